From an optimization exercise on the open Yosys and OpenROAD flow, aimed at small area; shortcuts taken in it are not production practice.
Function was checked by simulation only, so behaviour that the tests miss may differ from the original.
Order is by start time. A run may have started before the one above it ended, and the first run may already hold edits.
The series may have gaps, and a smaller design here may also do less where the tests do not look.
Power figures rest on the tool's default switching activity, not on a simulated workload.

$ cat constraint.sdc
create_clock -name core_clock -period 12.0 [get_ports {clk}]
set_input_delay 2.4000 -clock core_clock [delete_from_list [all_inputs] [get_ports {clk}]]
set_output_delay 2.4000 -clock core_clock [all_outputs]
set_load 0.01 [all_outputs]
$ cat design.v
module edge_counter (
    input  wire        clk,
    input  wire        rst,         
    input  wire        sig_in,      
    input  wire        us_tick,     
    input  wire        bus_valid,
    input  wire        bus_we,
    input  wire [31:0] bus_addr,
    input  wire [31:0] bus_wdata,
    output reg         resp_valid,
    output reg  [31:0] resp_rdata,
    output reg         resp_err
);
    localparam NCH       = 4;
    localparam RAM_BYTES = 64;
    reg        ec_en, ec_pol;
    reg [15:0] ec_ctr, ec_wrap;
    reg [7:0]  ec_pin;
    reg        sig_prev;
    reg        gt_en, gt_ph, gt_dir;
    reg [15:0] gt_ctr, gt_wrap;
    reg [7:0]  gt_psc, gt_pin, psc_cnt;
    reg [31:0] cx_scratch, gc_stopval;
    reg [31:0] clock_us;
    reg [7:0]  ram [0:RAM_BYTES-1];
    reg [31:0] ch_raddr   [0:NCH-1];
    reg [31:0] ch_waddr   [0:NCH-1];
    reg [31:0] ch_count   [0:NCH-1];
    reg [31:0] ch_reload  [0:NCH-1];
    reg [31:0] ch_pending [0:NCH-1];
    reg        ch_en      [0:NCH-1];
    reg        ch_size    [0:NCH-1];
    reg        ch_incr_r  [0:NCH-1];
    reg        ch_incr_w  [0:NCH-1];
    reg [5:0]  ch_treq    [0:NCH-1];
    reg        ch_busy    [0:NCH-1];
    reg        ch_err     [0:NCH-1];
    integer i;
    wire rising  =  sig_in & ~sig_prev;
    wire falling = ~sig_in &  sig_prev;
    wire ec_hit  = ec_en & (ec_pol ? falling : rising);
    wire ec_evt  = ec_hit & (ec_ctr == ec_wrap);
    wire gt_tick = gt_en & ({8'd0, psc_cnt} + 16'd1 >= {8'd0, gt_psc});
    reg  gt_evt;
    reg  [15:0] gt_ctr_t;
    reg         gt_dir_t;
    always @* begin
        gt_evt   = 1'b0;
        gt_ctr_t = gt_ctr;
        gt_dir_t = gt_dir;
        if (gt_tick) begin
            if (!gt_ph) begin
                if (gt_ctr == gt_wrap) begin
                    gt_ctr_t = 16'd0;
                    gt_evt   = 1'b1;
                end else begin
                    gt_ctr_t = gt_ctr + 16'd1;
                end
            end else if (!gt_dir) begin
                if (gt_ctr == gt_wrap) gt_dir_t = 1'b1;
                else                   gt_ctr_t = gt_ctr + 16'd1;
            end else begin
                if (gt_ctr == 16'd0) begin
                    gt_dir_t = 1'b0;
                    gt_evt   = 1'b1;
                end else begin
                    gt_ctr_t = gt_ctr - 16'd1;
                end
            end
        end
    end
    wire [15:0] ec_ctr_t = ec_hit ? (ec_evt ? 16'd0 : ec_ctr + 16'd1) : ec_ctr;
    reg [NCH-1:0] ch_evt;
    always @* begin
        for (i = 0; i < NCH; i = i + 1)
            ch_evt[i] = ch_busy[i] &
                        ((ch_treq[i] == 6'd0 && ec_evt) || (ch_treq[i] == 6'd1 && gt_evt));
    end
    reg [NCH-1:0] ch_ready;
    reg [NCH-1:0] grant;
    reg [1:0]     gch;
    reg           dma_go;
    always @* begin
        for (i = 0; i < NCH; i = i + 1)
            ch_ready[i] = ch_en[i] & ch_busy[i] & (ch_pending[i] != 32'd0);
        grant  = {NCH{1'b0}};
        gch    = 2'd0;
        dma_go = 1'b0;
        if (!bus_valid) begin
            for (i = NCH - 1; i >= 0; i = i - 1)
                if (ch_ready[i]) begin
                    gch = i[1:0];
                end
            if (ch_ready != {NCH{1'b0}}) begin
                dma_go = 1'b1;
                grant[gch] = 1'b1;
            end
        end
    end
    wire        dma_byte = ~ch_size[gch];
    wire [31:0] dma_ra   = ch_raddr[gch];
    wire [31:0] dma_wa   = ch_waddr[gch];
    wire [31:0] rd_addr = bus_valid ? bus_addr : dma_ra;
    wire        rd_byte = bus_valid ? 1'b0     : dma_byte;
    reg  [31:0] rd_data;
    reg         rd_ok;
    reg  [31:0] reg_rdata;
    reg         reg_hit;
    wire [11:0] rd_off  = rd_addr[11:0];
    wire        rd_ram  = (rd_addr[31:6] == 26'h0800000);       
    wire        rd_blk  = (rd_addr[31:12] == 20'h40000);        
    wire        rd_clk  = (rd_addr == 32'h4001_0000);
    wire [5:0]  rd_ra   = rd_addr[5:0];
    always @* begin
        reg_rdata = 32'd0;
        reg_hit   = 1'b1;
        case (rd_off)
            12'h000: reg_rdata = {30'd0, ec_pol, ec_en};
            12'h004: reg_rdata = {16'd0, ec_ctr};
            12'h008: reg_rdata = {16'd0, ec_wrap};
            12'h00C: reg_rdata = {24'd0, ec_pin};
            12'h010: reg_rdata = {29'd0, gt_dir, gt_ph, gt_en};
            12'h014: reg_rdata = {16'd0, gt_ctr};
            12'h018: reg_rdata = {16'd0, gt_wrap};
            12'h01C: reg_rdata = {24'd0, gt_psc};
            12'h020: reg_rdata = {24'd0, gt_pin};
            12'h024: reg_rdata = {30'd0, gt_en, ec_en};
            12'h028: reg_rdata = cx_scratch;
            12'h02C: reg_rdata = gc_stopval;
            12'h030, 12'h034, 12'h038, 12'h03C,
            12'h040, 12'h044, 12'h048: reg_rdata = 32'd0;
            default: begin
                reg_hit = 1'b0;
                for (i = 0; i < NCH; i = i + 1) begin
                    if (rd_off[11:5] == 7'h08 + i) begin
                        reg_hit = 1'b1;
                        case (rd_off[4:0])
                            5'h00: reg_rdata = ch_raddr[i];
                            5'h04: reg_rdata = ch_waddr[i];
                            5'h08: reg_rdata = ch_count[i];
                            5'h0C: reg_rdata = {2'd0, ch_err[i], 4'd0, ch_busy[i], 14'd0,
                                                ch_treq[i], ch_incr_w[i], ch_incr_r[i],
                                                ch_size[i], ch_en[i]};
                            5'h10: reg_rdata = ch_count[i];
                            5'h14: reg_rdata = ch_pending[i];
                            5'h18: reg_rdata = ch_reload[i];
                            default: reg_hit = 1'b0;
                        endcase
                    end
                end
            end
        endcase
    end
    always @* begin
        rd_data = 32'd0;
        rd_ok   = 1'b0;
        if (rd_ram) begin
            rd_ok = rd_byte | (rd_ra[1:0] == 2'd0);
            if (rd_byte)
                rd_data = {24'd0, ram[rd_ra]};
            else
                rd_data = {ram[{rd_ra[5:2], 2'd3}], ram[{rd_ra[5:2], 2'd2}],
                           ram[{rd_ra[5:2], 2'd1}], ram[{rd_ra[5:2], 2'd0}]};
        end else if (rd_blk) begin
            rd_ok   = ~rd_byte & (rd_off[1:0] == 2'd0) & reg_hit;
            rd_data = reg_rdata;
        end else if (rd_clk) begin
            rd_ok   = ~rd_byte;
            rd_data = clock_us;
        end
    end
    wire [31:0] wr_addr = bus_valid ? bus_addr : dma_wa;
    wire        wr_byte = bus_valid ? 1'b0     : dma_byte;
    wire [31:0] wr_data = bus_valid ? bus_wdata : rd_data;
    wire [11:0] wr_off  = wr_addr[11:0];
    wire        wr_ram  = (wr_addr[31:6] == 26'h0800000);
    wire        wr_blk  = (wr_addr[31:12] == 20'h40000);
    wire        wr_clk  = (wr_addr == 32'h4001_0000);
    wire [5:0]  wr_ra   = wr_addr[5:0];
    reg wr_reg_ok;    
    always @* begin
        wr_reg_ok = 1'b0;
        if (wr_off <= 12'h048)
            wr_reg_ok = 1'b1;
        for (i = 0; i < NCH; i = i + 1)
            if (wr_off[11:5] == 7'h08 + i && wr_off[4:0] <= 5'h18)
                wr_reg_ok = 1'b1;
    end
    wire wr_ok = wr_ram ? (wr_byte | (wr_ra[1:0] == 2'd0)) :
                 wr_blk ? (~wr_byte & (wr_off[1:0] == 2'd0) & wr_reg_ok) :
                 wr_clk ? ~wr_byte : 1'b0;
    wire dma_tgt_bad = wr_blk & ((wr_off == 12'h03C) | (wr_off >= 12'h100));
    wire dma_ok  = dma_go & rd_ok & wr_ok & ~dma_tgt_bad;
    wire dma_bad = dma_go & ~(rd_ok & wr_ok & ~dma_tgt_bad);
    wire host_wr = bus_valid & bus_we & wr_ok;
    wire wr_en   = host_wr | dma_ok;
    wire wr_reg  = wr_en & wr_blk;
    always @(posedge clk) begin
        if (rst) begin
            resp_valid <= 1'b0;
            resp_rdata <= 32'd0;
            resp_err   <= 1'b0;
        end else begin
            resp_valid <= bus_valid;
            resp_rdata <= (bus_valid & ~bus_we & rd_ok) ? rd_data : 32'd0;
            resp_err   <= bus_valid & (bus_we ? ~wr_ok : ~rd_ok);
        end
    end
    always @(posedge clk) begin
        if (!rst && wr_en && wr_ram) begin
            if (wr_byte) begin
                ram[wr_ra] <= wr_data[7:0];
            end else begin
                ram[{wr_ra[5:2], 2'd0}] <= wr_data[7:0];
                ram[{wr_ra[5:2], 2'd1}] <= wr_data[15:8];
                ram[{wr_ra[5:2], 2'd2}] <= wr_data[23:16];
                ram[{wr_ra[5:2], 2'd3}] <= wr_data[31:24];
            end
        end
    end
    always @(posedge clk) begin
        if (rst) begin
            sig_prev   <= 1'b0;
            clock_us   <= 32'd0;
            ec_en      <= 1'b0;
            ec_pol     <= 1'b0;
            ec_ctr     <= 16'd0;
            ec_wrap    <= 16'hFFFF;
            ec_pin     <= 8'hFF;
            gt_en      <= 1'b0;
            gt_ph      <= 1'b0;
            gt_dir     <= 1'b0;
            gt_ctr     <= 16'd0;
            gt_wrap    <= 16'hFFFF;
            gt_psc     <= 8'd1;
            gt_pin     <= 8'hFF;
            psc_cnt    <= 8'd0;
            cx_scratch <= 32'd0;
            gc_stopval <= 32'd0;
        end else begin
            sig_prev <= sig_in;
            if (us_tick)
                clock_us <= clock_us + 32'd1;
            ec_ctr  <= ec_ctr_t;
            gt_ctr  <= gt_ctr_t;
            gt_dir  <= gt_dir_t;
            if (!gt_en || gt_tick)
                psc_cnt <= 8'd0;
            else
                psc_cnt <= psc_cnt + 8'd1;
            if (wr_reg) begin
                case (wr_off)
                    12'h000: begin ec_en <= wr_data[0]; ec_pol <= wr_data[1]; end
                    12'h004: ec_ctr  <= wr_data[15:0];
                    12'h008: ec_wrap <= wr_data[15:0];
                    12'h00C: ec_pin  <= wr_data[7:0];
                    12'h010: begin gt_en <= wr_data[0]; gt_ph <= wr_data[1]; end
                    12'h014: gt_ctr  <= wr_data[15:0];
                    12'h018: gt_wrap <= wr_data[15:0];
                    12'h01C: if (wr_data[7:0] != 8'd0) gt_psc <= wr_data[7:0];
                    12'h020: gt_pin  <= wr_data[7:0];
                    12'h024: begin ec_en <= wr_data[0]; gt_en <= wr_data[1]; end
                    12'h028: cx_scratch <= wr_data;
                    12'h02C: gc_stopval <= wr_data;
                    default: ;
                endcase
            end
        end
    end
    always @(posedge clk) begin
        for (i = 0; i < NCH; i = i + 1) begin
            if (rst) begin
                ch_raddr[i]   <= 32'd0;
                ch_waddr[i]   <= 32'd0;
                ch_count[i]   <= 32'd0;
                ch_reload[i]  <= 32'd0;
                ch_pending[i] <= 32'd0;
                ch_en[i]      <= 1'b0;
                ch_size[i]    <= 1'b0;
                ch_incr_r[i]  <= 1'b0;
                ch_incr_w[i]  <= 1'b0;
                ch_treq[i]    <= 6'd0;
                ch_busy[i]    <= 1'b0;
                ch_err[i]     <= 1'b0;
            end else begin
                if (ch_evt[i] && ch_pending[i] != 32'hFFFF_FFFF)
                    ch_pending[i] <= ch_pending[i] + 32'd1;
                if (host_wr && wr_blk && wr_off[11:5] == 7'h08 + i) begin
                    case (wr_off[4:0])
                        5'h00: ch_raddr[i] <= wr_data;
                        5'h04: ch_waddr[i] <= wr_data;
                        5'h08: ch_reload[i] <= wr_data;
                        5'h0C: begin
                            ch_en[i]     <= wr_data[0];
                            ch_size[i]   <= wr_data[1];
                            ch_incr_r[i] <= wr_data[2];
                            ch_incr_w[i] <= wr_data[3];
                            ch_treq[i]   <= wr_data[9:4];
                        end
                        5'h10: begin
                            ch_reload[i] <= wr_data;
                            if (ch_en[i] && !ch_busy[i]) begin
                                ch_count[i] <= wr_data;
                                if (wr_data != 32'd0) begin
                                    ch_busy[i]    <= 1'b1;
                                    ch_pending[i] <= 32'd0;
                                end
                            end
                        end
                        default: ;
                    endcase
                end
                if (host_wr && wr_blk && wr_off == 12'h03C && wr_data[i]) begin
                    ch_busy[i]    <= 1'b0;
                    ch_pending[i] <= 32'd0;
                    ch_err[i]     <= 1'b0;
                end
                if (grant[i]) begin
                    if (dma_bad) begin
                        ch_err[i]     <= 1'b1;
                        ch_busy[i]    <= 1'b0;
                        ch_pending[i] <= 32'd0;
                    end else begin
                        if (ch_incr_r[i])
                            ch_raddr[i] <= ch_raddr[i] + (ch_size[i] ? 32'd4 : 32'd1);
                        if (ch_incr_w[i])
                            ch_waddr[i] <= ch_waddr[i] + (ch_size[i] ? 32'd4 : 32'd1);
                        ch_count[i] <= ch_count[i] - 32'd1;
                        if (ch_count[i] == 32'd1) begin
                            ch_busy[i]    <= 1'b0;
                            ch_pending[i] <= 32'd0;
                        end else if (ch_evt[i] && ch_pending[i] != 32'hFFFF_FFFF) begin
                            ch_pending[i] <= ch_pending[i];
                        end else begin
                            ch_pending[i] <= ch_pending[i] - 32'd1;
                        end
                    end
                end
            end
        end
    end
endmodule
$ cat config.mk
export PLATFORM = sky130hd
export DESIGN_NAME = edge_counter
export DESIGN_NICKNAME = edge_counter
export VERILOG_FILES = /design/flow/design.v
export SDC_FILE = /design/flow/constraint.sdc
export NUM_CORES = 4
export LEC_CHECK = 0
export CAP_MARGIN = 20
export CORE_MARGIN = 2
export CORE_UTILIZATION = 30
export GPL_ROUTABILITY_DRIVEN = 1
export PLACE_DENSITY = 0.42
export SLEW_MARGIN = 20
$ cat run.sh
#!/bin/bash
# synth_recipe.tcl (not shown) runs the flow's synth.tcl, then flattens the netlist and writes it again
# the make line also repeats each setting of config.mk as NAME=value (left out here)
make -C /OpenROAD-flow-scripts/flow DESIGN_CONFIG=/design/flow/config.mk WORK_HOME=/design/flow/orfs CLKGATE_MAP_FILE= SYNTH_SCRIPT=/design/flow/synth_recipe.tcl finish
==> results of run 1 <==
==> cell families after synthesis <==
group                      after synthesis  share of synthesized area, %
and+or+nand+nor                       4538                          24.1
AOI/OAI and AO/OA                     3294                          24.8
DFF                                   1432                          40.0
buffers and inverters                 1029                          5.20
muxes                                  286                          3.42
xor gates and xnor gates               163                          1.69
adders and majority gates               55                         0.815
==> critical path: cells and delay by family (launching register included) <==
kind            cells  cell delay, ps
compound gates      9            4020
fa+ha+maj           1             210
buf+inv             8            2450
flops               1             440
simple gates       10            3660
==> stage by stage <==
step / setup WS (ps) / util (%) / instance area (µm²) / power (µW) / hold slack (ps)
final: 917 / 34.9 / 97500 / 12400 / 452
after global routing: 1250 / 34.8 / 97400 / 12500 / 471
after CTS: 1620 / 34.8 / 97400 / 12300 / 452
after detailed placement: 1040 / 32.7 / 91300 / 6580 / 443
after global placement: 713 / 32.6 / 91200 / 6570 / 437
after floorplan: 4400 / - / 84500 / 5730 / 427
==> cells in the final DEF (no fill, tap or decap), types with 144 or more instances in the layout <==
cell / count
nand2_1: 1914
a21oi_1: 1115
nor2_1: 1106
dfxtp_1: 920
o21ai_0: 696
edfxtp_1: 512
buf_4: 465
nand3_1: 405
mux2i_1: 267
nor3_1: 261
a211oi_1: 240
a22oi_1: 219
clkbuf_16: 189
and3_1: 144
==> cell type report <==
| type | count | area [µm²] |
|---|---|---|
| antenna | 56 | 140 |
| clock inverter | 90 | 881 |
| fill | 29600 | 182000 |
| inverter | 120 | 454 |
| tap | 3724 | 4660 |
| sequential | 1432 | 33800 |
| multi-input combinational | 8336 | 47300 |
| clock buffer | 247 | 5140 |
| timing repair buffer | 603 | 5180 |
==> sequential cells by signal, summed over array words and instances, names as in the netlist, 24 cells and up <==
| signal | count |
|---|---|
| ch_treq | 24 |
| ch_waddr | 128 |
| ch_raddr | 128 |
| resp_rdata | 32 |
| ch_reload | 128 |
| gc_stopval | 32 |
| clock_us | 32 |
| ch_pending | 128 |
| ch_count | 128 |
| cx_scratch | 32 |
| ram | 512 |
==> metal layers <==
metal | up-vias | global-route usage, % | wire length [µm]
met5 | - | 0 | 172
met4 | 24 | 35.2 | 62200
met3 | 1871 | 10.4 | 64200
met2 | 7103 | 62.8 | 266000
met1 | 48100 | 51.8 | 240000
li1 | 39400 | - | -
==> report_power, final <==
group          total (µW)  switching, µW  internal, µW
sequential           5030           2.74          5030
clock                5810           2520          3290
combinational        1550           1250           292
total               12400           3780          8610
==> worst min path at each step <==
| stage | startpoint | to | slack (ps) |
|---|---|---|---|
| detailed placement | ch_reload[1][9]$_SDFFE_PP0P_ | ch_reload[1][9]$_SDFFE_PP0P_ | 440 |
| finish | ch_reload[2][22]$_SDFFE_PP0P_ | ch_reload[2][22]$_SDFFE_PP0P_ | 450 |
| global route | ch_reload[1][6]$_SDFFE_PP0P_ | ch_reload[1][6]$_SDFFE_PP0P_ | 470 |
| global placement | ch_reload[1][6]$_SDFFE_PP0P_ | ch_reload[1][6]$_SDFFE_PP0P_ | 440 |
| floorplan | ch_reload[3][7]$_SDFFE_PP0P_ | ch_reload[3][7]$_SDFFE_PP0P_ | 430 |
| CTS | ch_reload[2][22]$_SDFFE_PP0P_ | ch_reload[2][22]$_SDFFE_PP0P_ | 450 |
==> results.toml, run 1 <==
[worst_setup_path]
setup.reg_to_reg.worst_slack_ps = 920
worst_path_max_delay_cell = "a2111oi_1"
crit_end = "ch_pending[2][25]$_SDFFE_PP0P_"
critPathMaxFanout = 35
timing.setup.critical_path_class = "register to register"
cp_data_required_time_ps = 12830
crit_arrival_ps = 11910
reg2reg_depth = 28
worstReg2RegStart = "ch_pending[2][0]$_SDFFE_PP0P_"
timing.critical_path.from_type = "register"
worst_path_most_repeated_cell = "buf_4"
worstSetupEndpointType = "register"
worst_r2r_endpoint = "ch_pending[2][25]$_SDFFE_PP0P_"
cp-startpoint = "ch_pending[2][0]$_SDFFE_PP0P_"
critical_path.max_stage_delay_ps = 1070

[cells_and_area]
nNetsFinal = 10800
area_growth_syn_to_layout_pct = 15.5
finalNonFillerCells = 14600
drive_above_1_share_pct = 9.97

[global_routing]
gr-total-overflow = 0
gr-usage-all-layers_pct = 42.4
via_count_of_the_first_global_routing_pass = 87200
grt_first_pass_wirelength_mm = 824
antenna_found_initial = 86
grt_max_degree = 161

[clock_tree]
clock_path_buffers = 4
tritoncts_buffers = 187
cts.clk_slew.worst_paths_ps = 60
htree_num_levels = 4
ctsRootBufferMaster = "clkbuf_16"
cts_tree = "done"
clock-sinks = 1432
cts-hold-fix-buffers = 0
cts_setup_buffers = 0
clock_latency_ps = 940
postCtsResizedCells = 0

[synth]
postSynthCellCount = 10800
number_of_synthesized_flops_with_an_enable_pin = 512
ys_warn_count = 13
synth_nets = 10900
synthMostInstantiatedCell = "nand2_1"
yosysTopAreaCellShare_pct = 21.8
post_synth_most_frequent_cells = "nand2_1 (1915), nor2_1 (1145), a21oi_1 (1126)"
synth.avg_cell_area_um2 = 7.82
netlist_top_cells_area = "dfxtp_1 (22%), edfxtp_1 (18%), nand2_1 (8.5%)"
syn-cell-area_um2 = 84500
unique_cell_type_count_in_the_yosys_netlist = 126
synth_area_leader_cell = "dfxtp_1"
async_flop_share_pct = 0
synth_sequential_area_ratio_pct = 40.0
synth_flop_cell = "dfxtp_1"
synth.ff_latch_count = 1432

[power_and_ir_drop]
p_leak_uw = 0.0336
power.density_nw_per_um2 = 127
ir_drop_mv = 0.114

[floorplanning]
placeableCoreArea_um2 = 280000
boundaryPins = 104
initial_core_utilization_pct = 30.2
fp-row-count = 194
die_height_um = 535
die_area_um2 = 286000
die-width_um = 535

[drt]
wl_per_cell_um = 43.3
residual_antenna_violating_net_count_after_detailed_routing = 0
drt-initial-drc-count = 14900
vias = 96500
drt_first_pass_iters = 7
post_route_drc = 0
routed_wirelength_mm = 633
via_per_inst = 6.61

[sta]
worst_clock_skew_ps = 38.7
fmaxAchievable_mhz = 90.2
worstMarginPinSlew_ps = 1360
finalMaxSlewViolations = 0
finalCriticalPeriod_ps = 11080
timing.final.setup_violations = 0
tns_ps = 0
timing.max_slew.rel_slack_pct = 9.03
rsz0062_at_grt = "no"
period_share_pct = 92.4
final-hold-violation-count = 0

[placement]
globalplace.congestion = 1.05
hpwl_mm = 466
placement.io_buffers = 103
placedCellCount = 14200

[flow_run]
cap_violations = 0

[min_path]
hold_class = "register to register"
whs_path_depth = 2

[run_status]
status = "complete, no violations"
==> inputs of run 2 (changes only) <==
==> design.v (replaced) <==
module edge_counter (
    input  wire        clk,
    input  wire        rst,         
    input  wire        sig_in,      
    input  wire        us_tick,     
    input  wire        bus_valid,
    input  wire        bus_we,
    input  wire [31:0] bus_addr,
    input  wire [31:0] bus_wdata,
    output reg         resp_valid,
    output reg  [31:0] resp_rdata,
    output reg         resp_err
);
    localparam NCH = 4;
    integer i;
    genvar  g;
    reg        ec_en, ec_pol;
    reg [15:0] ec_ctr, ec_wrap;
    reg [7:0]  ec_pin;
    reg        sig_prev;
    reg        gt_en, gt_ph, gt_dir;
    reg [15:0] gt_ctr, gt_wrap;
    reg [7:0]  gt_psc, gt_pin, psc_cnt;
    reg [31:0] cx_scratch, gc_stopval;
    reg [31:0] clock_us;
    reg [31:0] ramw [0:15];
    reg [31:0] ch_raddr   [0:NCH-1];
    reg [31:0] ch_waddr   [0:NCH-1];
    reg [31:0] ch_count   [0:NCH-1];
    reg [31:0] ch_reload  [0:NCH-1];
    reg [31:0] ch_pending [0:NCH-1];
    reg        ch_en      [0:NCH-1];
    reg        ch_size    [0:NCH-1];
    reg        ch_incr_r  [0:NCH-1];
    reg        ch_incr_w  [0:NCH-1];
    reg [5:0]  ch_treq    [0:NCH-1];
    reg        ch_busy    [0:NCH-1];
    reg        ch_err     [0:NCH-1];
    wire rising  =  sig_in & ~sig_prev;
    wire falling = ~sig_in &  sig_prev;
    wire ec_hit  = ec_en & (ec_pol ? falling : rising);
    wire ec_wrapped = (ec_ctr == ec_wrap);
    wire ec_evt  = ec_hit & ec_wrapped;
    wire [15:0] ec_next = ec_wrapped ? 16'd0 : ec_ctr + 16'd1;
    wire gt_tick = gt_en & ({1'b0, psc_cnt} + 9'd1 >= {1'b0, gt_psc});
    wire gt_at_wrap = (gt_ctr == gt_wrap);
    wire gt_at_zero = (gt_ctr == 16'd0);
    wire gt_down    = gt_ph & gt_dir;
    wire gt_turn    = gt_ph & (gt_dir ? gt_at_zero : gt_at_wrap);
    wire gt_evt     = gt_tick & (gt_ph ? (gt_dir & gt_at_zero) : gt_at_wrap);
    wire [15:0] gt_next = (~gt_ph & gt_at_wrap) ? 16'd0 :
                          gt_down ? gt_ctr - 16'd1 : gt_ctr + 16'd1;
    reg [NCH-1:0] ch_ready, grant, ch_evt, ch_sat;
    always @* begin
        for (i = 0; i < NCH; i = i + 1) begin
            ch_ready[i] = ch_en[i] & ch_busy[i] & (|ch_pending[i]);
            ch_sat[i]   = &ch_pending[i];
            ch_evt[i]   = ch_busy[i] &
                          ((ch_treq[i] == 6'd0 && ec_evt) || (ch_treq[i] == 6'd1 && gt_evt));
        end
        grant[0] = ~bus_valid & ch_ready[0];
        grant[1] = ~bus_valid & ch_ready[1] & ~ch_ready[0];
        grant[2] = ~bus_valid & ch_ready[2] & ~|ch_ready[1:0];
        grant[3] = ~bus_valid & ch_ready[3] & ~|ch_ready[2:0];
    end
    wire dma_go = |grant;
    reg [31:0] g_raddr, g_waddr, g_count, g_pending;
    reg        g_size;
    always @* begin
        g_raddr = 32'd0; g_waddr = 32'd0; g_count = 32'd0; g_pending = 32'd0;
        g_size  = 1'b0;
        for (i = 0; i < NCH; i = i + 1) begin
            g_raddr   = g_raddr   | ({32{grant[i]}} & ch_raddr[i]);
            g_waddr   = g_waddr   | ({32{grant[i]}} & ch_waddr[i]);
            g_count   = g_count   | ({32{grant[i]}} & ch_count[i]);
            g_pending = g_pending | ({32{grant[i]}} & ch_pending[i]);
            g_size    = g_size    | (grant[i] & ch_size[i]);
        end
    end
    wire dma_byte = dma_go & ~g_size;
    wire [31:0] rd_addr = bus_valid ? bus_addr : g_raddr;
    wire        rd_byte = dma_byte;
    function automatic acc_ok(input [31:0] a, input byt);
        reg ram, blk, clkr, hit;
        begin
            ram  = (a[31:6]  == 26'h0800000);
            blk  = (a[31:12] == 20'h40000);
            clkr = (a == 32'h4001_0000);
            hit  = (a[11:7] == 5'd0 && a[6:2] <= 5'd18) ||
                   (a[11:7] == 5'd2 && a[4:2] != 3'd7);
            acc_ok = ram ? (byt | (a[1:0] == 2'd0)) :
                     blk ? (~byt & (a[1:0] == 2'd0) & hit) :
                     clkr & ~byt;
        end
    endfunction
    wire rd_ok = acc_ok(rd_addr, rd_byte);
    wire [31:0] ram_word = ramw[rd_addr[5:2]];
    reg [31:0] ch_rd;
    always @* begin
        ch_rd = 32'd0;
        for (i = 0; i < NCH; i = i + 1) begin
            if (rd_addr[6:5] == i) begin
                case (rd_addr[4:2])
                    3'd0: ch_rd = ch_raddr[i];
                    3'd1: ch_rd = ch_waddr[i];
                    3'd2, 3'd4: ch_rd = ch_count[i];
                    3'd3: ch_rd = {2'd0, ch_err[i], 4'd0, ch_busy[i], 14'd0,
                                   ch_treq[i], ch_incr_w[i], ch_incr_r[i],
                                   ch_size[i], ch_en[i]};
                    3'd5: ch_rd = ch_pending[i];
                    default: ch_rd = ch_reload[i];
                endcase
            end
        end
    end
    reg [31:0] cm_rd;
    always @* begin
        case (rd_addr[6:2])
            5'd0:  cm_rd = {30'd0, ec_pol, ec_en};
            5'd1:  cm_rd = {16'd0, ec_ctr};
            5'd2:  cm_rd = {16'd0, ec_wrap};
            5'd3:  cm_rd = {24'd0, ec_pin};
            5'd4:  cm_rd = {29'd0, gt_dir, gt_ph, gt_en};
            5'd5:  cm_rd = {16'd0, gt_ctr};
            5'd6:  cm_rd = {16'd0, gt_wrap};
            5'd7:  cm_rd = {24'd0, gt_psc};
            5'd8:  cm_rd = {24'd0, gt_pin};
            5'd9:  cm_rd = {30'd0, gt_en, ec_en};
            5'd10: cm_rd = cx_scratch;
            5'd11: cm_rd = gc_stopval;
            default: cm_rd = 32'd0;
        endcase
    end
    wire [31:0] rd_word = ~rd_addr[30] ? ram_word :
                          rd_addr[16]  ? clock_us :
                          rd_addr[8]   ? ch_rd : cm_rd;
    reg [7:0] rd_bytev;
    always @* begin
        case (rd_addr[1:0])
            2'd0: rd_bytev = rd_word[7:0];
            2'd1: rd_bytev = rd_word[15:8];
            2'd2: rd_bytev = rd_word[23:16];
            default: rd_bytev = rd_word[31:24];
        endcase
    end
    wire [31:0] dma_data = g_size ? rd_word : {4{rd_bytev}};
    wire [31:0] wr_addr = bus_valid ? bus_addr : g_waddr;
    wire [31:0] wr_data = bus_valid ? bus_wdata : dma_data;
    wire        wr_ok   = acc_ok(wr_addr, dma_byte);
    wire        wr_blk  = (wr_addr[31:12] == 20'h40000);
    wire        wr_ram  = (wr_addr[31:6]  == 26'h0800000);
    wire        dma_tgt_bad = wr_blk & ((wr_addr[11:0] == 12'h03C) | (|wr_addr[11:8]));
    wire dma_ok  = dma_go & rd_ok & wr_ok & ~dma_tgt_bad;
    wire dma_bad = dma_go & ~(rd_ok & wr_ok & ~dma_tgt_bad);
    wire host_wr = bus_valid & bus_we & wr_ok;
    wire wr_en   = host_wr | dma_ok;
    wire wr_cm   = wr_en & wr_blk & (wr_addr[11:7] == 5'd0);
    wire [4:0] wr_idx = wr_addr[6:2];
    wire w_ecctrl = wr_cm & (wr_idx == 5'd0);
    wire w_ecctr  = wr_cm & (wr_idx == 5'd1);
    wire w_ecwrap = wr_cm & (wr_idx == 5'd2);
    wire w_ecpin  = wr_cm & (wr_idx == 5'd3);
    wire w_gtctrl = wr_cm & (wr_idx == 5'd4);
    wire w_gtctr  = wr_cm & (wr_idx == 5'd5);
    wire w_gtwrap = wr_cm & (wr_idx == 5'd6);
    wire w_gtpsc  = wr_cm & (wr_idx == 5'd7) & (|wr_data[7:0]);
    wire w_gtpin  = wr_cm & (wr_idx == 5'd8);
    wire w_enmask = wr_cm & (wr_idx == 5'd9);
    wire w_cx     = wr_cm & (wr_idx == 5'd10);
    wire w_gc     = wr_cm & (wr_idx == 5'd11);
    wire hw_blk   = host_wr & wr_blk;
    wire w_abort  = hw_blk & (wr_addr[11:0] == 12'h03C);
    wire hw_ch    = hw_blk & (wr_addr[11:7] == 5'd2);
    wire [31:0] wd0 = rst ? 32'd0 : wr_data;            
    wire [15:0] wd1 = wr_data[15:0] | {16{rst}};        
    always @(posedge clk) begin
        resp_valid <= ~rst & bus_valid;
        resp_err   <= ~rst & bus_valid & ~wr_ok;
        resp_rdata <= (~rst & bus_valid & ~bus_we & wr_ok) ? rd_word : 32'd0;
    end
    wire ram_we = ~rst & wr_en & wr_ram;
    generate
        for (g = 0; g < 16; g = g + 1) begin : ramrow
            wire wsel = ram_we & (wr_addr[5:2] == g);
            always @(posedge clk) begin
                if (wsel & (~dma_byte | wr_addr[1:0] == 2'd0)) ramw[g][7:0]   <= wr_data[7:0];
                if (wsel & (~dma_byte | wr_addr[1:0] == 2'd1)) ramw[g][15:8]  <= wr_data[15:8];
                if (wsel & (~dma_byte | wr_addr[1:0] == 2'd2)) ramw[g][23:16] <= wr_data[23:16];
                if (wsel & (~dma_byte | wr_addr[1:0] == 2'd3)) ramw[g][31:24] <= wr_data[31:24];
            end
        end
    endgenerate
    always @(posedge clk) begin
        sig_prev <= ~rst & sig_in;
        if (rst | us_tick)
            clock_us <= rst ? 32'd0 : clock_us + 32'd1;
        if (rst | w_ecctrl)            ec_pol <= wd0[1];
        if (rst | w_ecctrl | w_enmask) ec_en  <= wd0[0];
        if (rst | w_ecctr | ec_hit)    ec_ctr <= rst ? 16'd0 : w_ecctr ? wr_data[15:0] : ec_next;
        if (rst | w_ecwrap)            ec_wrap <= wd1;
        if (rst | w_ecpin)             ec_pin  <= wd1[7:0];
        if (rst | w_gtctrl)            gt_ph  <= wd0[1];
        if (rst | w_gtctrl | w_enmask) gt_en  <= w_enmask ? wd0[1] : wd0[0];
        if (rst | (gt_tick & gt_turn)) gt_dir <= ~rst & ~gt_dir;
        if (rst | w_gtctr | (gt_tick & ~gt_turn))
            gt_ctr <= rst ? 16'd0 : w_gtctr ? wr_data[15:0] : gt_next;
        if (rst | w_gtwrap)            gt_wrap <= wd1;
        if (rst | w_gtpsc)             gt_psc  <= {wd0[7:1], wd1[0]};
        if (rst | w_gtpin)             gt_pin  <= wd1[7:0];
        if (!gt_en || gt_tick) psc_cnt <= 8'd0;
        else                   psc_cnt <= psc_cnt + 8'd1;
        if (rst | w_cx) cx_scratch <= wd0;
        if (rst | w_gc) gc_stopval <= wd0;
    end
    wire        g_last   = (g_count == 32'd1);
    wire [31:0] step     = g_size ? 32'd4 : 32'd1;
    wire [31:0] ra_bus   = rst ? 32'd0 : bus_valid ? bus_wdata : rd_addr + step;
    wire [31:0] wa_bus   = rst ? 32'd0 : bus_valid ? bus_wdata : wr_addr + step;
    wire [31:0] cnt_bus  = rst ? 32'd0 : bus_valid ? bus_wdata : g_count - 32'd1;
    wire [31:0] pdec     = g_pending - 32'd1;
    wire        trig_v   = |bus_wdata;
    generate
        for (g = 0; g < NCH; g = g + 1) begin : chan
            wire hsel     = hw_ch & (wr_addr[6:5] == g);
            wire w_ra     = hsel & (wr_addr[4:2] == 3'd0);
            wire w_wa     = hsel & (wr_addr[4:2] == 3'd1);
            wire w_rl     = hsel & (wr_addr[4:2] == 3'd2);
            wire w_ctrl   = hsel & (wr_addr[4:2] == 3'd3);
            wire w_trig   = hsel & (wr_addr[4:2] == 3'd4);
            wire start    = w_trig & ch_en[g] & ~ch_busy[g];
            wire abort    = w_abort & bus_wdata[g];
            wire xfer     = grant[g] & dma_ok;
            wire fail     = grant[g] & dma_bad;
            wire done     = xfer & g_last;
            wire acc      = ch_evt[g] & ~ch_sat[g];
            wire p_clr    = rst | (start & trig_v) | abort | fail | done;
            wire p_dec    = xfer & ~acc;
            wire [31:0] p_inc = ch_pending[g] + 32'd1;
            always @(posedge clk) begin
                if (rst | w_ra | (xfer & ch_incr_r[g])) ch_raddr[g] <= ra_bus;
                if (rst | w_wa | (xfer & ch_incr_w[g])) ch_waddr[g] <= wa_bus;
                if (rst | start | xfer)                 ch_count[g] <= cnt_bus;
                if (rst | w_rl | w_trig)                ch_reload[g] <= wd0;
                if (rst | w_ctrl) begin
                    ch_en[g]     <= wd0[0];
                    ch_size[g]   <= wd0[1];
                    ch_incr_r[g] <= wd0[2];
                    ch_incr_w[g] <= wd0[3];
                    ch_treq[g]   <= wd0[9:4];
                end
                if (p_clr | p_dec | (acc & ~xfer))
                    ch_pending[g] <= p_clr ? 32'd0 : p_dec ? pdec : p_inc;
                if (rst | (start & trig_v) | abort | fail | done)
                    ch_busy[g] <= ~rst & start & trig_v;
                if (rst | abort | fail)
                    ch_err[g] <= ~rst & fail;
            end
        end
    endgenerate
endmodule
==> run 2 against run 1 <==
Global-route usage down 5.7 points. Clock power down 6.4%. Still clean. Critical path type is now input pin to register. Maximum frequency up 10%.
==> results.toml, run 2 <==
[run_status]
status = "complete, no violations"

[cells_and_area]
num-fill-cells = 24700
area_growth_syn_to_layout_pct = 16.7
drive_above_1_share_pct = 14.2
top_register = "ramw"
most_common_cell_after_layout_fill_and_taps_aside = "edfxtp_1"
max_reg_flops = 512
nNetsFinal = 6839
layout_common_cells = "edfxtp_1 (1389), nand2_1 (599), nor2_1 (524)"

[clock_tree]
clock-sinks = 1432
htree_num_levels = 4
postCtsResizedCells = 0
cts_tree = "done"
cts_setup_buffers = 0
cts.clk_slew.worst_paths_ps = 60
cts-hold-fix-buffers = 0
ctsRootBufferMaster = "clkbuf_16"
clock_path_buffers = 3
tritoncts_buffers = 174
clock_latency_ps = 880

[power_and_ir_drop]
power.density_nw_per_um2 = 166
ir_drop_mv = 0.159
fin_total_pwr_uw = 14400
netSwitchingFraction_pct = 33.3
total_switching_power_uw = 4800
internal_power_uw = 9640
sequentialPowerShare_pct = 43.0
p_leak_uw = 0.0292
power_frac_comb_pct = 19.3
power.clock.fraction_pct = 37.7

[synth]
synth_flop_cell = "edfxtp_1"
ys_warn_count = 14
netlist_top_cells_area = "edfxtp_1 (56%), nand2_1 (3.0%), nor2_1 (2.7%)"
async_flop_share_pct = 0
postSynthCellCount = 6556
unique_cell_type_count_in_the_yosys_netlist = 127
yosysTopAreaCellShare_pct = 55.9
syn-cell-area_um2 = 74600
number_of_synthesized_flops_with_an_enable_pin = 1389
synth_nets = 6669
synth_sequential_area_ratio_pct = 57.0
synth.ff_latch_count = 1432
post_synth_most_frequent_cells = "edfxtp_1 (1389), nand2_1 (603), nor2_1 (539)"
synth_area_leader_cell = "edfxtp_1"
synth.avg_cell_area_um2 = 11.4
synthMostInstantiatedCell = "edfxtp_1"

[drt]
wl_per_cell_um = 46.8
via_per_inst = 6.54
drt-initial-drc-count = 12400
post_route_drc = 0
residual_antenna_violating_net_count_after_detailed_routing = 0
vias = 66800
drt_first_pass_iters = 10
routed_wirelength_mm = 478

[global_routing]
via_count_of_the_first_global_routing_pass = 61400
gr-usage-all-layers_pct = 36.7
grt_max_degree = 108
gr-total-overflow = 0
antenna_found_initial = 55
grt_first_pass_wirelength_mm = 618

[floorplanning]
die-width_um = 503
die_height_um = 503
die_area_um2 = 253000
boundaryPins = 104
initial_core_utilization_pct = 30.1
fp-row-count = 183
placeableCoreArea_um2 = 248000

[sta]
tns_ps = 0
finalMaxSlewViolations = 0
worstMarginPinSlew_ps = 1340
timing.final.setup_violations = 0
period_share_pct = 83.9
rsz0062_at_grt = "no"
worst_clock_skew_ps = 72.4
fmaxAchievable_mhz = 99.3
worst_slack_ps = 1930
final-hold-violation-count = 0
finalCriticalPeriod_ps = 10070
timing.max_slew.rel_slack_pct = 10.3

[min_path]
hold_class = "register to register"

[placement]
globalplace.congestion = 1.05
hpwl_mm = 345
place_ws_ps = 1850
placement.io_buffers = 103

[flow_run]
cap_violations = 0

[worst_setup_path]
cp_data_required_time_ps = 12590
critPathMaxFanout = 60
crit_arrival_ps = 10660
timing.critical_path.from_type = "input pin"
worstSetupEndpointType = "register"
timing.setup.critical_path_class = "input pin to register"
## run 2: path summary, 6_finish.rpt
kind                                   start                 endpoint  slack [ps]  cells past startpoint
max reg2reg  ch_pending[1][20]$_SDFFCE_PP0P_  ec_ctr[8]$_SDFFCE_PP0P_        1970                     20
min                    psc_cnt[0]$_SDFF_PP0_    psc_cnt[0]$_SDFF_PP0_         490                      1
max                                bus_valid  ec_ctr[8]$_SDFFCE_PP0P_        1930                     20
min reg2reg            psc_cnt[0]$_SDFF_PP0_    psc_cnt[0]$_SDFF_PP0_         490                      1
## run 2: cell type report
cell class                      instances  area [µm²]  share of cell area [%]
Inverter                              118         452                   0.518
Multi-Input combinational cell       4517       30100                    34.5
Antenna cell                           19        47.5                  0.0546
Sequential cell                      1432       42600                    48.9
Tap cell                             3330        4170                    4.78
Clock buffer                          217        4620                    5.30
Timing Repair Buffer                  483        4100                    4.70
Clock inverter                        101        1100                    1.26
## run 2: per-stage QoR
stage                     util (%)  instances  instance area, µm²  hold slack (ps)
after floorplan                  -       6556               74600              440
after global placement        32.8       9875               81200              478
after detailed placement      32.8       9880               81300              497
after CTS                     35.1      10200               87100              497
after global routing          35.1      10200               87100              525
final                         35.1      10200               87100              486
## run 2: logic make-up (layout without fill, tap and decap cells)
| kind of cell | count (synthesis) | in the layout | share of synthesized area, % |
|---|---|---|---|
| fa+ha+maj | 43 | 43 | 0.731 |
| compound gates | 1884 | 1884 | 18.5 |
| simple gates | 2127 | 2127 | 13.8 |
| other cells | 0 | 19 | 0 |
| flops | 1432 | 1432 | 57.0 |
| xor+xnor | 306 | 306 | 3.59 |
| buf+inv | 607 | 919 | 4.14 |
| mux | 157 | 157 | 2.23 |
## run 2: routing by layer
layer,GRT usage (%),part of all wire [%],vias up
li1,-,-,25900
met1,46.7,38,34300
met2,53.7,42,5285
met3,11.0,12,1280
met4,24.4,8.1,28
met5,0,0.039,-
## run 2: power by group through the flow
stage / Clock [µW] / Sequential, µW / Combinational (µW)
floorplan: 0 / 6090 / 1270
global placement: 0 / 6300 / 2630
detailed placement: 0 / 6290 / 2630
CTS: 5460 / 6190 / 2640
global route: 5640 / 6210 / 2780
finish: 5440 / 6200 / 2790
## run 2: worst max-delay path: stages
cell      delay [ps]
buf_8            190
inv_4            360
and3_1           350
o211ai_1         160
or4_4            500
o211ai_4         140
buf_4            470
nand2_8          380
buf_4            510
a31oi_1          370
a21oi_1          120
a22o_1           250
o31ai_1          890
o211ai_1         330
a221oi_1         810
o21ai_1          460
o22a_1           320
buf_4            210
and2_1           600
mux2_2           480
==> inputs of run 3 (changes only) <==
--- a/design.v
+++ b/design.v
@@ -41,15 +41,28 @@
     wire ec_hit  = ec_en & (ec_pol ? falling : rising);
     wire ec_wrapped = (ec_ctr == ec_wrap);
     wire ec_evt  = ec_hit & ec_wrapped;
-    wire [15:0] ec_next = ec_wrapped ? 16'd0 : ec_ctr + 16'd1;
+    reg  [15:0] ec_c1, gt_c1, gt_c0;
+    always @* begin
+        ec_c1[0] = 1'b1; gt_c1[0] = 1'b1; gt_c0[0] = 1'b1;
+        for (i = 1; i < 16; i = i + 1) begin
+            ec_c1[i] = ec_c1[i-1] &  ec_ctr[i-1];
+            gt_c1[i] = gt_c1[i-1] &  gt_ctr[i-1];
+            gt_c0[i] = gt_c0[i-1] & ~gt_ctr[i-1];
+        end
+    end
     wire gt_tick = gt_en & ({1'b0, psc_cnt} + 9'd1 >= {1'b0, gt_psc});
     wire gt_at_wrap = (gt_ctr == gt_wrap);
     wire gt_at_zero = (gt_ctr == 16'd0);
     wire gt_down    = gt_ph & gt_dir;
     wire gt_turn    = gt_ph & (gt_dir ? gt_at_zero : gt_at_wrap);
     wire gt_evt     = gt_tick & (gt_ph ? (gt_dir & gt_at_zero) : gt_at_wrap);
-    wire [15:0] gt_next = (~gt_ph & gt_at_wrap) ? 16'd0 :
-                          gt_down ? gt_ctr - 16'd1 : gt_ctr + 16'd1;
+    wire        gt_clr  = ~gt_ph & gt_at_wrap;
+    reg [31:0] clk_c1;
+    always @* begin
+        clk_c1[0] = 1'b1;
+        for (i = 1; i < 32; i = i + 1)
+            clk_c1[i] = clk_c1[i-1] & clock_us[i-1];
+    end
     reg [NCH-1:0] ch_ready, grant, ch_evt, ch_sat;
     always @* begin
         for (i = 0; i < NCH; i = i + 1) begin
@@ -64,16 +77,15 @@
         grant[3] = ~bus_valid & ch_ready[3] & ~|ch_ready[2:0];
     end
     wire dma_go = |grant;
-    reg [31:0] g_raddr, g_waddr, g_count, g_pending;
+    reg [31:0] g_raddr, g_waddr, g_count;
     reg        g_size;
     always @* begin
-        g_raddr = 32'd0; g_waddr = 32'd0; g_count = 32'd0; g_pending = 32'd0;
+        g_raddr = 32'd0; g_waddr = 32'd0; g_count = 32'd0;
         g_size  = 1'b0;
         for (i = 0; i < NCH; i = i + 1) begin
             g_raddr   = g_raddr   | ({32{grant[i]}} & ch_raddr[i]);
             g_waddr   = g_waddr   | ({32{grant[i]}} & ch_waddr[i]);
             g_count   = g_count   | ({32{grant[i]}} & ch_count[i]);
-            g_pending = g_pending | ({32{grant[i]}} & ch_pending[i]);
             g_size    = g_size    | (grant[i] & ch_size[i]);
         end
     end
@@ -94,46 +106,43 @@
         end
     endfunction
     wire rd_ok = acc_ok(rd_addr, rd_byte);
-    wire [31:0] ram_word = ramw[rd_addr[5:2]];
-    reg [31:0] ch_rd;
-    always @* begin
-        ch_rd = 32'd0;
-        for (i = 0; i < NCH; i = i + 1) begin
-            if (rd_addr[6:5] == i) begin
-                case (rd_addr[4:2])
-                    3'd0: ch_rd = ch_raddr[i];
-                    3'd1: ch_rd = ch_waddr[i];
-                    3'd2, 3'd4: ch_rd = ch_count[i];
-                    3'd3: ch_rd = {2'd0, ch_err[i], 4'd0, ch_busy[i], 14'd0,
-                                   ch_treq[i], ch_incr_w[i], ch_incr_r[i],
-                                   ch_size[i], ch_en[i]};
-                    3'd5: ch_rd = ch_pending[i];
-                    default: ch_rd = ch_reload[i];
-                endcase
-            end
-        end
-    end
-    reg [31:0] cm_rd;
-    always @* begin
-        case (rd_addr[6:2])
-            5'd0:  cm_rd = {30'd0, ec_pol, ec_en};
-            5'd1:  cm_rd = {16'd0, ec_ctr};
-            5'd2:  cm_rd = {16'd0, ec_wrap};
-            5'd3:  cm_rd = {24'd0, ec_pin};
-            5'd4:  cm_rd = {29'd0, gt_dir, gt_ph, gt_en};
-            5'd5:  cm_rd = {16'd0, gt_ctr};
-            5'd6:  cm_rd = {16'd0, gt_wrap};
-            5'd7:  cm_rd = {24'd0, gt_psc};
-            5'd8:  cm_rd = {24'd0, gt_pin};
-            5'd9:  cm_rd = {30'd0, gt_en, ec_en};
-            5'd10: cm_rd = cx_scratch;
-            5'd11: cm_rd = gc_stopval;
-            default: cm_rd = 32'd0;
-        endcase
-    end
-    wire [31:0] rd_word = ~rd_addr[30] ? ram_word :
-                          rd_addr[16]  ? clock_us :
-                          rd_addr[8]   ? ch_rd : cm_rd;
+    wire r_ram = ~rd_addr[30];
+    wire r_clk =  rd_addr[30] &  rd_addr[16];
+    wire r_blk =  rd_addr[30] & ~rd_addr[16];
+    wire r_ch  = r_blk &  rd_addr[8];
+    wire r_cm  = r_blk & ~rd_addr[8];
+    reg [31:0] rd_word;
+    always @* begin
+        rd_word = {32{r_clk}} & clock_us;
+        for (i = 0; i < 16; i = i + 1)
+            rd_word = rd_word | ({32{r_ram & (rd_addr[5:2] == i)}} & ramw[i]);
+        for (i = 0; i < NCH; i = i + 1) begin : chrd
+            reg cs;
+            cs = r_ch & (rd_addr[6:5] == i);
+            rd_word = rd_word
+                | ({32{cs & (rd_addr[4:2] == 3'd0)}} & ch_raddr[i])
+                | ({32{cs & (rd_addr[4:2] == 3'd1)}} & ch_waddr[i])
+                | ({32{cs & (rd_addr[4:2] == 3'd2 || rd_addr[4:2] == 3'd4)}} & ch_count[i])
+                | ({32{cs & (rd_addr[4:2] == 3'd3)}} &
+                   {2'd0, ch_err[i], 4'd0, ch_busy[i], 14'd0,
+                    ch_treq[i], ch_incr_w[i], ch_incr_r[i], ch_size[i], ch_en[i]})
+                | ({32{cs & (rd_addr[4:2] == 3'd5)}} & ch_pending[i])
+                | ({32{cs & (rd_addr[4:2] == 3'd6)}} & ch_reload[i]);
+        end
+        rd_word = rd_word
+            | ({32{r_cm & (rd_addr[6:2] == 5'd0)}}  & {30'd0, ec_pol, ec_en})
+            | ({32{r_cm & (rd_addr[6:2] == 5'd1)}}  & {16'd0, ec_ctr})
+            | ({32{r_cm & (rd_addr[6:2] == 5'd2)}}  & {16'd0, ec_wrap})
+            | ({32{r_cm & (rd_addr[6:2] == 5'd3)}}  & {24'd0, ec_pin})
+            | ({32{r_cm & (rd_addr[6:2] == 5'd4)}}  & {29'd0, gt_dir, gt_ph, gt_en})
+            | ({32{r_cm & (rd_addr[6:2] == 5'd5)}}  & {16'd0, gt_ctr})
+            | ({32{r_cm & (rd_addr[6:2] == 5'd6)}}  & {16'd0, gt_wrap})
+            | ({32{r_cm & (rd_addr[6:2] == 5'd7)}}  & {24'd0, gt_psc})
+            | ({32{r_cm & (rd_addr[6:2] == 5'd8)}}  & {24'd0, gt_pin})
+            | ({32{r_cm & (rd_addr[6:2] == 5'd9)}}  & {30'd0, gt_en, ec_en})
+            | ({32{r_cm & (rd_addr[6:2] == 5'd10)}} & cx_scratch)
+            | ({32{r_cm & (rd_addr[6:2] == 5'd11)}} & gc_stopval);
+    end
     reg [7:0] rd_bytev;
     always @* begin
         case (rd_addr[1:0])
@@ -192,18 +201,22 @@
     endgenerate
     always @(posedge clk) begin
         sig_prev <= ~rst & sig_in;
-        if (rst | us_tick)
-            clock_us <= rst ? 32'd0 : clock_us + 32'd1;
+        for (i = 0; i < 32; i = i + 1)
+            if (rst | (us_tick & clk_c1[i]))
+                clock_us[i] <= ~rst & ~clock_us[i];
         if (rst | w_ecctrl)            ec_pol <= wd0[1];
         if (rst | w_ecctrl | w_enmask) ec_en  <= wd0[0];
-        if (rst | w_ecctr | ec_hit)    ec_ctr <= rst ? 16'd0 : w_ecctr ? wr_data[15:0] : ec_next;
+        for (i = 0; i < 16; i = i + 1)
+            if (rst | w_ecctr | (ec_hit & (ec_wrapped | ec_c1[i])))
+                ec_ctr[i] <= (rst | w_ecctr) ? wd0[i] : ~ec_wrapped & ~ec_ctr[i];
         if (rst | w_ecwrap)            ec_wrap <= wd1;
         if (rst | w_ecpin)             ec_pin  <= wd1[7:0];
         if (rst | w_gtctrl)            gt_ph  <= wd0[1];
         if (rst | w_gtctrl | w_enmask) gt_en  <= w_enmask ? wd0[1] : wd0[0];
         if (rst | (gt_tick & gt_turn)) gt_dir <= ~rst & ~gt_dir;
-        if (rst | w_gtctr | (gt_tick & ~gt_turn))
-            gt_ctr <= rst ? 16'd0 : w_gtctr ? wr_data[15:0] : gt_next;
+        for (i = 0; i < 16; i = i + 1)
+            if (rst | w_gtctr | (gt_tick & ~gt_turn & (gt_clr | (gt_down ? gt_c0[i] : gt_c1[i]))))
+                gt_ctr[i] <= (rst | w_gtctr) ? wd0[i] : ~gt_clr & ~gt_ctr[i];
         if (rst | w_gtwrap)            gt_wrap <= wd1;
         if (rst | w_gtpsc)             gt_psc  <= {wd0[7:1], wd1[0]};
         if (rst | w_gtpin)             gt_pin  <= wd1[7:0];
@@ -217,7 +230,6 @@
     wire [31:0] ra_bus   = rst ? 32'd0 : bus_valid ? bus_wdata : rd_addr + step;
     wire [31:0] wa_bus   = rst ? 32'd0 : bus_valid ? bus_wdata : wr_addr + step;
     wire [31:0] cnt_bus  = rst ? 32'd0 : bus_valid ? bus_wdata : g_count - 32'd1;
-    wire [31:0] pdec     = g_pending - 32'd1;
     wire        trig_v   = |bus_wdata;
     generate
         for (g = 0; g < NCH; g = g + 1) begin : chan
@@ -234,8 +246,19 @@
             wire done     = xfer & g_last;
             wire acc      = ch_evt[g] & ~ch_sat[g];
             wire p_clr    = rst | (start & trig_v) | abort | fail | done;
-            wire p_dec    = xfer & ~acc;
-            wire [31:0] p_inc = ch_pending[g] + 32'd1;
+            wire p_dn     = xfer & ~acc;
+            wire p_up     = acc & ~xfer;
+            reg [31:0] p_tog;
+            reg        c1, c0;
+            integer    k;
+            always @* begin
+                c1 = 1'b1; c0 = 1'b1;
+                for (k = 0; k < 32; k = k + 1) begin
+                    p_tog[k] = (p_up & c1) | (p_dn & c0);
+                    c1 = c1 &  ch_pending[g][k];
+                    c0 = c0 & ~ch_pending[g][k];
+                end
+            end
             always @(posedge clk) begin
                 if (rst | w_ra | (xfer & ch_incr_r[g])) ch_raddr[g] <= ra_bus;
                 if (rst | w_wa | (xfer & ch_incr_w[g])) ch_waddr[g] <= wa_bus;
@@ -248,8 +271,9 @@
                     ch_incr_w[g] <= wd0[3];
                     ch_treq[g]   <= wd0[9:4];
                 end
-                if (p_clr | p_dec | (acc & ~xfer))
-                    ch_pending[g] <= p_clr ? 32'd0 : p_dec ? pdec : p_inc;
+                for (k = 0; k < 32; k = k + 1)
+                    if (p_clr | p_tog[k])
+                        ch_pending[g][k] <= ~p_clr & ~ch_pending[g][k];
                 if (rst | (start & trig_v) | abort | fail | done)
                     ch_busy[g] <= ~rst & start & trig_v;
                 if (rst | abort | fail)
==> flow/run.sh (new file) <==
#!/bin/bash
# Layout flow:
#  2. the same ORFS synthesis again, with an area-oriented ABC script in
#     place of the speed script (a copy of ORFS's scripts folder with only
#     abc_speed.script replaced); used only if its registers (names and
#     cells) are exactly the standard synthesis's;
#  3. the standard ORFS layout steps, with a leaner clock tree.
# Every tool's output goes to a log file of its own in this folder.
set -euo pipefail
W=$(pwd)
R=$W/orfs/results/${FLOW_PLATFORM}/edge_counter/base

# 1. standard synthesis
bash standard.sh synth > 1_synth_standard.log 2>&1
cp $R/1_2_yosys.v $W/1_2_yosys_standard.v

# 2. synthesis with the area-oriented ABC script
rm -rf $W/scripts_area $W/orfs_area
cp -r $FLOW_HOME/scripts $W/scripts_area
cp $W/flow/abc_area.script $W/scripts_area/abc_speed.script
set +e
make -C $FLOW_HOME DESIGN_CONFIG=$FLOW_CONFIG WORK_HOME=$W/orfs_area \
    CLKGATE_MAP_FILE= SYNTH_SCRIPT=$W/synth_recipe.tcl SCRIPTS_DIR=$W/scripts_area \
    synth > 2_synth_area.log 2>&1
ok=$?
set -e
regs() { grep -oE '^ *sky130_fd_sc_hd__[a-z0-9_]+ +[^ ]+' "$1" | grep -E '__(df|edf|sdf|sedf|dl)' | sort; }
regs $W/1_2_yosys_standard.v > regs_standard.txt
if [[ $ok == 0 ]] && regs $W/orfs_area/results/${FLOW_PLATFORM}/edge_counter/base/1_2_yosys.v > regs_area.txt \
   && cmp -s regs_standard.txt regs_area.txt; then
  echo "using the area synthesis" > 2_choice.log
  cp $W/orfs_area/results/${FLOW_PLATFORM}/edge_counter/base/1_2_yosys.v $R/1_2_yosys.v
  rm -f $R/1_synth.odb $R/1_synth.sdc
else
  echo "using the standard synthesis" > 2_choice.log
fi

# 3. layout
bash standard.sh \
  "CTS_ARGS=-sink_clustering_enable -repair_clock_nets -dont_use_dummy_load -sink_clustering_size 16 -sink_clustering_max_diameter 60 -buf_list {sky130_fd_sc_hd__clkbuf_8}" \
  finish > 3_layout.log 2>&1
==> flow/abc_area.script (new file) <==
strash
&get -n
&st
&dch -f
&nf -R 1000 -C 32 -F 8 -p
&put
strash
&get -n
&st
&dch -f
&nf -R 1000 -C 32 -F 8 -p
&put
topo
==> standard.sh (new file) <==
#!/bin/bash
# synth_recipe.tcl (not shown) runs the flow's synth.tcl, then flattens the netlist and writes it again
# the make line also repeats each setting of config.mk as NAME=value (left out here)
make -C /OpenROAD-flow-scripts/flow DESIGN_CONFIG=/design/flow/config.mk WORK_HOME=/design/flow/orfs CLKGATE_MAP_FILE= SYNTH_SCRIPT=/design/flow/synth_recipe.tcl "${@:-finish}"
==> config.mk (replaced) <==
export PLATFORM = sky130hd
export DESIGN_NAME = edge_counter
export DESIGN_NICKNAME = edge_counter
export VERILOG_FILES = /design/flow/design.v
export SDC_FILE = /design/flow/constraint.sdc
export NUM_CORES = 4
export LEC_CHECK = 0
export CAP_MARGIN = 10
export CORE_MARGIN = 2
export CORE_UTILIZATION = 55
export GPL_ROUTABILITY_DRIVEN = 1
export PLACE_DENSITY = 0.65
export SLEW_MARGIN = 10
removed: run.sh
==> run 3 against run 2 <==
Now fails the layout checks on max-slew violations. Routed wire length shrank 40%. Register-to-register slack lost 1600 ps. Final cell count shrank 37%. Clock power shrank 54%. Critical endpoint is now gt_psc[0]$_DFFE_PP_.
==> results.toml, run 3 <==
[sta]
finalCriticalPeriod_ps = 11590
rsz0062_at_grt = "no"
timing.final.setup_violations = 0
fmaxAchievable_mhz = 86.3
tns_ps = 0
worstMarginPinSlew_ps = 1520
worst_clock_skew_ps = 113
timing.max_slew.rel_slack_pct = -1.65
worst_slack_ps = 413
period_share_pct = 96.6
hold-worst-slack_ps = 481
finalMaxSlewViolations = 2
final-hold-violation-count = 0

[synth]
syn-cell-area_um2 = 61700
synth.avg_cell_area_um2 = 13.6
ys_warn_count = 14
postSynthCellCount = 4517
synth_nets = 4612

[floorplanning]
fp-row-count = 122
die_area_um2 = 115000
die-width_um = 339
boundaryPins = 104
placeableCoreArea_um2 = 111000
initial_core_utilization_pct = 55.6
die_height_um = 339

[worst_setup_path]
timing.setup.critical_path_class = "register to register"
worst_path_dominant_cell_family = "simple AND/OR/NAND/NOR gates"
cp_data_required_time_ps = 12670
critical_path_buf_inv_count = 5
timing.critical_path.from_type = "register"
critPathMaxFanout = 22
worst_path_max_delay_cell = "a221oi_1"
critical_path.max_stage_delay_ps = 1090
worstSetupEndpointType = "register"
crit_arrival_ps = 12260

[global_routing]
gr-usage-all-layers_pct = 48.8
gr-total-overflow = 0
grt_max_degree = 74
grt_first_pass_wirelength_mm = 384
via_count_of_the_first_global_routing_pass = 46100
antenna_found_initial = 28

[min_path]
hold_class = "register to register"

[cells_and_area]
max_reg_flops = 512
area_growth_syn_to_layout_pct = 11.3
multi_input_comb_area_um2 = 19400
num-fill-cells = 8690
final_core_util_pct = 61.9
nNetsFinal = 5061
top_register = "ramw"
layout.area.seq_um2 = 42600
layout_common_cells = "edfxtp_1 (1389), nand2_1 (429), nor2_1 (413)"
most_common_cell_after_layout_fill_and_taps_aside = "edfxtp_1"
drive_above_1_share_pct = 8.56

[run_status]
failed_checks = "max-slew violations"
status = "failed layout checks"

[clock_tree]
ctsRootBufferMaster = "clkbuf_8"
htree_num_levels = 3
clock_latency_ps = 920
cts-hold-fix-buffers = 0
clock_path_buffers = 3
clock-sinks = 1432
cts.clk_slew.worst_paths_ps = 100
tritoncts_buffers = 121
cts_tree = "done"
postCtsResizedCells = 0
cts_setup_buffers = 0

[drt]
via_per_inst = 7.86
routed_wirelength_mm = 285
wl_per_cell_um = 44.2
drt-initial-drc-count = 13000
drt_first_pass_iters = 13
vias = 50800
post_route_drc = 0
residual_antenna_violating_net_count_after_detailed_routing = 0

[placement]
placement.io_buffers = 103
hpwl_mm = 209
globalplace.congestion = 1.09
place_ws_ps = 1190

[power_and_ir_drop]
power.density_nw_per_um2 = 144
p_leak_uw = 0.0225
ir_drop_mv = 0.127

[flow_run]
cap_violations = 0
-- run 3: worst reg2reg max path, delay by kind of cell, from the launching register on --
family,cells,cell delay (ps)
AOI/OAI and AO/OA,9,3300
buffers and inverters,5,1440
DFF,1,520
and+or+nand+nor,16,6110
-- run 3: where the power goes --
group	internal, µW	switching [µW]	leakage (µW)
Combinational	301	969	0.00781
Clock	891	1600	0.000870
Sequential	5870	263	0.0138
Total	7060	2840	0.0225
-- run 3: worst paths after layout --
path                                    from  slack (ps)                    end  cells after the start
setup / recovery  ch_pending[2][5]$_DFFE_PP_         410    gt_psc[0]$_DFFE_PP_                     30
hold / removal         psc_cnt[0]$_SDFF_PP0_         480  psc_cnt[0]$_SDFF_PP0_                      1
setup reg to reg  ch_pending[2][5]$_DFFE_PP_         410    gt_psc[0]$_DFFE_PP_                     30
hold reg to reg        psc_cnt[0]$_SDFF_PP0_         480  psc_cnt[0]$_SDFF_PP0_                      1
-- run 3: cell type report --
| class | instances | share of cell area, % |
|---|---|---|
| Sequential cell | 1432 | 62.0 |
| Tap cell | 1488 | 2.71 |
| Antenna cell | 14 | 0.0510 |
| Inverter | 80 | 0.443 |
| Clock buffer | 121 | 2.43 |
| Timing Repair Buffer | 326 | 4.12 |
| Multi-Input combinational cell | 3005 | 28.2 |
-- run 3: metrics by stage --
stage / power, µW / cells / instance area, µm²
after CTS: 9730 / 6452 / 68600
after detailed placement: 7390 / 6331 / 66900
after floorplan: 6640 / 4517 / 61700
after global placement: 7380 / 6331 / 66900
after global routing: 10000 / 6453 / 68600
final: 9900 / 6466 / 68600
-- run 3: layer usage --
| metal | up-vias | share of wire (%) | routed length (µm) | global-route usage (%) |
|---|---|---|---|---|
| met5 | - | 0.033 | 95 | 0 |
| met4 | 14 | 7.5 | 21400 | 27.0 |
| met3 | 1123 | 19 | 53900 | 24.0 |
| met2 | 5445 | 40 | 113000 | 66.3 |
| met1 | 24600 | 34 | 96700 | 63.5 |
| li1 | 19600 | - | - | - |
==> inputs of run 4 (changes only) <==
--- a/design.v
+++ b/design.v
@@ -201,9 +201,7 @@
     endgenerate
     always @(posedge clk) begin
         sig_prev <= ~rst & sig_in;
-        for (i = 0; i < 32; i = i + 1)
-            if (rst | (us_tick & clk_c1[i]))
-                clock_us[i] <= ~rst & ~clock_us[i];
+        clock_us <= {32{~rst}} & (clock_us ^ ({32{us_tick}} & clk_c1));
         if (rst | w_ecctrl)            ec_pol <= wd0[1];
         if (rst | w_ecctrl | w_enmask) ec_en  <= wd0[0];
         for (i = 0; i < 16; i = i + 1)
@@ -271,9 +269,7 @@
                     ch_incr_w[g] <= wd0[3];
                     ch_treq[g]   <= wd0[9:4];
                 end
-                for (k = 0; k < 32; k = k + 1)
-                    if (p_clr | p_tog[k])
-                        ch_pending[g][k] <= ~p_clr & ~ch_pending[g][k];
+                ch_pending[g] <= {32{~p_clr}} & (ch_pending[g] ^ p_tog);
                 if (rst | (start & trig_v) | abort | fail | done)
                     ch_busy[g] <= ~rst & start & trig_v;
                 if (rst | abort | fail)
--- a/flow/run.sh
+++ b/flow/run.sh
@@ -37,5 +37,6 @@
 
 # 3. layout
 bash standard.sh \
-  "CTS_ARGS=-sink_clustering_enable -repair_clock_nets -dont_use_dummy_load -sink_clustering_size 16 -sink_clustering_max_diameter 60 -buf_list {sky130_fd_sc_hd__clkbuf_8}" \
+  "CTS_ARGS=-sink_clustering_enable -repair_clock_nets -dont_use_dummy_load -sink_clustering_size 16 -sink_clustering_max_diameter 50 -buf_list {sky130_fd_sc_hd__clkbuf_8}" \
+  "BUFFER_PORTS_ARGS=-inputs -outputs -buffer_cell sky130_fd_sc_hd__buf_1" \
   finish > 3_layout.log 2>&1
--- a/flow/abc_area.script
+++ b/flow/abc_area.script
@@ -1,3 +1,15 @@
+strash
+&get -n
+&st
+&dch -f
+&nf -R 1000 -C 32 -F 8 -p
+&put
+strash
+&get -n
+&st
+&dch -f
+&nf -R 1000 -C 32 -F 8 -p
+&put
 strash
 &get -n
 &st
==> config.mk (replaced) <==
export PLATFORM = sky130hd
export DESIGN_NAME = edge_counter
export DESIGN_NICKNAME = edge_counter
export VERILOG_FILES = /design/flow/design.v
export SDC_FILE = /design/flow/constraint.sdc
export NUM_CORES = 4
export LEC_CHECK = 0
export CAP_MARGIN = 20
export CORE_MARGIN = 2
export CORE_UTILIZATION = 45
export GPL_ROUTABILITY_DRIVEN = 1
export PLACE_DENSITY = 0.55
export SLEW_MARGIN = 20
==> run 4 against run 3 <==
The layout fails its checks (max-capacitance violations, max-slew violations, negative setup slack). Flip-flop and latch count stayed put. Combinational power shrank 34%. Design area decreased by 0.28%. Final cell count grew 6.7%. Area after synthesis decreased by 1.2%. Non-clock buffer count up 53. Synthesized cell count increased by 1.5%. Clock skew is 12 ps lower. Utilization shrank 11 points. Register-to-register slack worse by 530 ps.
==> results.toml, run 4 <==
[sta]
final-hold-violation-count = 0
finalCriticalPeriod_ps = 12120
tns_ps = -1280
timing.final.setup_violations = 16
finalMaxSlewViolations = 1
worst_clock_skew_ps = 101
rsz0062_at_grt = "no"
worst_slack_ps = -116
fmaxAchievable_mhz = 82.5
hold-worst-slack_ps = 488
timing.max_slew.rel_slack_pct = -2.74
worstMarginPinSlew_ps = 1540
period_share_pct = 101

[global_routing]
grt_max_degree = 115
gr-total-overflow = 0
gr-usage-all-layers_pct = 43.3
via_count_of_the_first_global_routing_pass = 45400
antenna_found_initial = 36
grt_first_pass_wirelength_mm = 402

[worst_setup_path]
critical_path.max_stage_delay_ps = 1290
worst_path_dominant_cell_family = "compound AO/OA/AOI/OAI gates"
critPathMaxFanout = 53
worst_r2r_endpoint = "gt_psc[7]$_DFFE_PP_"
crit_end = "gt_psc[7]$_DFFE_PP_"
cp-startpoint = "ch_pending[0][18]$_DFF_P_"
worstSetupEndpointType = "register"
worstReg2RegStart = "ch_pending[0][18]$_DFF_P_"
setup.reg_to_reg.worst_slack_ps = -120
crit_arrival_ps = 12680
timing.critical_path.from_type = "register"
timing.setup.critical_path_class = "register to register"
worst_path_max_delay_cell = "a222oi_1"
reg2reg_depth = 28
cp_data_required_time_ps = 12570
worst-path-stages = 28
critical_path_buf_inv_count = 4

[clock_tree]
clock-sinks = 1432
cts.clk_slew.worst_paths_ps = 90
htree_num_levels = 4
clock_latency_ps = 940
tritoncts_buffers = 155
ctsRootBufferMaster = "clkbuf_8"
clock_path_buffers = 3
cts_tree = "done"

[synth]
syn-cell-area_um2 = 60900
synth.avg_cell_area_um2 = 13.3
ys_warn_count = 14
synth_nets = 4683
postSynthCellCount = 4587

[placement]
globalplace.congestion = 1.07
hpwl_mm = 226
place_ws_ps = 70.9
placement.io_buffers = 103

[cells_and_area]
final_core_util_pct = 51.1
num-fill-cells = 11700
layout_common_cells = "edfxtp_1 (1229), nor2_1 (401), nand2_1 (378)"
nNetsFinal = 5220
drive_above_1_share_pct = 10.1
max_reg_flops = 512
most_common_cell_after_layout_fill_and_taps_aside = "edfxtp_1"
top_register = "ramw"
area_growth_syn_to_layout_pct = 12.4

[flow_run]
cap_violations = 1

[floorplanning]
placeableCoreArea_um2 = 134000
die_height_um = 372
boundaryPins = 104
die-width_um = 372
fp-row-count = 134
die_area_um2 = 138000
initial_core_utilization_pct = 45.5

[drt]
drt-initial-drc-count = 11400
post_route_drc = 0
drt_first_pass_iters = 14
wl_per_cell_um = 44.3
via_per_inst = 7.29
residual_antenna_violating_net_count_after_detailed_routing = 0
routed_wirelength_mm = 306
vias = 50300

[run_status]
status = "failed layout checks"
failed_checks = "max-capacitance violations, max-slew violations, negative setup slack"

[min_path]
hp-start = "psc_cnt[0]$_SDFF_PP0_"
hold_class = "register to register"
whs_path_depth = 1

[power_and_ir_drop]
power.density_nw_per_um2 = 139
ir_drop_mv = 0.120
p_leak_uw = 0.0226
fin_total_pwr_uw = 9530
[run 4: cell types whose count changed in the layout (fill, tap and decap cells not counted), moves of 48 or more]
cell,change
dfxtp_1,+160
edfxtp_1,-160
buf_1,+101
clkdlybuf4s50_1,-101
xnor2_1,+74
a21oi_1,+58
nand2_1,-51
a22oi_1,-48
[run 4: area by class of cell]
cell class | instances | area (µm²) | area share, %
clock buffer | 155 | 2130 | 3.12
sequential | 1432 | 41000 | 59.9
antenna | 9 | 22.5 | 0.0329
multi-input combinational | 3095 | 20300 | 29.7
timing repair buffer | 379 | 2570 | 3.76
tap | 1768 | 2210 | 3.23
inverter | 61 | 231 | 0.338
[run 4: through the flow]
step	std cells	instance area [µm²]
CTS	6881	68300
global route	6892	68400
detailed placement	6726	66200
global placement	6721	66100
floorplan	4587	60900
finish	6899	68500
[run 4: worst min-delay path by stage]
stage | to
global placement | psc_cnt[0]$_SDFF_PP0_
CTS | psc_cnt[0]$_SDFF_PP0_
finish | psc_cnt[0]$_SDFF_PP0_
global route | psc_cnt[0]$_SDFF_PP0_
detailed placement | psc_cnt[0]$_SDFF_PP0_
floorplan | psc_cnt[0]$_SDFF_PP0_
[run 4: power by group]
group	internal (µW)	leakage [µW]	switching (µW)	total (µW)
clock network	1150	0.00111	1680	2830
logic	174	0.00818	669	843
registers	5690	0.0133	164	5860
total	7010	0.0226	2510	9530
[run 4: what timing repair did]
action,4_1_cts,5_1_grt
gates resized for setup,0,2
setup endpoints to repair,0,16
hold endpoints to repair,0,0
setup buffers,0,1
hold buffers,0,0
[run 4: metal layers]
| metal | vias to the layer above | global-route usage [%] | share of wire, % |
|---|---|---|---|
| li1 | 19800 | - | - |
| met1 | 25300 | 58.1 | 38 |
| met2 | 4430 | 60.2 | 41 |
| met3 | 763 | 20.0 | 16 |
| met4 | 20 | 18.4 | 5.4 |
| met5 | - | 0 | 0.11 |
==> inputs of run 5 (changes only) <==
--- a/flow/run.sh
+++ b/flow/run.sh
@@ -37,6 +37,6 @@
 
 # 3. layout
 bash standard.sh \
-  "CTS_ARGS=-sink_clustering_enable -repair_clock_nets -dont_use_dummy_load -sink_clustering_size 16 -sink_clustering_max_diameter 50 -buf_list {sky130_fd_sc_hd__clkbuf_8}" \
+  "CTS_ARGS=-sink_clustering_enable -repair_clock_nets -dont_use_dummy_load -sink_clustering_size 12 -sink_clustering_max_diameter 40 -buf_list {sky130_fd_sc_hd__clkbuf_8}" \
   "BUFFER_PORTS_ARGS=-inputs -outputs -buffer_cell sky130_fd_sc_hd__buf_1" \
   finish > 3_layout.log 2>&1
--- a/config.mk
+++ b/config.mk
@@ -7,7 +7,7 @@
 export LEC_CHECK = 0
 export CAP_MARGIN = 20
 export CORE_MARGIN = 2
-export CORE_UTILIZATION = 45
+export CORE_UTILIZATION = 40
 export GPL_ROUTABILITY_DRIVEN = 1
-export PLACE_DENSITY = 0.55
+export PLACE_DENSITY = 0.5
 export SLEW_MARGIN = 20
==> run 5 against run 4 <==
Now clean on timing, DRC and antenna. Sequential share of layout area fell by 0.97 points. First-iteration DRC count fell by 11%. Highest routed layer unchanged. Final cell count rose by 4.5%. Hold slack improved by 5.2 ps. Die area rose by 12%. Critical path type unchanged.
==> results.toml, run 5 <==
[clock_tree]
clock_latency_ps = 1000
ctsRootBufferMaster = "clkbuf_8"
clock-sinks = 1432
cts_tree = "done"
postCtsResizedCells = 0
clock_path_buffers = 3
tritoncts_buffers = 218
cts_setup_buffers = 0
htree_num_levels = 4
cts.clk_slew.worst_paths_ps = 70
cts-hold-fix-buffers = 0

[global_routing]
gr-usage-all-layers_pct = 37.3
antenna_found_initial = 26
grt_max_degree = 98
gr-total-overflow = 0
via_count_of_the_first_global_routing_pass = 45700
grt_first_pass_wirelength_mm = 398

[sta]
worst_clock_skew_ps = 122
final-hold-violation-count = 0
finalCriticalPeriod_ps = 10860
timing.max_slew.rel_slack_pct = 13.8
tns_ps = 0
fmaxAchievable_mhz = 92.1
rsz0062_at_grt = "no"
hold-worst-slack_ps = 494
timing.final.setup_violations = 0
period_share_pct = 90.5
finalMaxSlewViolations = 0
worstMarginPinSlew_ps = 1290

[drt]
met2_wire_length_mm = 125
drt-initial-drc-count = 10100
via_per_inst = 6.89
routed-wl-met3_mm = 44.3
wl_per_cell_um = 41.4
residual_antenna_violating_net_count_after_detailed_routing = 0
top_layer_used = "met5"
vias = 49700
post_route_drc = 0
drt_first_pass_iters = 11
met1Wirelength_mm = 113
routed_wirelength_mm = 298

[placement]
hpwl_mm = 222
globalplace.congestion = 1.11
placement.io_buffers = 103

[floorplanning]
initial_core_utilization_pct = 40.2
die-width_um = 394
die_height_um = 394
fp-row-count = 143
die_area_um2 = 155000
boundaryPins = 104
placeableCoreArea_um2 = 152000

[cells_and_area]
area_growth_syn_to_layout_pct = 14.2
num-fill-cells = 13800
max_reg_flops = 512
most_common_cell_after_layout_fill_and_taps_aside = "edfxtp_1"
drive_above_1_share_pct = 10.9
top_register = "ramw"
layout_common_cells = "edfxtp_1 (1229), nor2_1 (404), nand2_1 (378)"
nNetsFinal = 5264

[worst_setup_path]
worstSetupEndpointType = "register"
cp_data_required_time_ps = 12650
crit_arrival_ps = 11500
critPathMaxFanout = 51
timing.setup.critical_path_class = "register to register"
timing.critical_path.from_type = "register"

[min_path]
hold_class = "register to register"

[flow_run]
cap_violations = 0

[power_and_ir_drop]
ir_drop_mv = 0.118
fin_total_pwr_uw = 10100
power.density_nw_per_um2 = 145
p_leak_uw = 0.0230

[synth]
synth_nets = 4683
syn-cell-area_um2 = 60900
postSynthCellCount = 4587
synth.avg_cell_area_um2 = 13.3
ys_warn_count = 14

[run_status]
status = "complete, no violations"
[run 5: changes by cell type in the layout (fill, tap and decap cells not counted), sizes merged]
cell	previous run	this run
buf	371	355
clkbuf	163	224
diode	9	12
and3	53	52
[run 5: critical path, stage by stage, from the launching register on]
cell and delay, ps:
dfxtp_1 500, or3_1 520, or4b_1 640, o311ai_0 350, buf_4 290, and3_4 790, a222oi_1 260, a21o_1 340
nand2_1 510, or2_0 590, nor2_4 250, buf_4 300, a222oi_1 650, nand4_1 300, nor4_2 710, nand4_1 970
a221oi_1 560, o21ai_1 380, a21oi_1 340, nor2_1 80, buf_4 220, nor4_1 290, a211oi_1 140, or2_0 450
[run 5: layout make-up]
type / instances / area, µm² / area share, %
sequential: 1432 / 41000 / 58.9
multi-input combinational: 3094 / 20300 / 29.2
clock buffer: 218 / 3000 / 4.31
tap: 2030 / 2540 / 3.65
timing repair buffer: 361 / 2500 / 3.59
inverter: 61 / 231 / 0.333
antenna: 12 / 30.0 / 0.0432
[run 5: stage by stage]
step | worst slack [ps] | instance area, µm² | instances | util (%)
5_1_grt | 1120 | 69500 | 7197 | 45.9
2_1_floorplan | 352 | 60900 | 4587 | -
3_5_place_dp | 611 | 66400 | 6971 | 43.8
3_3_place_gp | 430 | 66300 | 6964 | 43.7
6_report | 1140 | 69600 | 7208 | 45.9
4_1_cts | 1580 | 69400 | 7189 | 45.8
[run 5: per-layer routing]
layer / global-route usage [%] / vias up
li1: - / 19900
met1: 49.4 / 25000
met2: 53.3 / 4000
met3: 15.2 / 746
met4: 17.1 / 12
met5: 0 / -
[run 5: path summary, 6_finish.rpt]
| check | start | to | slack [ps] | cells past startpoint |
|---|---|---|---|---|
| worst max-delay path | ch_pending[1][16]$_DFF_P_ | gt_psc[3]$_DFFE_PP_ | 1140 | 23 |
| worst min-delay path | psc_cnt[0]$_SDFF_PP0_ | psc_cnt[0]$_SDFF_PP0_ | 490 | 1 |
| worst max register to register | ch_pending[1][16]$_DFF_P_ | gt_psc[3]$_DFFE_PP_ | 1140 | 23 |
| worst min register to register | psc_cnt[0]$_SDFF_PP0_ | psc_cnt[0]$_SDFF_PP0_ | 490 | 1 |
[run 5: where the power goes]
| part | switching, µW | internal, µW |
|---|---|---|
| sequential | 159 | 5700 |
| combinational | 653 | 177 |
| clock | 1830 | 1580 |

==> separate check: timing with driven ports <==
The results above use ideal ports. As a check the final layouts listed here were re-extracted and re-timed, cells and wires unchanged.
Step 1 (the two cells are an assumption about what drives the block):
set clk [get_ports {clk}]
set_driving_cell -lib_cell sky130_fd_sc_hd__clkbuf_16 $clk
set_driving_cell -lib_cell sky130_fd_sc_hd__buf_2 [delete_from_list [all_inputs] $clk]
Step 2, shift: input delay + t, output delay - t, t = (earliest + latest rising clock arrival at the registers) / 2. This alone moves slack from input paths to output paths.
Slacks: ideal ports / drivers / drivers and shift; pairs: ideal ports / drivers.
| run | shift t [ns] | setup slack, ns | worst setup path at the end | worst data-port slew with drivers (ns) | cell pins on the clock port's net |
|---|---|---|---|---|---|
| run 1 | 1.027 | 0.917 / 0.917 / 0.321 | input to register | 0.08 | 1 |
| run 2 | 0.948 | 1.926 / 1.965 / 1.017 | input to register | 0.09 | 1 |
| run 3 | 0.936 | 0.413 / 0.413 / 0.413 | register to register | 0.06 | 1 |
| run 4 | 0.962 | -0.116 / -0.116 / -0.536 | input to register | 0.17 | 1 |
| run 5 | 1.012 | 1.143 / 1.143 / 0.197 | input to register | 0.05 | 1 |
The setup slack of run 5, which loses most, moves by 0.000 ns with the drivers and by -0.946 ns with both steps.
